This is an optimization exercise on Yosys and OpenROAD, whose aim is small area, not a production implementation.
In this exercise RTL edits were held to simulation tests only and were not proved equivalent to the original.
Runs are listed by start time; runs that overlapped did not see each other's results, and the first one shown may already differ from the original design.
Some runs may be left out. An edit can pass the tests and still lose a function that they never use.
Power and IR drop assume default switching activity.

$ cat design.v
module ppk_sfe (
    input  wire        clk,
    input  wire        rst,           
    input  wire        cmd_valid,
    output wire        cmd_ready,
    input  wire [2:0]  cmd_op,
    input  wire        cmd_xvalid,
    input  wire [31:0] cmd_x,
    input  wire [31:0] cmd_word,
    output reg         ev_valid,
    output reg  [1:0]  ev_kind,       
    output wire [31:0] ev_cur,
    output wire [7:0]  ev_bits,
    output reg         done,
    output wire [13:0] res_raw_adc,
    output wire [2:0]  res_range,
    output wire [5:0]  res_counter,
    output wire [7:0]  res_digital,
    output wire [15:0] res_adc4,
    output wire [2:0]  res_rangec,
    output reg         res_yvalid,
    output wire [31:0] res_y,
    output wire [31:0] loss_count
);
    localparam [2:0] OP_DEC = 3'd0, OP_FLT = 3'd1, OP_TRK = 3'd2,
                     OP_SMP = 3'd3, OP_RSTL = 3'd4, OP_START = 3'd5;
    localparam [1:0] EV_SAMPLE = 2'd0, EV_PLACEHOLDER = 2'd1, EV_DIAG = 2'd2;
    localparam [3:0] S_IDLE  = 4'd0,  S_RSTW = 4'd1,  S_DISP = 4'd2,
                     S_FAST  = 4'd3,  S_SLOW = 4'd4,  S_YCPY = 4'd5,
                     S_TDEC  = 4'd6,  S_PUSH = 4'd7,  S_LADD = 4'd8,
                     S_LSAT  = 4'd9,  S_PH   = 4'd10, S_SCAN = 4'd11,
                     S_XFER  = 4'd12, S_FINAL = 4'd13;
    reg [4:0] ph;
    reg [3:0] st;
    reg       w2;                  
    wire      ph31 = (ph == 5'd31);
    wire      ph0  = (ph == 5'd0);
    wire      lo8  = (ph[4:3] == 2'd0);
    assign cmd_ready = (st == S_IDLE) && ph31;
    wire take = cmd_valid && cmd_ready;
    reg [2:0]  op;
    reg        xv;
    reg [13:0] w_adc;
    reg [2:0]  w_rng;
    reg [5:0]  w_ctr;
    reg [31:0] R;                  
    reg [7:0]  D;                  
    wire [2:0] rc = (w_rng > 3'd4) ? 3'd4 : w_rng;
    assign ev_cur      = R;
    assign res_y       = R;
    assign ev_bits     = D;
    assign res_digital = D;
    assign res_raw_adc = w_adc;
    assign res_range   = w_rng;
    assign res_counter = w_ctr;
    assign res_adc4    = {w_adc, 2'b00};
    assign res_rangec  = rc;
    reg        finit;
    reg [2:0]  prev_range;
    reg [1:0]  guard;              
    reg [31:0] fast, slow;
    reg        synced;
    reg [5:0]  E;                  
    reg [31:0] L;                  
    reg [2:0]  plen;
    reg [31:0] PC0, PC1, PC2, PC3, PC4;
    reg [7:0]  PB0, PB1, PB2, PB3, PB4;
    reg [5:0]  PT0, PT1, PT2, PT3, PT4;
    assign loss_count = L;
    reg [5:0]  K;                  
    reg [2:0]  j;                  
    reg [2:0]  k1;                 
    reg [2:0]  nem;                
    wire       changed = finit && (prev_range != rc);
    wire       gact    = changed || (guard != 2'd0);
    wire       hold    = gact && (rc == 3'd4) && (changed || guard[1]);
    wire       y_slow  = (rc == 3'd4);
    wire [1:0] guard_n = changed ? 2'd2 : (gact ? guard - 2'd1 : guard);
    wire ema_on = (st == S_FAST) || (st == S_SLOW);
    wire isfast = (st == S_FAST);
    wire act    = ema_on && (!w2 || ph < 5'd14);            
    wire wrwin  = ema_on && (w2 ? (ph < 5'd14) : (ph >= 5'd14));  
    wire t13    = ema_on && !w2 && (ph == 5'd13);
    reg  xs, ps;                   
    reg  cd, c3, c1, c2, cv, cf;
    reg  dd;
    reg  [10:1] el;
    wire p0  = isfast ? fast[0]  : slow[0];
    wire p18 = isfast ? fast[18] : slow[18];
    wire xb  = w2 ? xs : R[0];
    wire pb  = w2 ? ps : p0;
    wire dsum = xb ^ ~pb ^ cd;
    wire d    = act & dsum;
    wire d2   = isfast & dd;
    wire e    = d ^ d2 ^ c3;
    wire s1   = e ^ el[3] ^ c1;
    wire s2   = s1 ^ el[5] ^ c2;
    wire V    = el[10] ^ ~s2 ^ cv;
    wire rf   = p18 ^ V ^ cf;
    wire res  = finit ? rf : R[18];
    always @(posedge clk) begin
        cd <= act ? ((xb & ~pb) | (xb & cd) | (~pb & cd)) : 1'b1;
        c3 <= act ? ((d & d2) | (d & c3) | (d2 & c3)) : 1'b0;
        c1 <= act ? ((e & el[3]) | (e & c1) | (el[3] & c1)) : 1'b0;
        c2 <= act ? ((s1 & el[5]) | (s1 & c2) | (el[5] & c2)) : 1'b0;
        cv <= act ? ((el[10] & ~s2) | (el[10] & cv) | (~s2 & cv)) : 1'b1;
        cf <= t13 ? V : ((p18 & V) | (p18 & cf) | (V & cf));
        dd <= d;
        el <= {el[9:1], e};
        if (!w2) begin
            xs <= R[0];
            ps <= p0;
        end
    end
    wire [5:0] missing = w_ctr - E;
    wire       c_eq    = (missing == 6'd0);
    reg  lc, old_lt, new_lt;
    wire mbit  = (ph < 5'd6) && missing[ph[2:0]];
    wire lcin  = ph0 ? 1'b0 : lc;
    wire lsum  = L[0] ^ mbit ^ lcin;
    wire lco   = (L[0] & mbit) | (L[0] & lcin) | (mbit & lcin);
    wire kbit  = (ph < 5'd9) && (9'b111110100 >> ph[3:0]) & 1'b1;
    wire olt_i = ph0 ? 1'b0 : old_lt;
    wire nlt_i = ph0 ? 1'b0 : new_lt;
    wire diag  = old_lt && !new_lt;
    reg [5:0] pt_j;
    always @* begin
        case (j)
        3'd0: pt_j = PT0;
        3'd1: pt_j = PT1;
        3'd2: pt_j = PT2;
        3'd3: pt_j = PT3;
        default: pt_j = PT4;
        endcase
    end
    wire hit   = (j < plen) && (pt_j == K);
    wire first = (nem == 3'd0);
    wire [2:0] src = (st == S_FINAL) ? k1 : j;
    reg pc_src, pb_src;
    always @* begin
        case (src)
        3'd0: begin pc_src = PC0[0]; pb_src = PB0[0]; end
        3'd1: begin pc_src = PC1[0]; pb_src = PB1[0]; end
        3'd2: begin pc_src = PC2[0]; pb_src = PB2[0]; end
        3'd3: begin pc_src = PC3[0]; pb_src = PB3[0]; end
        default: begin pc_src = PC4[0]; pb_src = PB4[0]; end
        endcase
    end
    wire xfer = (st == S_XFER) || (st == S_FINAL);
    wire r_top = (st == S_YCPY) ? (y_slow ? slow[0] : fast[0]) :
                 xfer           ? pc_src : R[0];
    wire d_top = (xfer && lo8) ? pb_src : D[0];
    always @(posedge clk) begin
        if (take) begin
            R <= cmd_x;
            D <= cmd_word[31:24];
        end else begin
            R <= {r_top, R[31:1]};
            D <= {d_top, D[7:1]};
        end
    end
    wire fast_wr = (st == S_FAST) && wrwin;
    wire slow_wr = (st == S_SLOW) && wrwin;
    always @(posedge clk) begin
        fast <= {fast[0], fast[31:19], fast_wr ? res : fast[18], fast[17:1]};
        slow <= {slow[0], slow[31:19], slow_wr ? res : slow[18], slow[17:1]};
    end
    reg l_top;
    always @* begin
        case (st)
        S_RSTW, S_DISP: l_top = (st == S_RSTW) || (op == OP_RSTL) || (op == OP_START) ? 1'b0 : L[0];
        S_LADD:         l_top = lsum;
        S_LSAT:         l_top = 1'b1;
        default:        l_top = L[0];
        endcase
    end
    always @(posedge clk) L <= {l_top, L[31:1]};
    wire swap = (st == S_XFER) && first;
    wire [4:0] pwr;
    assign pwr[0] = ((st == S_PUSH) && plen == 3'd0) || (swap && j == 3'd0);
    assign pwr[1] = ((st == S_PUSH) && plen == 3'd1) || (swap && j == 3'd1);
    assign pwr[2] = ((st == S_PUSH) && plen == 3'd2) || (swap && j == 3'd2);
    assign pwr[3] = ((st == S_PUSH) && plen == 3'd3) || (swap && j == 3'd3);
    assign pwr[4] = ((st == S_PUSH) && plen == 3'd4) || (swap && j == 3'd4);
    always @(posedge clk) begin
        PC0 <= {pwr[0] ? R[0] : PC0[0], PC0[31:1]};
        PC1 <= {pwr[1] ? R[0] : PC1[0], PC1[31:1]};
        PC2 <= {pwr[2] ? R[0] : PC2[0], PC2[31:1]};
        PC3 <= {pwr[3] ? R[0] : PC3[0], PC3[31:1]};
        PC4 <= {pwr[4] ? R[0] : PC4[0], PC4[31:1]};
        PB0 <= {(pwr[0] && lo8) ? D[0] : PB0[0], PB0[7:1]};
        PB1 <= {(pwr[1] && lo8) ? D[0] : PB1[0], PB1[7:1]};
        PB2 <= {(pwr[2] && lo8) ? D[0] : PB2[0], PB2[7:1]};
        PB3 <= {(pwr[3] && lo8) ? D[0] : PB3[0], PB3[7:1]};
        PB4 <= {(pwr[4] && lo8) ? D[0] : PB4[0], PB4[7:1]};
    end
    wire filt = ((op == OP_FLT) || (op == OP_SMP)) && xv;
    always @(posedge clk) begin
        ev_valid <= 1'b0;
        done     <= 1'b0;
        ph       <= ph + 5'd1;
        if (st == S_LADD) begin
            lc     <= lco;
            old_lt <= L[0] ? (kbit & olt_i) : (kbit | olt_i);
            new_lt <= lsum ? (kbit & nlt_i) : (kbit | nlt_i);
        end
        if (take) begin
            op    <= cmd_op;
            xv    <= cmd_xvalid;
            w_adc <= cmd_word[13:0];
            w_rng <= cmd_word[16:14];
            w_ctr <= cmd_word[23:18];
        end
        if (rst) begin
            st     <= S_RSTW;
            ph     <= 5'd0;
            finit  <= 1'b0;
            guard  <= 2'd0;
            synced <= 1'b0;
            plen   <= 3'd0;
        end else begin
            case (st)
            S_IDLE: begin
                if (take) st <= S_DISP;
            end
            S_RSTW: begin
                if (ph31) st <= S_IDLE;
            end
            S_DISP: begin
                if (ph31) begin
                    res_yvalid <= filt;
                    w2         <= 1'b0;
                    st         <= S_IDLE;
                    case (op)
                    OP_FLT, OP_TRK, OP_SMP: begin
                        if (!xv) begin
                            if (op != OP_FLT) begin
                                ev_valid <= 1'b1;
                                ev_kind  <= EV_PLACEHOLDER;
                            end
                            done <= 1'b1;
                        end else if (op == OP_TRK) begin
                            st <= S_TDEC;
                        end else if (hold) begin
                            st <= S_YCPY;
                        end else begin
                            st <= S_FAST;
                        end
                    end
                    OP_RSTL: begin
                        synced <= 1'b0;
                        plen   <= 3'd0;
                        done   <= 1'b1;
                    end
                    OP_START: begin
                        synced <= 1'b0;
                        plen   <= 3'd0;
                        finit  <= 1'b0;
                        guard  <= 2'd0;
                        done   <= 1'b1;
                    end
                    default: done <= 1'b1;
                    endcase
                end
            end
            S_FAST, S_SLOW: begin
                if (ph31) begin
                    w2 <= !w2;
                    if (w2) begin
                        if (st == S_FAST) begin
                            st <= S_SLOW;
                        end else if (gact) begin
                            st <= S_YCPY;
                        end else begin
                            finit      <= 1'b1;
                            prev_range <= rc;
                            guard      <= guard_n;
                            if (op == OP_FLT) begin
                                done <= 1'b1;
                                st   <= S_IDLE;
                            end else begin
                                st <= S_TDEC;
                            end
                        end
                    end
                end
            end
            S_YCPY: begin
                if (ph31) begin
                    finit      <= 1'b1;
                    prev_range <= rc;
                    guard      <= guard_n;
                    if (op == OP_FLT) begin
                        done <= 1'b1;
                        st   <= S_IDLE;
                    end else begin
                        st <= S_TDEC;
                    end
                end
            end
            S_TDEC: begin
                if (ph31) begin
                    if (!synced || (c_eq && plen == 3'd0)) begin
                        synced   <= 1'b1;
                        E        <= w_ctr + 6'd1;
                        ev_valid <= 1'b1;
                        ev_kind  <= EV_SAMPLE;
                        done     <= 1'b1;
                        st       <= S_IDLE;
                    end else if (c_eq) begin
                        j   <= 3'd0;
                        nem <= 3'd0;
                        st  <= S_SCAN;
                    end else if (plen != 3'd5) begin
                        st <= S_PUSH;
                    end else begin
                        st <= S_LADD;
                    end
                end
            end
            S_PUSH: begin
                if (ph31) begin
                    case (plen)
                    3'd0: PT0 <= w_ctr;
                    3'd1: PT1 <= w_ctr;
                    3'd2: PT2 <= w_ctr;
                    3'd3: PT3 <= w_ctr;
                    default: PT4 <= w_ctr;
                    endcase
                    if (plen == 3'd0) K <= E;
                    plen <= plen + 3'd1;
                    E    <= E + 6'd1;
                    done <= 1'b1;
                    st   <= S_IDLE;
                end
            end
            S_LADD: begin
                if (ph31) st <= lco ? S_LSAT : S_PH;
            end
            S_LSAT: begin
                if (ph31) st <= S_PH;
            end
            S_PH: begin
                if (diag) begin
                    ev_valid <= 1'b1;
                    ev_kind  <= EV_DIAG;
                    old_lt   <= 1'b0;
                end else if (!c_eq) begin
                    ev_valid <= 1'b1;
                    ev_kind  <= EV_PLACEHOLDER;
                    E        <= E + 6'd1;
                end else if (ph31) begin
                    ev_valid <= 1'b1;
                    ev_kind  <= EV_SAMPLE;
                    done     <= 1'b1;
                    E        <= E + 6'd1;
                    plen     <= 3'd0;
                    st       <= S_IDLE;
                end
            end
            S_SCAN: begin
                if (nem == plen) begin
                    if (ph31) st <= S_FINAL;
                end else if (hit) begin
                    if (ph31) st <= S_XFER;
                end else begin
                    if (j == 3'd4) begin
                        j <= 3'd0;
                        K <= K + 6'd1;
                    end else begin
                        j <= j + 3'd1;
                    end
                end
            end
            S_XFER: begin
                if (ph31) begin
                    if (first) k1 <= j;
                    nem      <= nem + 3'd1;
                    ev_valid <= 1'b1;
                    ev_kind  <= EV_SAMPLE;
                    if (j == 3'd4) begin
                        j <= 3'd0;
                        K <= K + 6'd1;
                    end else begin
                        j <= j + 3'd1;
                    end
                    st <= S_SCAN;
                end
            end
            S_FINAL: begin
                if (ph31) begin
                    ev_valid <= 1'b1;
                    ev_kind  <= EV_SAMPLE;
                    done     <= 1'b1;
                    E        <= E + 6'd1;
                    plen     <= 3'd0;
                    st       <= S_IDLE;
                end
            end
            default: st <= S_IDLE;
            endcase
        end
    end
endmodule
$ cat run.sh
#!/bin/bash
# synth_recipe.tcl (not shown) runs the flow's synth.tcl, then flattens the netlist and writes it again
# the make line also repeats each setting of config.mk as NAME=value (left out here)
make -C /OpenROAD-flow-scripts/flow DESIGN_CONFIG=/design/flow/config.mk WORK_HOME=/design/flow/orfs CLKGATE_MAP_FILE= SYNTH_SCRIPT=/design/flow/synth_recipe.tcl finish
$ cat config.mk
export PLATFORM = sky130hd
export DESIGN_NAME = ppk_sfe
export DESIGN_NICKNAME = ppk_sfe
export VERILOG_FILES = /design/flow/design.v
export SDC_FILE = /design/flow/constraint.sdc
export NUM_CORES = 4
export LEC_CHECK = 0
export CAP_MARGIN = 20
export CORE_MARGIN = 2
export CORE_UTILIZATION = 40
export PLACE_DENSITY = 0.6
export SLEW_MARGIN = 20
$ cat constraint.sdc
create_clock -name core_clock -period 11.0 [get_ports {clk}]
set_input_delay 2.2000 -clock core_clock [delete_from_list [all_inputs] [get_ports {clk}]]
set_output_delay 2.2000 -clock core_clock [all_outputs]
set_load 0.01 [all_outputs]
==> results by group, run 1 <==
Run status
  • Status: no timing/DRC/antenna violations

Worst hold path
  • Worst Hold End: el[9]$_DFF_P_
  • Hold path start: el[8]$_DFF_P_
  • Hold Path Depth: 0
  • Hold Path Class: flip-flop to flip-flop

Worst setup path
  • Cell mode on critical path: fa_1
  • Reg-to-reg endpoint: slow[17]$_DFF_P_
  • Crit-path cells: nand2b_1 > nor2_1 > mux2i_1 > o21ai_0 > inv_1 > fa_1 > and2_1 > fa_1 > fa_1 > inv_1 > fa_1 > fa_1 > inv_1 > fa_1 > a21oi_1 > mux2_2
  • CP startpoint kind: flip-flop
  • Reg2reg start: st[1]$_SDFFE_PP0P_
  • Maximum fanout along the worst path: 21
  • Max incr delay on CP: 0.74 ns
  • Worst path bufs/invs: 3
  • R2r setup slk: 5.57 ns
  • Worst Path Arrival: 5.89 ns
  • Crit-path leading delay family: adder cells
  • Crit Path Category: flip-flop to flip-flop
  • Worst path slowest cell: dfxtp_1
  • CP Capture Type: flip-flop
  • WP data required: 11.45 ns
  • Worst r2r path cells: 16

Clocking
  • Maximum buffer depth of the clock tree: 3
  • Hold buffer count at cts: 0
  • Clock Latency Late Sink: 0.57 ns
  • Gates resized, CTS repair: 0
  • Clock slew at reported path FFs: 0.06 ns
  • CTS H-tree depth: 2
  • Clock Tree Root: clkbuf_16
  • TritonCTS clock tree: built
  • Post-CTS Setup Repair Bufs: 0
  • Inserted Clock Buffers: 45
  • CTS Sinks: 461

Routing
  • Vias per Instance: 4.776
  • Initial DRC Count: 538
  • Detailed Routing Iterations Pass 1: 5
  • Via Count: 8892
  • Drt drc: 0
  • Per-cell routed wire length: 15.98 um
  • Post-DRT Antenna Nets: 0
  • Detailed Route WL: 29.75 mm

Die
  • Die height: 194.8 um
  • Rows: 69
  • Initial core utilization: 40.75%
  • CORE AREA: 0.03574 mm2
  • Die X-Extent: 194.8 um
  • I/O pin cnt: 231
  • Die ar.: 0.03795 mm2

STA
  • Slew margin rel.: 33.25%
  • Clk_skew: 0.02397 ns
  • Period utilization: 49.41%
  • Slew Viols, Final: 0
  • Setup TNS: 0 ns
  • Fmax: 184.0 MHz
  • Final setup viols: 0
  • Period minus WS final: 5.435 ns
  • Final hold violation count: 0
  • PnR worst setup slack: 5.565 ns
  • Unrepaired setup endpoints after global routing: false
  • Worst-margin pin slew: 0.9990 ns

Synthesis
  • Simple-gate portion of the synthesized area: 10.60%
  • Share of synthesized flip-flops with an asynchronous set or reset: 0%
  • Largest family of logic cells by synthesized area: simple AND/OR/NAND/NOR gates
  • Compound-Gate Fraction of Synth Area: 7.353%
  • Post-synthesis xor/xnor area fraction: 1.383%
  • Top-area cell type share of the netlist area: 51.40%
  • Post-synth EDFFs: 87
  • Warnings, synthesis: 1
  • Proportion of synthesized area in mux cells: 2.766%
  • Largest area contributor in the netlist: dfxtp_1
  • Seq cells post-synth: 461
  • Sequential fraction of the synthesis area: 69.34%
  • Yosys cell types: 74
  • Top FF cell, synth: dfxtp_1
  • Synth area leaders: dfxtp_1 (51%), edfxtp_1 (18%), nand2_1 (4.3%)
  • Mapped Avg Cell Area: 12.40 um2
  • Adder-Cell Fraction of Synth Area: 3.505%
  • Mapped Area: 0.01457 mm2
  • Post-Syn Instances: 1175

Power and ir drop
  • Power per Cell Area: 181.9 mW/mm2
  • Leak: 7.124 nW
  • Worst vdd ir: 0.1035 mV

Placement
  • DP HPWL: 20.10 mm
  • GPL Wtd Cong: 0.8263
  • Buffers on Ports: 227
  • Post-place setup slack: 5.598 ns
  • Dpl cell area: 0.01688 mm2

Global routing
  • Initial antenna violation count: 0
  • Total track usage: 15.57%
  • Vias in the first global route: 9052
  • Grt total ovfl: 0
  • Largest net degree at the start of global routing: 52
  • First-pass GRT wire length: 47.49 mm

Layout
  • Design area: 0.01843 mm2
  • Share of cells above drive strength 1: 8.423%
  • N_diodes: 0
  • Nets@finish: 1472
  • Synthesis-to-finish area growth: 26.51%

Run
  • Max-cap check violation count: 0
-- cell families (layout without fill, tap and decap cells) --
kind of cell             count (synthesis)  after routing
other                                    1              2
multiplexers                            36             36
buffers and inverters                  128            353
adder cells (fa/ha/maj)                 36             36
flip-flops                             461            461
AO/OA/AOI/OAI                          154            154
XOR/XNOR                                23             23
AND/OR/NAND/NOR                        336            336
-- final cells by class --
type,count,area [um2]
repair buffers,235,2332
inverters,35,131.4
clock inverters,20,242.7
clock buffers,63,1305
flip-flops and latches,461,10100
multi-input cells,587,3739
fillers,3174,17320
well taps,461,576.8
-- cell usage in the layout (no fill, tap or decap), types with 12 or more instances in the layout --
cell type        instances
a21oi_1                 37
clkbuf_16               45
clkdlybuf4s50_1        227
dfxtp_1                374
edfxtp_1                87
ha_1                    28
inv_1                   34
mux2_2                  14
mux2i_1                 20
nand2_1                166
nand3_1                 16
nor2_1                  64
nor2b_1                 17
nor3_1                  17
o21ai_0                 32
xnor2_1                 12
-- worst max-delay path by stage --
stage	to	slack, ns	cells after the start	startpoint
6_report	slow[17]$_DFF_P_	5.57	16	st[1]$_SDFFE_PP0P_
5_1_grt	fast[17]$_DFF_P_	5.25	16	st[1]$_SDFFE_PP0P_
4_1_cts	slow[17]$_DFF_P_	5.59	16	st[1]$_SDFFE_PP0P_
3_5_place_dp	slow[17]$_DFF_P_	5.60	16	st[1]$_SDFFE_PP0P_
3_3_place_gp	fast[17]$_DFF_P_	5.59	16	st[1]$_SDFFE_PP0P_
2_1_floorplan	fast[17]$_DFF_P_	6.12	17	st[1]$_SDFFE_PP0P_
-- per-stage QoR --
| step | power, mW | std cells | utilization, % | hold slack [ns] |
|---|---|---|---|---|
| 2_1_floorplan | 1.792 | 1176 | - | 0.3096 |
| 6_report | 3.352 | 1862 | 51.55 | 0.3159 |
| 3_3_place_gp | 1.824 | 1779 | 47.22 | 0.3101 |
| 3_5_place_dp | 1.825 | 1779 | 47.22 | 0.3121 |
| 5_1_grt | 3.472 | 1862 | 51.55 | 0.3177 |
| 4_1_cts | 3.397 | 1862 | 51.55 | 0.3171 |
-- routing by layer --
metal / global-route usage [%] / wire (um) / up-vias
li1: - / - / 4327
met1: 21.16 / 13730 / 4219
met2: 24.76 / 13430 / 298
met3: 3.679 / 1974 / 48
met4: 4.722 / 618 / 0
met5: 0 / 0 / -
-- cells in the mapped netlist (all sizes together), types with 4 or more instances --
library cell	n
a2111oi	4
a211oi	6
a21o	7
a21oi	38
a222oi	6
a22oi	6
and2	7
and3	6
buf	59
clkbuf	34
dfxtp	374
edfxtp	87
fa	8
ha	28
inv	35
mux2	14
mux2i	20
nand2	166
nand2b	8
nand3	16
nand3b	5
nand4	6
nor2	64
nor2b	17
nor3	17
nor3b	7
o211ai	5
o21a	6
o21ai	35
o22ai	6
or3	7
xnor2	12
xor2	11
-- state kept, by name (all words and copies together) (netlist names), 10 cells and up --
| register | cells |
|---|---|
| PC3 | 32 |
| L | 32 |
| R | 32 |
| PC0 | 32 |
| el | 10 |
| fast | 32 |
| PC1 | 32 |
| PC4 | 32 |
| PC2 | 32 |
| slow | 32 |
| w_adc | 14 |
-- power breakdown --
part / total (mW) / internal [mW] / leakage, nW / switching [mW]
combinational: 0.0664 / 0.0361 / 2.56 / 0.0303
sequential: 1.72 / 1.72 / 3.81 / 0.00497
clock: 1.56 / 0.914 / 0.762 / 0.649
total: 3.35 / 2.67 / 7.12 / 0.684
==> inputs of run 2 (changes only) <==
==> design.v (replaced) <==
module ppk_sfe (
    input  wire        clk,
    input  wire        rst,           
    input  wire        cmd_valid,
    output wire        cmd_ready,
    input  wire [2:0]  cmd_op,
    input  wire        cmd_xvalid,
    input  wire [31:0] cmd_x,
    input  wire [31:0] cmd_word,
    output reg         ev_valid,
    output reg  [1:0]  ev_kind,       
    output wire [31:0] ev_cur,
    output wire [7:0]  ev_bits,
    output reg         done,
    output wire [13:0] res_raw_adc,
    output wire [2:0]  res_range,
    output wire [5:0]  res_counter,
    output wire [7:0]  res_digital,
    output wire [15:0] res_adc4,
    output wire [2:0]  res_rangec,
    output wire        res_yvalid,
    output wire [31:0] res_y,
    output wire [31:0] loss_count
);
    localparam [2:0] OP_DEC = 3'd0, OP_FLT = 3'd1, OP_TRK = 3'd2,
                     OP_SMP = 3'd3, OP_RSTL = 3'd4, OP_START = 3'd5;
    localparam [1:0] EV_SAMPLE = 2'd0, EV_PLACEHOLDER = 2'd1, EV_DIAG = 2'd2;
    localparam [3:0] S_IDLE  = 4'd0,  S_RSTW = 4'd1,  S_DISP = 4'd2,
                     S_FAST  = 4'd3,  S_SLOW = 4'd4,  S_YCPY = 4'd5,
                     S_TDEC  = 4'd6,  S_PUSH = 4'd7,  S_LADD = 4'd8,
                     S_LSAT  = 4'd9,  S_PH   = 4'd10, S_SCAN = 4'd11,
                     S_XFER  = 4'd12, S_END  = 4'd13;
    reg [4:0] ph;
    reg [3:0] st;
    reg       w2;                  
    wire      ph31 = (ph == 5'd31);
    wire      ph0  = (ph == 5'd0);
    wire      lo8  = (ph[4:3] == 2'd0);
    assign cmd_ready = (st == S_IDLE) && ph31;
    wire take = cmd_valid && cmd_ready;
    reg [2:0]  op;
    reg        xv;
    reg [13:0] w_adc;
    reg [2:0]  w_rng;
    reg [5:0]  w_ctr;
    reg [31:0] R;                  
    reg [7:0]  D;                  
    wire [2:0] rc = (w_rng > 3'd4) ? 3'd4 : w_rng;
    assign ev_cur      = R;
    assign res_y       = R;
    assign ev_bits     = D;
    assign res_digital = D;
    assign res_raw_adc = w_adc;
    assign res_range   = w_rng;
    assign res_counter = w_ctr;
    assign res_adc4    = {w_adc, 2'b00};
    assign res_rangec  = rc;
    reg        finit;
    reg [2:0]  prev_range;
    reg [1:0]  guard;              
    reg [31:0] fast, slow;
    reg        synced;
    reg [5:0]  E;                  
    reg [31:0] L;                  
    reg [2:0]  plen;
    reg [31:0] PC0, PC1, PC2, PC3, PC4;
    reg [7:0]  PB0, PB1, PB2, PB3, PB4;
    reg [5:0]  PT0, PT1, PT2, PT3, PT4;
    assign loss_count = L;
    reg [5:0]  K;                  
    reg [2:0]  j;                  
    reg [2:0]  k1;                 
    reg [2:0]  nem;                
    wire       changed = finit && (prev_range != rc);
    wire       gact    = changed || (guard != 2'd0);
    wire       hold    = gact && (rc == 3'd4) && (changed || guard[1]);
    wire       y_slow  = (rc == 3'd4);
    wire [1:0] guard_n = changed ? 2'd2 : (gact ? guard - 2'd1 : guard);
    wire ema_on = (st == S_FAST) || (st == S_SLOW);
    wire isfast = (st == S_FAST);
    wire hi18   = (ph >= 5'd18);
    wire act    = ema_on && (w2 || hi18);                   
    wire t13    = ema_on && !w2 && ph31;
    wire tsgn   = w2 && hi18;                               
    reg  dsg;                      
    reg  cd, c3, c1, c2, cv, cf;
    reg  dd;
    reg  [10:1] el;
    wire p0  = isfast ? fast[0]  : slow[0];
    wire p14 = isfast ? fast[14] : slow[14];
    wire xb  = R[14];
    wire pb  = p14;
    wire dsum = tsgn ? dsg : (xb ^ ~pb ^ cd);
    wire d    = act & dsum;
    wire d2   = isfast & dd;
    wire e    = d ^ d2 ^ c3;
    wire s1   = e ^ el[3] ^ c1;
    wire s2   = s1 ^ el[5] ^ c2;
    wire V    = el[10] ^ ~s2 ^ cv;
    wire rf   = p0 ^ V ^ cf;
    wire res  = finit ? rf : R[0];
    always @(posedge clk) begin
        cd <= act ? ((xb & ~pb) | (xb & cd) | (~pb & cd)) : 1'b1;
        c3 <= act ? ((d & d2) | (d & c3) | (d2 & c3)) : 1'b0;
        c1 <= act ? ((e & el[3]) | (e & c1) | (el[3] & c1)) : 1'b0;
        c2 <= act ? ((s1 & el[5]) | (s1 & c2) | (el[5] & c2)) : 1'b0;
        cv <= act ? ((el[10] & ~s2) | (el[10] & cv) | (~s2 & cv)) : 1'b1;
        cf <= t13 ? V : ((p0 & V) | (p0 & cf) | (V & cf));
        dd <= d;
        el <= {el[9:1], e};
        if (!tsgn) dsg <= xb ^ ~pb ^ ((xb & ~pb) | (xb & cd) | (~pb & cd));
    end
    wire [5:0] missing = w_ctr - E;
    wire       c_eq    = (missing == 6'd0);
    reg  lc, old_lt, new_lt;
    wire mbit  = (ph < 5'd6) && missing[ph[2:0]];
    wire lcin  = ph0 ? 1'b0 : lc;
    wire lsum  = L[0] ^ mbit ^ lcin;
    wire lco   = (L[0] & mbit) | (L[0] & lcin) | (mbit & lcin);
    wire kbit  = (ph < 5'd9) && (9'b111110100 >> ph[3:0]) & 1'b1;
    wire olt_i = ph0 ? 1'b0 : old_lt;
    wire nlt_i = ph0 ? 1'b0 : new_lt;
    wire diag  = old_lt && !new_lt;
    reg [5:0] pt_j;
    always @* begin
        case (j)
        3'd0: pt_j = PT0;
        3'd1: pt_j = PT1;
        3'd2: pt_j = PT2;
        3'd3: pt_j = PT3;
        default: pt_j = PT4;
        endcase
    end
    wire hit   = (j < plen) && (pt_j == K);
    wire first = (nem == 3'd0);
    wire       fin = (st == S_END) && (nem != 3'd0);    
    wire [2:0] src = fin ? k1 : j;
    reg pc_src, pb_src;
    always @* begin
        case (src)
        3'd0: begin pc_src = PC0[0]; pb_src = PB0[0]; end
        3'd1: begin pc_src = PC1[0]; pb_src = PB1[0]; end
        3'd2: begin pc_src = PC2[0]; pb_src = PB2[0]; end
        3'd3: begin pc_src = PC3[0]; pb_src = PB3[0]; end
        default: begin pc_src = PC4[0]; pb_src = PB4[0]; end
        endcase
    end
    wire xfer = (st == S_XFER) || fin;
    wire r_top = (st == S_YCPY) ? (y_slow ? slow[0] : fast[0]) :
                 xfer           ? pc_src : R[0];
    wire d_top = (xfer && lo8) ? pb_src : D[0];
    always @(posedge clk) begin
        if (take) begin
            R <= cmd_x;
            D <= cmd_word[31:24];
        end else begin
            R <= {r_top, R[31:1]};
            D <= {d_top, D[7:1]};
        end
    end
    wire fast_wr = (st == S_FAST) && w2;
    wire slow_wr = (st == S_SLOW) && w2;
    always @(posedge clk) begin
        fast <= {fast_wr ? res : fast[0], fast[31:1]};
        slow <= {slow_wr ? res : slow[0], slow[31:1]};
    end
    reg l_top;
    always @* begin
        case (st)
        S_RSTW, S_DISP: l_top = (st == S_RSTW) || (op == OP_RSTL) || (op == OP_START) ? 1'b0 : L[0];
        S_LADD:         l_top = lsum;
        S_LSAT:         l_top = 1'b1;
        default:        l_top = L[0];
        endcase
    end
    always @(posedge clk) L <= {l_top, L[31:1]};
    wire swap = (st == S_XFER) && first;
    wire [4:0] pwr;
    assign pwr[0] = ((st == S_PUSH) && plen == 3'd0) || (swap && j == 3'd0);
    assign pwr[1] = ((st == S_PUSH) && plen == 3'd1) || (swap && j == 3'd1);
    assign pwr[2] = ((st == S_PUSH) && plen == 3'd2) || (swap && j == 3'd2);
    assign pwr[3] = ((st == S_PUSH) && plen == 3'd3) || (swap && j == 3'd3);
    assign pwr[4] = ((st == S_PUSH) && plen == 3'd4) || (swap && j == 3'd4);
    always @(posedge clk) begin
        PC0 <= {pwr[0] ? R[0] : PC0[0], PC0[31:1]};
        PC1 <= {pwr[1] ? R[0] : PC1[0], PC1[31:1]};
        PC2 <= {pwr[2] ? R[0] : PC2[0], PC2[31:1]};
        PC3 <= {pwr[3] ? R[0] : PC3[0], PC3[31:1]};
        PC4 <= {pwr[4] ? R[0] : PC4[0], PC4[31:1]};
        PB0 <= {(pwr[0] && lo8) ? D[0] : PB0[0], PB0[7:1]};
        PB1 <= {(pwr[1] && lo8) ? D[0] : PB1[0], PB1[7:1]};
        PB2 <= {(pwr[2] && lo8) ? D[0] : PB2[0], PB2[7:1]};
        PB3 <= {(pwr[3] && lo8) ? D[0] : PB3[0], PB3[7:1]};
        PB4 <= {(pwr[4] && lo8) ? D[0] : PB4[0], PB4[7:1]};
    end
    wire filt = ((op == OP_FLT) || (op == OP_SMP)) && xv;
    wire trk  = (op == OP_TRK) || (op == OP_SMP);
    assign res_yvalid = filt;
    wire       ph_ev   = (st == S_PH) && (diag || (!c_eq && synced));
    wire       j_adv   = (st == S_XFER) ? ph31 : ((st == S_SCAN) && (nem != plen) && !hit);
    wire [1:0] guard_u = gact ? guard_n : guard;
    always @(posedge clk) begin
        ph       <= ph + 5'd1;
        done     <= ph31 && ((st == S_END) || (st == S_PUSH));
        ev_valid <= (ph31 && (((st == S_END) && trk) || (st == S_XFER))) || ph_ev;
        ev_kind  <= (st == S_PH) ? (diag ? EV_DIAG : EV_PLACEHOLDER)
                                 : ((st == S_END && !xv) ? EV_PLACEHOLDER : EV_SAMPLE);
        lc <= lco;
        if (st == S_LADD) begin
            old_lt <= L[0] ? (kbit & olt_i) : (kbit | olt_i);
            new_lt <= lsum ? (kbit & nlt_i) : (kbit | nlt_i);
        end
        if (take) begin
            op    <= cmd_op;
            xv    <= cmd_xvalid;
            w_adc <= cmd_word[13:0];
            w_rng <= cmd_word[16:14];
            w_ctr <= cmd_word[23:18];
        end
        if (j_adv) begin
            if (j == 3'd4) begin
                j <= 3'd0;
                K <= K + 6'd1;
            end else begin
                j <= j + 3'd1;
            end
        end
        if (!rst && st == S_PH) begin
            if (diag)
                old_lt <= 1'b0;
            else if (!c_eq)
                E <= E + 6'd1;
        end
        if (rst) begin
            st     <= S_RSTW;
            ph     <= 5'd0;
            finit  <= 1'b0;
            guard  <= 2'd0;
            synced <= 1'b0;
            plen   <= 3'd0;
            nem    <= 3'd0;
            E      <= 6'd0;
            done     <= 1'b0;
            ev_valid <= 1'b0;
        end else if (ph31) begin
            case (st)
            S_IDLE: begin
                if (cmd_valid) st <= S_DISP;
            end
            S_RSTW: st <= S_IDLE;
            S_DISP: begin
                w2 <= 1'b0;
                if (filt)
                    st <= hold ? S_YCPY : S_FAST;
                else if (trk && xv)
                    st <= S_TDEC;
                else
                    st <= S_END;
                if (op == OP_RSTL || op == OP_START) begin
                    synced <= 1'b0;
                    plen   <= 3'd0;
                end
                if (op == OP_START) begin
                    finit <= 1'b0;
                    guard <= 2'd0;
                end
            end
            S_FAST, S_SLOW: begin
                w2 <= !w2;
                if (w2) begin
                    if (st == S_FAST) begin
                        st <= S_SLOW;
                    end else if (gact) begin
                        st <= S_YCPY;
                    end else begin
                        finit      <= 1'b1;
                        prev_range <= rc;
                        st         <= trk ? S_TDEC : S_END;
                    end
                end
            end
            S_YCPY: begin
                finit      <= 1'b1;
                prev_range <= rc;
                guard      <= guard_u;
                st         <= trk ? S_TDEC : S_END;
            end
            S_TDEC: begin
                if (!synced) begin
                    old_lt <= 1'b0;
                    st     <= S_PH;
                end else if (c_eq) begin
                    j   <= 3'd0;
                    st  <= (plen == 3'd0) ? S_END : S_SCAN;
                end else if (plen != 3'd5) begin
                    st <= S_PUSH;
                end else begin
                    st <= S_LADD;
                end
            end
            S_PUSH: begin
                case (plen)
                3'd0: PT0 <= w_ctr;
                3'd1: PT1 <= w_ctr;
                3'd2: PT2 <= w_ctr;
                3'd3: PT3 <= w_ctr;
                default: PT4 <= w_ctr;
                endcase
                if (plen == 3'd0) K <= E;
                plen <= plen + 3'd1;
                E    <= E + 6'd1;
                st   <= S_IDLE;
            end
            S_LADD: st <= lco ? S_LSAT : S_PH;
            S_LSAT: st <= S_PH;
            S_PH: begin
                if (!diag && c_eq) begin
                    plen   <= 3'd0;
                    synced <= 1'b1;
                    st     <= S_END;
                end
            end
            S_SCAN: begin
                if (nem == plen) begin
                    plen <= 3'd0;
                    st   <= S_END;
                end else if (hit) begin
                    st <= S_XFER;
                end
            end
            S_XFER: begin
                if (first) k1 <= j;
                nem <= nem + 3'd1;
                st  <= S_SCAN;
            end
            S_END: begin
                if (trk && xv) E <= E + 6'd1;
                nem <= 3'd0;
                st  <= S_IDLE;
            end
            default: st <= S_IDLE;
            endcase
        end
    end
endmodule
==> flow/run.sh (new file) <==
#!/bin/bash
set -euo pipefail
export BUFFER_PORTS_ARGS="-buffer_cell sky130_fd_sc_hd__buf_1"
export CTS_ARGS="-sink_clustering_enable -repair_clock_nets -dont_use_dummy_load -buf_list sky130_fd_sc_hd__clkbuf_8 -sink_clustering_size 12 -sink_clustering_max_diameter 50"
bash standard.sh > standard.log 2>&1
==> standard.sh (new file) <==
#!/bin/bash
# synth_recipe.tcl (not shown) runs the flow's synth.tcl, then flattens the netlist and writes it again
# the make line also repeats each setting of config.mk as NAME=value (left out here)
make -C /OpenROAD-flow-scripts/flow DESIGN_CONFIG=/design/flow/config.mk WORK_HOME=/design/flow/orfs CLKGATE_MAP_FILE= SYNTH_SCRIPT=/design/flow/synth_recipe.tcl "${@:-finish}"
removed: run.sh
==> results by group, run 2 <==
Worst setup path
  • Crit Path Category: flip-flop to flip-flop
  • Worst Path Arrival: 6.09 ns (+0.20 ns)
  • CP Capture Type: flip-flop
  • Crit. Startpoint: st[1]$_SDFFE_PP0P_
  • Worst path slowest cell: dfxtp_1
  • Reg2reg start: st[1]$_SDFFE_PP0P_
  • WP data required: 11.49 ns (+0.04 ns)
  • Crit-path cells: nand2_1 > nor3_1 > buf_4 > mux2_2 > fa_1 > a211oi_1 > fa_1 > fa_1 > inv_1 > fa_1 > fa_1 > inv_1 > fa_1 > a21oi_1 > mux2_2
  • Max incr delay on CP: 0.75 ns (about the same)
  • CP startpoint kind: flip-flop
  • Cell mode on critical path: fa_1
  • Maximum fanout along the worst path: 21 (unchanged)

Clocking
  • Clock Latency Late Sink: 0.64 ns (+0.07 ns)
  • Clock Tree Root: clkbuf_8
  • Inserted Clock Buffers: 50 (+11%)
  • Clock slew at reported path FFs: 0.08 ns (+0.02 ns)
  • Gates resized, CTS repair: 0 (unchanged)
  • CTS Sinks: 459 (-0.43%)
  • Post-CTS Setup Repair Bufs: 0 (unchanged)
  • Hold buffer count at cts: 0 (unchanged)
  • TritonCTS clock tree: built
  • Maximum buffer depth of the clock tree: 3 (unchanged)
  • CTS H-tree depth: 2 (unchanged)

Routing
  • Vias per Instance: 4.630 (-3.0%)
  • Detailed Route WL: 26.77 mm (-10%)
  • Detailed Routing Iterations Pass 1: 5 (unchanged)
  • Per-cell routed wire length: 14.99 um (-6.2%)
  • Drt drc: 0 (unchanged)
  • Initial DRC Count: 394 (-27%)
  • Via Count: 8270 (-7.0%)
  • Post-DRT Antenna Nets: 0 (unchanged)

Synthesis
  • Share of synthesized flip-flops with an asynchronous set or reset: 0% (unchanged)
  • Top FF cell, synth: dfxtp_1
  • Warnings, synthesis: 1 (unchanged)
  • Mapped Area: 0.01403 mm2 (-3.7%)
  • Seq cells post-synth: 459 (-0.43%)
  • Synth area leaders: dfxtp_1 (56%), edfxtp_1 (14%), nand2_1 (4.6%)
  • Sequential fraction of the synthesis area: 70.20% (+0.86 points)
  • Largest area contributor in the netlist: dfxtp_1
  • Mapped Avg Cell Area: 12.33 um2 (-0.54%)
  • Top post-synthesis cells by count: dfxtp_1 (393), nand2_1 (172), edfxtp_1 (66)
  • Top-area cell type share of the netlist area: 56.07% (+4.7 points)
  • Post-synth EDFFs: 66 (-24%)
  • Most frequent cell after synthesis: dfxtp_1
  • Post-Syn Instances: 1138 (-3.1%)
  • Yosys cell types: 70 (-5.4%)

Placement
  • Buffers on Ports: 227 (unchanged)
  • GPL Wtd Cong: 0.8824 (+6.8%)
  • DP HPWL: 18.18 mm (-9.6%)

Global routing
  • Initial antenna violation count: 0 (unchanged)
  • Total track usage: 14.88% (-0.70 points)
  • Grt total ovfl: 0 (unchanged)
  • First-pass GRT wire length: 42.52 mm (-10%)
  • Vias in the first global route: 8121 (-10%)
  • Largest net degree at the start of global routing: 63 (+21%)

STA
  • Clk_skew: 0.08224 ns (+0.05827 ns)
  • Fmax: 178.5 MHz (-3.0%)
  • Slew Viols, Final: 0 (unchanged)
  • Final setup viols: 0 (unchanged)
  • Period minus WS final: 5.601 ns (+0.1665 ns)
  • Worst-margin pin slew: 1.014 ns (+0.01521 ns)
  • Period utilization: 50.92% (+1.5 points)
  • Unrepaired setup endpoints after global routing: false
  • Final hold violation count: 0 (unchanged)
  • Slew margin rel.: 31.86% (-1.4 points)
  • Setup TNS: 0 ns (unchanged)

Run status
  • Status: no timing/DRC/antenna violations

Layout
  • Commonest non-fill, non-tap cell in the layout: dfxtp_1
  • FF/Latch Area: 0.009849 mm2 (-2.5%)
  • Share of cells above drive strength 1: 6.386% (-2.0 points)
  • Synthesis-to-finish area growth: 11.32%
  • Fillcell total: 3263 (+2.8%)
  • Most frequent cells in the layout: dfxtp_1 (393), buf_1 (227), nand2_1 (172)
  • Nets@finish: 1439 (-2.2%)
  • Area of the multi-input gates: 0.003491 mm2 (-6.6%)
  • N_diodes: 0 (unchanged)

Die
  • Die X-Extent: 191.3 um (-1.8%)
  • Die ar.: 0.03659 mm2 (-3.6%)
  • I/O pin cnt: 231 (unchanged)
  • Die height: 191.3 um (-1.8%)
  • Rows: 68 (-1.4%)
  • CORE AREA: 0.03454 mm2 (-3.4%)
  • Initial core utilization: 40.62% (-0.13 points)

Worst hold path
  • Hold path start: fast[30]$_DFF_P_
  • Hold Path Class: flip-flop to flip-flop

Run
  • Max-cap check violation count: 0 (unchanged)
==> run 2: cell type report <==
class	instances	area share, %
inverters	35	0.8411
multi-input cells	555	22.35
flip-flops and latches	459	63.06
well taps	455	3.645
repair buffers	232	5.696
clock buffers	50	4.406
==> run 2: kinds of logic (layout without fill, tap and decap cells) <==
group	Yosys count	after routing	synth area share (%)
adder cells (fa/ha/maj)	36	36	3.674
XOR/XNOR	23	23	1.436
other	1	2	0.02673
multiplexers	38	38	2.836
flip-flops	459	459	70.20
buffers and inverters	125	317	4.949
AND/OR/NAND/NOR	328	328	10.61
AO/OA/AOI/OAI	128	128	6.269
==> run 2: through the flow <==
stage / instances / util [%] / hold WS, ns / cell area, um2 / setup slack (ns)
2_1_floorplan: 1139 / - / 0.3096 / 14030 / 5.726
3_3_place_gp: 1736 / 43.22 / 0.3095 / 14930 / 5.509
3_5_place_dp: 1736 / 43.22 / 0.3121 / 14930 / 5.427
4_1_cts: 1786 / 45.22 / 0.2752 / 15620 / 5.395
5_1_grt: 1786 / 45.22 / 0.2748 / 15620 / 5.125
6_report: 1786 / 45.22 / 0.2830 / 15620 / 5.399
==> run 2: final timing paths <==
check | to | slack (ns) | depth (start not counted)
worst min register to register | fast[29]$_DFF_P_ | 0.28 | 0
worst min-delay path | fast[29]$_DFF_P_ | 0.28 | 0
worst max register to register | fast[31]$_DFF_P_ | 5.40 | 15
worst max-delay path | fast[31]$_DFF_P_ | 5.40 | 15
==> run 2: worst max-delay path, delay by kind of cell (launching register included) <==
family                   cells  cell delay [ns]
adder cells (fa/ha/maj)      6             2.91
AND/OR/NAND/NOR              2             0.46
multiplexers                 2             0.63
AO/OA/AOI/OAI                2             0.44
flip-flops                   1             0.75
buffers and inverters        3             0.30
==> run 2: routing by layer <==
layer	vias up	track usage [%]	part of all wire, %
met3	57	3.800	6.1
met2	267	23.12	44
met1	3842	20.05	47
li1	4104	-	-
met5	-	0	0
met4	0	5.385	2.8
Power of run 2 is not shown: the default activity estimate is doubtful for this run.
==> inputs of run 3 (changes only) <==
--- a/design.v
+++ b/design.v
@@ -146,17 +146,14 @@
         endcase
     end
     wire xfer = (st == S_XFER) || fin;
-    wire r_top = (st == S_YCPY) ? (y_slow ? slow[0] : fast[0]) :
+    wire idle  = (st == S_IDLE);
+    wire r_top = idle ? 1'b0 :
+                 (st == S_YCPY) ? (y_slow ? slow[0] : fast[0]) :
                  xfer           ? pc_src : R[0];
-    wire d_top = (xfer && lo8) ? pb_src : D[0];
+    wire d_top = idle ? 1'b0 : (xfer && lo8) ? pb_src : D[0];
     always @(posedge clk) begin
-        if (take) begin
-            R <= cmd_x;
-            D <= cmd_word[31:24];
-        end else begin
-            R <= {r_top, R[31:1]};
-            D <= {d_top, D[7:1]};
-        end
+        R <= {r_top, R[31:1]} | ({32{take}} & cmd_x);
+        D <= {d_top, D[7:1]}  | ({8{take}} & cmd_word[31:24]);
     end
     wire fast_wr = (st == S_FAST) && w2;
     wire slow_wr = (st == S_SLOW) && w2;
@@ -169,7 +166,7 @@
         case (st)
         S_RSTW, S_DISP: l_top = (st == S_RSTW) || (op == OP_RSTL) || (op == OP_START) ? 1'b0 : L[0];
         S_LADD:         l_top = lsum;
-        S_LSAT:         l_top = 1'b1;
+        S_PH:           l_top = L[0] | (lc & synced);    
         default:        l_top = L[0];
         endcase
     end
@@ -205,7 +202,7 @@
         ev_valid <= (ph31 && (((st == S_END) && trk) || (st == S_XFER))) || ph_ev;
         ev_kind  <= (st == S_PH) ? (diag ? EV_DIAG : EV_PLACEHOLDER)
                                  : ((st == S_END && !xv) ? EV_PLACEHOLDER : EV_SAMPLE);
-        lc <= lco;
+        if (st == S_LADD) lc <= lco;    
         if (st == S_LADD) begin
             old_lt <= L[0] ? (kbit & olt_i) : (kbit | olt_i);
             new_lt <= lsum ? (kbit & nlt_i) : (kbit | nlt_i);
@@ -311,8 +308,7 @@
                 E    <= E + 6'd1;
                 st   <= S_IDLE;
             end
-            S_LADD: st <= lco ? S_LSAT : S_PH;
-            S_LSAT: st <= S_PH;
+            S_LADD: st <= S_PH;
             S_PH: begin
                 if (!diag && c_eq) begin
                     plen   <= 3'd0;
==> flow/run.sh (replaced) <==
#!/bin/bash
set -euo pipefail
export BUFFER_PORTS_ARGS="-buffer_cell sky130_fd_sc_hd__buf_1"
export CTS_ARGS="-sink_clustering_enable -repair_clock_nets -dont_use_dummy_load -buf_list sky130_fd_sc_hd__clkbuf_4 -sink_clustering_size 10 -sink_clustering_max_diameter 50"
bash standard.sh > standard.log 2>&1
==> results by group, run 3 <==
Run status
  • Status: no timing/DRC/antenna violations

Synthesis
  • Adder-Cell Fraction of Synth Area: 3.625% (-0.049 points)
  • Simple-gate portion of the synthesized area: 7.402% (-3.2 points)
  • Mapped Area: 0.01395 mm2 (-0.61%)
  • Seq cells post-synth: 459 (unchanged)
  • Largest family of logic cells by synthesized area: compound AO/OA/AOI/OAI gates
  • Post-Syn Instances: 1076 (-5.4%)
  • Largest area contributor in the netlist: dfxtp_1
  • Top FF cell, synth: dfxtp_1
  • Post-synthesis xor/xnor area fraction: 1.310% (-0.13 points)
  • Sequential fraction of the synthesis area: 70.70% (+0.50 points)
  • Yosys cell types: 71 (+1.4%)
  • Synth area leaders: dfxtp_1 (56%), edfxtp_1 (14%), buf_4 (3.1%)
  • Warnings, synthesis: 1 (unchanged)
  • Post-synth EDFFs: 67 (+1.5%)
  • Most frequent cell after synthesis: dfxtp_1
  • Mapped Avg Cell Area: 12.96 um2 (+5.1%)
  • Proportion of synthesized area in mux cells: 2.736% (-0.099 points)
  • Top post-synthesis cells by count: dfxtp_1 (392), edfxtp_1 (67), nor2_1 (63)
  • Share of synthesized flip-flops with an asynchronous set or reset: 0% (unchanged)
  • Compound-Gate Fraction of Synth Area: 9.340% (+3.1 points)
  • Top-area cell type share of the netlist area: 56.27% (+0.20 points)

Layout
  • Nets@finish: 1386 (-3.7%)
  • Commonest non-fill, non-tap cell in the layout: dfxtp_1
  • Design area: 0.01528 mm2 (-2.2%)
  • Share of cells above drive strength 1: 6.808% (+0.42 points)
  • Core utilization of the finished layout: 44.34% (-0.88 points)
  • Fillcell total: 3246 (-0.52%)
  • Synthesis-to-finish area growth: 9.555%
  • Most frequent cells in the layout: dfxtp_1 (392), buf_1 (227), edfxtp_1 (67)

STA
  • Worst-margin pin slew: 1.018 ns (+0.003467 ns)
  • Final hold violation count: 0 (unchanged)
  • Period utilization: 48.22% (-2.7 points)
  • Slew Viols, Final: 0 (unchanged)
  • Slew margin rel.: 31.63% (-0.23 points)
  • Fmax: 188.5 MHz (+5.6%)
  • Unrepaired setup endpoints after global routing: false
  • Clk_skew: 0.09636 ns (+0.01412 ns)
  • Setup TNS: 0 ns (unchanged)
  • Worst hold slack: 0.2723 ns (-0.01068 ns)
  • Final setup viols: 0 (unchanged)
  • Period minus WS final: 5.304 ns (-0.2973 ns)

Worst setup path
  • Worst path slowest cell: dfxtp_1
  • CP startpoint kind: flip-flop
  • Worst Path Arrival: 5.97 ns (-0.12 ns)
  • Cell mode on critical path: fa_1
  • CP Capture Type: flip-flop
  • Crit Path Category: flip-flop to flip-flop
  • Crit-path cells: nor2_1 > and3_1 > mux2_2 > fa_1 > a211oi_1 > fa_1 > fa_1 > inv_1 > fa_1 > fa_1 > fa_1 > mux2i_1 > a31oi_1
  • Worst r2r path cells: 13 (-2)
  • Max incr delay on CP: 0.82 ns (+0.07 ns)
  • Maximum fanout along the worst path: 24 (+14%)
  • WP data required: 11.67 ns (+0.18 ns)

Global routing
  • First-pass GRT wire length: 42.43 mm (-0.21%)
  • Initial antenna violation count: 0 (unchanged)
  • Grt total ovfl: 0 (unchanged)
  • Vias in the first global route: 8034 (-1.1%)
  • Total track usage: 14.71% (-0.17 points)
  • Largest net degree at the start of global routing: 36 (-43%)

Clocking
  • Clock slew at reported path FFs: 0.11 ns (+0.03 ns)
  • TritonCTS clock tree: built
  • Gates resized, CTS repair: 0 (unchanged)
  • Maximum buffer depth of the clock tree: 3 (unchanged)
  • CTS H-tree depth: 2 (unchanged)
  • Clock Latency Late Sink: 0.79 ns (+0.15 ns)
  • Post-CTS Setup Repair Bufs: 0 (unchanged)
  • Inserted Clock Buffers: 56 (+12%)
  • Hold buffer count at cts: 0 (unchanged)
  • Clock Tree Root: clkbuf_4
  • CTS Sinks: 459 (unchanged)

Routing
  • Detailed Routing Iterations Pass 1: 7 (+2)
  • Per-cell routed wire length: 15.19 um (+1.4%)
  • Drt drc: 0 (unchanged)
  • Post-DRT Antenna Nets: 0 (unchanged)
  • Vias per Instance: 4.783 (+3.3%)
  • Initial DRC Count: 446 (+13%)
  • Detailed Route WL: 26.34 mm (-1.6%)
  • Via Count: 8293 (+0.28%)

Placement
  • Buffers on Ports: 227 (unchanged)
  • DP HPWL: 18.21 mm (+0.17%)
  • Dpl cell area: 0.01486 mm2 (-0.50%)
  • GPL Wtd Cong: 0.8310 (-5.8%)

Run
  • Max-cap check violation count: 0 (unchanged)

Die
  • Rows: 68 (unchanged)
  • CORE AREA: 0.03446 mm2 (-0.25%)
  • Die X-Extent: 190.7 um (-0.30%)
  • Die height: 190.7 um (-0.30%)
  • Die ar.: 0.03637 mm2 (-0.60%)
  • Initial core utilization: 40.47% (-0.15 points)
  • I/O pin cnt: 231 (unchanged)

Worst hold path
  • Hold Path Depth: 0 (unchanged)
  • Hold Path Class: flip-flop to flip-flop
run 3: kinds of logic (layout without fill, tap and decap cells):
family | Yosys count | in the layout
other | 1 | 3
buffers and inverters | 123 | 324
muxes | 35 | 35
xor gates and xnor gates | 20 | 20
and+or+nand+nor | 210 | 210
DFF | 459 | 459
adders and majority gates | 35 | 35
AOI/OAI and AO/OA | 193 | 193
run 3: critical path: cells and delay by family (launching register included):
family	cells	cell delay, ns
fa+ha+maj	6	2.89
flops	1	0.82
mux	2	0.50
simple gates	2	0.47
compound gates	2	0.47
buf+inv	1	0.05
run 3: through the flow:
stage	cells	setup slack, ns
global route	1733	5.299
floorplan	1077	6.143
detailed placement	1677	5.638
global placement	1677	5.688
finish	1734	5.696
CTS	1733	5.660
run 3: cell type report:
cell class              count  area (um2)  area share (%)
well taps                 455       569.3           3.726
clock buffers              56       420.4           2.752
repair buffers            229       867.1           5.675
multi-input cells         495        3413           22.34
flip-flops and latches    459        9859           64.53
diodes                      1       2.502         0.01638
inverters                  39       146.4          0.9582
run 3: path summary, 6_finish.rpt:
path                                          from                to  slack, ns
worst max register to register  st[3]$_SDFFE_PP0P_  fast[31]$_DFF_P_       5.70
worst min register to register      PB1[7]$_DFF_P_    PB1[6]$_DFF_P_       0.27
worst min-delay path                PB1[7]$_DFF_P_    PB1[6]$_DFF_P_       0.27
worst max-delay path            st[3]$_SDFFE_PP0P_  fast[31]$_DFF_P_       5.70
run 3: metal layers:
metal / vias to the layer above / routed length [um] / track usage [%]
li1: 4052 / - / -
met1: 3910 / 12410 / 20.74
met2: 267 / 11520 / 22.08
met3: 64 / 1771 / 3.699
met4: 0 / 640 / 4.860
met5: - / 0 / 0
Power of run 3 is not shown: the default activity estimate is doubtful for this run.
==> inputs of run 4 (changes only) <==
--- a/design.v
+++ b/design.v
@@ -28,7 +28,7 @@
     localparam [3:0] S_IDLE  = 4'd0,  S_RSTW = 4'd1,  S_DISP = 4'd2,
                      S_FAST  = 4'd3,  S_SLOW = 4'd4,  S_YCPY = 4'd5,
                      S_TDEC  = 4'd6,  S_PUSH = 4'd7,  S_LADD = 4'd8,
-                     S_LSAT  = 4'd9,  S_PH   = 4'd10, S_SCAN = 4'd11,
+                     S_RWND  = 4'd9,  S_PH   = 4'd10, S_SCAN = 4'd11,
                      S_XFER  = 4'd12, S_END  = 4'd13;
     reg [4:0] ph;
     reg [3:0] st;
@@ -65,9 +65,8 @@
     reg [2:0]  plen;
     reg [31:0] PC0, PC1, PC2, PC3, PC4;
     reg [7:0]  PB0, PB1, PB2, PB3, PB4;
-    reg [5:0]  PT0, PT1, PT2, PT3, PT4;
+    reg [5:0]  PT0, PT1, PT2, PT3, PT4;    
     assign loss_count = L;
-    reg [5:0]  K;                  
     reg [2:0]  j;                  
     reg [2:0]  k1;                 
     reg [2:0]  nem;                
@@ -112,6 +111,7 @@
     end
     wire [5:0] missing = w_ctr - E;
     wire       c_eq    = (missing == 6'd0);
+    wire [5:0] key     = missing + {3'd0, plen};
     reg  lc, old_lt, new_lt;
     wire mbit  = (ph < 5'd6) && missing[ph[2:0]];
     wire lcin  = ph0 ? 1'b0 : lc;
@@ -131,7 +131,7 @@
         default: pt_j = PT4;
         endcase
     end
-    wire hit   = (j < plen) && (pt_j == K);
+    wire hit   = (j < plen) && (pt_j == E);
     wire first = (nem == 3'd0);
     wire       fin = (st == S_END) && (nem != 3'd0);    
     wire [2:0] src = fin ? k1 : j;
@@ -166,7 +166,7 @@
         case (st)
         S_RSTW, S_DISP: l_top = (st == S_RSTW) || (op == OP_RSTL) || (op == OP_START) ? 1'b0 : L[0];
         S_LADD:         l_top = lsum;
-        S_PH:           l_top = L[0] | (lc & synced);    
+        S_PH:           l_top = L[0] | lc;    
         default:        l_top = L[0];
         endcase
     end
@@ -193,7 +193,7 @@
     wire filt = ((op == OP_FLT) || (op == OP_SMP)) && xv;
     wire trk  = (op == OP_TRK) || (op == OP_SMP);
     assign res_yvalid = filt;
-    wire       ph_ev   = (st == S_PH) && (diag || (!c_eq && synced));
+    wire       ph_ev   = (st == S_PH) && (diag || !c_eq);
     wire       j_adv   = (st == S_XFER) ? ph31 : ((st == S_SCAN) && (nem != plen) && !hit);
     wire [1:0] guard_u = gact ? guard_n : guard;
     always @(posedge clk) begin
@@ -217,13 +217,13 @@
         if (j_adv) begin
             if (j == 3'd4) begin
                 j <= 3'd0;
-                K <= K + 6'd1;
+                E <= E + 6'd1;
             end else begin
                 j <= j + 3'd1;
             end
         end
-        if (!rst && st == S_PH) begin
-            if (diag)
+        if (!rst && (st == S_PH || st == S_RWND)) begin
+            if (st == S_PH && diag)
                 old_lt <= 1'b0;
             else if (!c_eq)
                 E <= E + 6'd1;
@@ -284,11 +284,15 @@
             end
             S_TDEC: begin
                 if (!synced) begin
-                    old_lt <= 1'b0;
-                    st     <= S_PH;
+                    st <= S_RWND;
                 end else if (c_eq) begin
-                    j   <= 3'd0;
-                    st  <= (plen == 3'd0) ? S_END : S_SCAN;
+                    j <= 3'd0;
+                    if (plen == 3'd0) begin
+                        st <= S_END;
+                    end else begin
+                        E  <= 6'd0;
+                        st <= S_SCAN;
+                    end
                 end else if (plen != 3'd5) begin
                     st <= S_PUSH;
                 end else begin
@@ -297,20 +301,19 @@
             end
             S_PUSH: begin
                 case (plen)
-                3'd0: PT0 <= w_ctr;
-                3'd1: PT1 <= w_ctr;
-                3'd2: PT2 <= w_ctr;
-                3'd3: PT3 <= w_ctr;
-                default: PT4 <= w_ctr;
+                3'd0: PT0 <= key;
+                3'd1: PT1 <= key;
+                3'd2: PT2 <= key;
+                3'd3: PT3 <= key;
+                default: PT4 <= key;
                 endcase
-                if (plen == 3'd0) K <= E;
                 plen <= plen + 3'd1;
                 E    <= E + 6'd1;
                 st   <= S_IDLE;
             end
             S_LADD: st <= S_PH;
-            S_PH: begin
-                if (!diag && c_eq) begin
+            S_PH, S_RWND: begin
+                if ((st == S_RWND || !diag) && c_eq) begin
                     plen   <= 3'd0;
                     synced <= 1'b1;
                     st     <= S_END;
@@ -318,8 +321,7 @@
             end
             S_SCAN: begin
                 if (nem == plen) begin
-                    plen <= 3'd0;
-                    st   <= S_END;
+                    st <= S_RWND;
                 end else if (hit) begin
                     st <= S_XFER;
                 end
==> results by group, run 4 <==
Layout
  • Nets@finish: 1396 (+0.72%)
  • Synthesis-to-finish area growth: 9.739%
  • Fillcell total: 3264 (+0.55%)
  • Area of the multi-input gates: 0.003510 mm2 (+2.8%)
  • FF/Latch Area: 0.009739 mm2 (-1.2%)
  • Fin cells: 1741 (+0.40%)
  • Design area: 0.01531 mm2 (+0.21%)
  • Commonest non-fill, non-tap cell in the layout: dfxtp_1
  • Share of cells above drive strength 1: 7.549% (+0.74 points)
  • Core utilization of the finished layout: 44.43% (+0.095 points)
  • Most frequent cells in the layout: dfxtp_1 (386), buf_1 (227), edfxtp_1 (67)

Placement
  • Dpl cells: 1683 (+0.36%)
  • DP HPWL: 18.69 mm (+2.7%)
  • GPL Wtd Cong: 0.8356 (+0.55%)
  • Dpl cell area: 0.01488 mm2 (+0.13%)
  • Buffers on Ports: 227 (unchanged)

Worst setup path
  • WP data required: 11.60 ns (-0.07 ns)
  • CP Capture Type: flip-flop
  • Maximum fanout along the worst path: 21 (-13%)
  • CP startpoint kind: flip-flop
  • Crit Path Category: flip-flop to flip-flop
  • Worst Path Arrival: 6.16 ns (+0.19 ns)

Synthesis
  • Yosys cell types: 71 (unchanged)
  • Post-Syn Instances: 1079 (+0.28%)
  • Top FF cell, synth: dfxtp_1
  • Sequential fraction of the synthesis area: 69.81% (-0.89 points)
  • Share of synthesized flip-flops with an asynchronous set or reset: 0% (unchanged)
  • Largest area contributor in the netlist: dfxtp_1
  • Seq cells post-synth: 453 (-1.3%)
  • Warnings, synthesis: 1 (unchanged)
  • Mapped Area: 0.01395 mm2 (about the same)
  • Most frequent cell after synthesis: dfxtp_1
  • Top post-synthesis cells by count: dfxtp_1 (386), edfxtp_1 (67), nor2_1 (66)
  • Mapped Avg Cell Area: 12.93 um2 (-0.23%)
  • Post-synth EDFFs: 67 (unchanged)
  • Synth area leaders: dfxtp_1 (55%), edfxtp_1 (14%), buf_4 (3.1%)
  • Top-area cell type share of the netlist area: 55.39% (-0.89 points)

Die
  • Die height: 190.8 um (about the same)
  • Initial core utilization: 40.49% (about the same)
  • Rows: 68 (unchanged)
  • I/O pin cnt: 231 (unchanged)
  • Die ar.: 0.03639 mm2 (about the same)
  • Die X-Extent: 190.8 um (about the same)
  • CORE AREA: 0.03446 mm2 (unchanged)

Clocking
  • Inserted Clock Buffers: 57 (+1.8%)
  • Maximum buffer depth of the clock tree: 3 (unchanged)
  • Post-CTS Setup Repair Bufs: 0 (unchanged)
  • Clock Latency Late Sink: 0.83 ns (+0.04 ns)
  • Clock Tree Root: clkbuf_4
  • CTS H-tree depth: 2 (unchanged)
  • CTS Sinks: 453 (-1.3%)
  • Gates resized, CTS repair: 0 (unchanged)
  • Clock slew at reported path FFs: 0.10 ns (about the same)
  • TritonCTS clock tree: built
  • Hold buffer count at cts: 0 (unchanged)

Routing
  • Per-cell routed wire length: 15.67 um (+3.2%)
  • Post-DRT Antenna Nets: 0 (unchanged)
  • Drt drc: 0 (unchanged)
  • Initial DRC Count: 419 (-6.1%)
  • Vias per Instance: 4.769 (-0.28%)
  • Detailed Routing Iterations Pass 1: 6 (-1)
  • Detailed Route WL: 27.29 mm (+3.6%)
  • Via Count: 8303 (+0.12%)

Global routing
  • Layer with the highest usage: met2
  • Grt total ovfl: 0 (unchanged)
  • Vias in the first global route: 7945 (-1.1%)
  • Initial antenna violation count: 2 (+2)
  • Largest net degree at the start of global routing: 67 (+86%)
  • M1 GR Usage: 20.69% (-0.041 points)
  • First-pass GRT wire length: 42.94 mm (+1.2%)
  • Total track usage: 15.17% (+0.45 points)
  • Met2 usage: 23.10% (+1.0 points)
  • M3 GR Usage: 4.177% (+0.48 points)

STA
  • Period minus WS final: 5.558 ns (+0.2541 ns)
  • Slew margin rel.: 27.84% (-3.8 points)
  • Setup TNS: 0 ns (unchanged)
  • Period utilization: 50.53% (+2.3 points)
  • Unrepaired setup endpoints after global routing: false
  • Clk_skew: 0.1487 ns (+0.05238 ns)
  • Fmax: 179.9 MHz (-4.6%)
  • Final hold violation count: 0 (unchanged)
  • Worst-margin pin slew: 1.068 ns (+0.05074 ns)
  • Final setup viols: 0 (unchanged)
  • Slew Viols, Final: 0 (unchanged)

Run
  • Max-cap check violation count: 0 (unchanged)

Worst hold path
  • Hold Path Class: flip-flop to flip-flop

Run status
  • Status: no timing/DRC/antenna violations
==> run 4: layout make-up <==
cell class | count | area share, %
flip-flops and latches | 453 | 63.61
multi-input cells | 498 | 22.92
repair buffers | 233 | 5.859
well taps | 455 | 3.718
clock buffers | 57 | 2.795
inverters | 44 | 1.079
diodes | 1 | 0.01634
==> run 4: per-stage QoR <==
step | worst slack [ns] | hold slack, ns
finish | 5.442 | 0.2312
global route | 5.064 | 0.2268
CTS | 5.469 | 0.2168
detailed placement | 5.389 | 0.3121
global placement | 5.400 | 0.3104
floorplan | 6.123 | 0.3096
==> run 4: final timing paths <==
path | startpoint | endpoint | cells past startpoint | slack, ns
max | st[0]$_SDFFE_PP1P_ | fast[31]$_DFF_P_ | 14 | 5.44
min | PB2[3]$_DFF_P_ | PB2[2]$_DFF_P_ | 0 | 0.23
max reg2reg | st[0]$_SDFFE_PP1P_ | fast[31]$_DFF_P_ | 14 | 5.44
min reg2reg | PB2[3]$_DFF_P_ | PB2[2]$_DFF_P_ | 0 | 0.23
==> run 4: worst max-delay path, cell delays in order, from the launching register on <==
cell and delay, ns:
dfxtp_1 0.75, nand2_1 0.19, nor3_1 0.68, mux2i_1 0.24, fa_1 0.53, mux2i_1 0.06
nor3_1 0.26, fa_1 0.50, fa_1 0.52, fa_1 0.43, fa_1 0.51, inv_1 0.06
fa_1 0.44, mux2i_1 0.19, a31oi_1 0.11
==> run 4: logic make-up (layout without fill, tap and decap cells) <==
kind of cell / Yosys count / count (layout) / share of synthesized area (%)
muxes: 33 / 33 / 2.717
AOI/OAI and AO/OA: 186 / 186 / 9.461
adders and majority gates: 38 / 38 / 3.946
DFF: 453 / 453 / 69.81
and+or+nand+nor: 219 / 219 / 7.676
other: 1 / 3 / 0.02688
buffers and inverters: 129 / 334 / 5.112
xor gates and xnor gates: 20 / 20 / 1.255
==> run 4: per-layer routing <==
layer,share of wire (%),vias to the layer above
met4,2.5,2
met5,0.051,-
met3,6.8,54
met2,43,294
li1,-,4061
met1,48,3892
Power of run 4 is not shown: the default activity estimate is doubtful for this run.
==> inputs of run 5 (changes only) <==
--- a/design.v
+++ b/design.v
@@ -196,6 +196,16 @@
     wire       ph_ev   = (st == S_PH) && (diag || !c_eq);
     wire       j_adv   = (st == S_XFER) ? ph31 : ((st == S_SCAN) && (nem != plen) && !hit);
     wire [1:0] guard_u = gact ? guard_n : guard;
+    wire e_clr = rst || (ph31 && (st == S_TDEC) && synced && c_eq && (plen != 3'd0));
+    wire e_inc = (((st == S_PH) && !diag) || (st == S_RWND)) && !c_eq    
+              || (j_adv && (j == 3'd4))                                  
+              || (ph31 && ((st == S_PUSH) || ((st == S_END) && trk && xv)));
+    always @(posedge clk) begin
+        if (e_clr)
+            E <= 6'd0;
+        else if (e_inc)
+            E <= E + 6'd1;
+    end
     always @(posedge clk) begin
         ph       <= ph + 5'd1;
         done     <= ph31 && ((st == S_END) || (st == S_PUSH));
@@ -217,7 +227,6 @@
         if (j_adv) begin
             if (j == 3'd4) begin
                 j <= 3'd0;
-                E <= E + 6'd1;
             end else begin
                 j <= j + 3'd1;
             end
@@ -225,8 +234,6 @@
         if (!rst && (st == S_PH || st == S_RWND)) begin
             if (st == S_PH && diag)
                 old_lt <= 1'b0;
-            else if (!c_eq)
-                E <= E + 6'd1;
         end
         if (rst) begin
             st     <= S_RSTW;
@@ -236,7 +243,6 @@
             synced <= 1'b0;
             plen   <= 3'd0;
             nem    <= 3'd0;
-            E      <= 6'd0;
             done     <= 1'b0;
             ev_valid <= 1'b0;
         end else if (ph31) begin
@@ -290,7 +296,6 @@
                     if (plen == 3'd0) begin
                         st <= S_END;
                     end else begin
-                        E  <= 6'd0;
                         st <= S_SCAN;
                     end
                 end else if (plen != 3'd5) begin
@@ -308,7 +313,6 @@
                 default: PT4 <= key;
                 endcase
                 plen <= plen + 3'd1;
-                E    <= E + 6'd1;
                 st   <= S_IDLE;
             end
             S_LADD: st <= S_PH;
@@ -332,7 +336,6 @@
                 st  <= S_SCAN;
             end
             S_END: begin
-                if (trk && xv) E <= E + 6'd1;
                 nem <= 3'd0;
                 st  <= S_IDLE;
             end
==> results by group, run 5 <==
Synthesis
  • Synth area leaders: dfxtp_1 (56%), edfxtp_1 (14%), buf_4 (3.1%)
  • Post-Syn Instances: 1053 (-2.4%)
  • Warnings, synthesis: 1 (unchanged)
  • Share of synthesized flip-flops with an asynchronous set or reset: 0% (unchanged)
  • Top-area cell type share of the netlist area: 55.62% (+0.24 points)
  • Seq cells post-synth: 453 (unchanged)
  • Sequential fraction of the synthesis area: 70.11% (+0.30 points)
  • Top post-synthesis cells by count: dfxtp_1 (386), edfxtp_1 (67), buf_4 (58)
  • Top FF cell, synth: dfxtp_1
  • Mapped Area: 0.01389 mm2 (-0.43%)
  • Mapped Avg Cell Area: 13.19 um2 (+2.0%)
  • Most frequent cell after synthesis: dfxtp_1
  • Largest area contributor in the netlist: dfxtp_1
  • Post-synth EDFFs: 67 (unchanged)
  • Yosys cell types: 81 (+14%)

STA
  • Unrepaired setup endpoints after global routing: false
  • Slew margin rel.: 37.33% (+9.5 points)
  • Setup TNS: 0 ns (unchanged)
  • Period minus WS final: 5.879 ns (+0.3207 ns)
  • Period utilization: 53.44% (+2.9 points)
  • Clk_skew: 0.04680 ns (-0.1019 ns)
  • Fmax: 170.1 MHz (-5.5%)
  • Worst-margin pin slew: 0.9380 ns (-0.1305 ns)
  • Slew Viols, Final: 0 (unchanged)
  • PnR worst setup slack: 5.121 ns (-0.3207 ns)
  • Final hold violation count: 0 (unchanged)
  • Final setup viols: 0 (unchanged)

Routing
  • Via Count: 8156 (-1.8%)
  • Detailed Route WL: 26.73 mm (-2.0%)
  • Vias per Instance: 4.767 (about the same)
  • Initial DRC Count: 408 (-2.6%)
  • Detailed Routing Iterations Pass 1: 6 (unchanged)
  • Per-cell routed wire length: 15.62 um (-0.31%)
  • Drt drc: 0 (unchanged)
  • Post-DRT Antenna Nets: 0 (unchanged)

Placement
  • GPL Wtd Cong: 0.8681 (+3.9%)
  • Buffers on Ports: 227 (unchanged)
  • Dpl cell area: 0.01478 mm2 (-0.64%)
  • DP HPWL: 18.61 mm (-0.43%)
  • Post-place setup slack: 5.240 ns (-0.1495 ns)

Die
  • CORE AREA: 0.03437 mm2 (-0.25%)
  • Die height: 190.4 um (-0.21%)
  • Die X-Extent: 190.4 um (-0.21%)
  • Die ar.: 0.03624 mm2 (-0.42%)
  • I/O pin cnt: 231 (unchanged)
  • Rows: 68 (unchanged)
  • Initial core utilization: 40.42% (-0.074 points)

Run status
  • Status: no timing/DRC/antenna violations

Layout
  • Design area: 0.01519 mm2 (-0.77%)
  • Most frequent cells in the layout: dfxtp_1 (386), buf_1 (227), edfxtp_1 (67)
  • Commonest non-fill, non-tap cell in the layout: dfxtp_1
  • Share of cells above drive strength 1: 8.367% (+0.82 points)
  • Nets@finish: 1366 (-2.1%)
  • Synthesis-to-finish area growth: 9.367%
  • Fillcell total: 3211 (-1.6%)

Worst setup path
  • Worst Path Arrival: 6.42 ns (+0.26 ns)
  • Crit Path Category: flip-flop to flip-flop
  • Worst path slowest cell: dfxtp_1
  • Worst path bufs/invs: 1 (unchanged)
  • Cell mode on critical path: fa_1
  • Crit-path leading delay family: adder cells
  • WP data required: 11.54 ns (-0.06 ns)
  • Max incr delay on CP: 0.85 ns (+0.10 ns)
  • Crit-path cells: nand2_1 > nor3_1 > mux2_2 > fa_1 > a211oi_1 > fa_1 > fa_1 > inv_1 > fa_1 > fa_1 > fa_1 > mux2i_1 > a31oi_1
  • CP startpoint kind: flip-flop
  • R2r setup slk: 5.12 ns (-0.32 ns)
  • Maximum fanout along the worst path: 24 (+14%)
  • CP Capture Type: flip-flop

Clocking
  • TritonCTS clock tree: built
  • Clock Latency Late Sink: 0.68 ns (-0.15 ns)
  • Clock slew at reported path FFs: 0.11 ns (about the same)
  • Inserted Clock Buffers: 54 (-5.3%)
  • Clock Tree Root: clkbuf_4
  • Gates resized, CTS repair: 0 (unchanged)
  • Hold buffer count at cts: 0 (unchanged)
  • Maximum buffer depth of the clock tree: 3 (unchanged)
  • Post-CTS Setup Repair Bufs: 0 (unchanged)
  • CTS Sinks: 453 (unchanged)
  • CTS H-tree depth: 2 (unchanged)

Global routing
  • Largest net degree at the start of global routing: 60 (-10%)
  • Vias in the first global route: 7908 (-0.47%)
  • Total track usage: 14.71% (-0.46 points)
  • Grt total ovfl: 0 (unchanged)
  • First-pass GRT wire length: 41.67 mm (-3.0%)
  • Initial antenna violation count: 1 (-1)

Run
  • Max-cap check violation count: 0 (unchanged)

Worst hold path
  • Hold Path Class: flip-flop to flip-flop
## run 5: cell families (layout without fill, tap and decap cells)
kind of cell / count (synthesis) / count (layout) / share of synthesized area (%)
adder cells (fa/ha/maj): 39 / 39 / 4.035
flip-flops: 453 / 453 / 70.11
AND/OR/NAND/NOR: 196 / 196 / 7.070
XOR/XNOR: 17 / 17 / 1.126
AO/OA/AOI/OAI: 187 / 187 / 9.511
other: 1 / 3 / 0.02699
multiplexers: 39 / 39 / 2.981
buffers and inverters: 121 / 322 / 5.143
## run 5: per-stage QoR
step	utilization, %	hold slack (ns)	instances
final	44.20	0.3120	1711
after floorplan	-	0.3096	1054
after detailed placement	43.00	0.3121	1656
after global routing	44.20	0.2934	1711
after CTS	44.18	0.2902	1710
after global placement	43.00	0.3100	1656
## run 5: cell type report
class	instances	area, um2	share of cell area [%]
inverters	35	131.4	0.8647
multi-input cells	480	3448	22.70
flip-flops and latches	453	9739	64.10
well taps	455	569.3	3.747
repair buffers	233	897.1	5.905
diodes	1	2.502	0.01647
clock buffers	54	405.4	2.668
## run 5: path summary, 6_finish.rpt
check	startpoint	end	cells past startpoint
worst max-delay path	st[1]$_SDFFE_PP0P_	fast[31]$_DFF_P_	13
worst min-delay path	PB0[1]$_DFF_P_	PB0[0]$_DFF_P_	0
worst max register to register	st[1]$_SDFFE_PP0P_	fast[31]$_DFF_P_	13
worst min register to register	PB0[1]$_DFF_P_	PB0[0]$_DFF_P_	0
## run 5: metal layers
layer	share of wire, %	GRT usage [%]	wire length [um]
met1	44	19.07	11810
met2	46	23.80	12350
met3	6.1	3.073	1622
met4	3.5	6.440	943
met5	0	0	0
Power of run 5 is not shown: the default activity estimate is doubtful for this run.
==> inputs of run 6 (changes only) <==
--- a/design.v
+++ b/design.v
@@ -217,13 +217,11 @@
             old_lt <= L[0] ? (kbit & olt_i) : (kbit | olt_i);
             new_lt <= lsum ? (kbit & nlt_i) : (kbit | nlt_i);
         end
-        if (take) begin
-            op    <= cmd_op;
-            xv    <= cmd_xvalid;
-            w_adc <= cmd_word[13:0];
-            w_rng <= cmd_word[16:14];
-            w_ctr <= cmd_word[23:18];
-        end
+        op    <= (op    & {3{!idle}})  | ({3{take}}  & cmd_op);
+        xv    <= (xv    & !idle)       | (take       & cmd_xvalid);
+        w_adc <= (w_adc & {14{!idle}}) | ({14{take}} & cmd_word[13:0]);
+        w_rng <= (w_rng & {3{!idle}})  | ({3{take}}  & cmd_word[16:14]);
+        w_ctr <= (w_ctr & {6{!idle}})  | ({6{take}}  & cmd_word[23:18]);
         if (j_adv) begin
             if (j == 3'd4) begin
                 j <= 3'd0;
==> results by group, run 6 <==
Die
  • I/O pin cnt: 231 (unchanged)
  • CORE AREA: 0.03370 mm2 (-2.0%)
  • Die ar.: 0.03595 mm2 (-0.79%)
  • Rows: 67 (-1.5%)
  • Die height: 189.6 um (-0.39%)
  • Initial core utilization: 40.89% (+0.48 points)
  • Die X-Extent: 189.6 um (-0.39%)

Worst setup path
  • Worst path bufs/invs: 1 (unchanged)
  • Worst path slowest cell: dfxtp_1
  • Maximum fanout along the worst path: 23 (-4.2%)
  • Worst Path Arrival: 6.71 ns (+0.29 ns)
  • WP data required: 11.48 ns (-0.06 ns)
  • R2r setup slk: 4.78 ns (-0.35 ns)
  • Crit Path Category: flip-flop to flip-flop
  • Crit-path leading delay family: adder cells
  • Max incr delay on CP: 0.80 ns (-0.05 ns)
  • Reg-to-reg endpoint: fast[31]$_DFF_P_
  • CP startpoint kind: flip-flop
  • Crit-path cells: nand2_1 > nor3_1 > mux2_2 > fa_1 > a2111oi_0 > fa_1 > fa_1 > inv_1 > fa_1 > fa_1 > fa_1 > mux2i_1 > a31oi_1
  • Cell mode on critical path: fa_1
  • Reg2reg start: st[1]$_SDFFE_PP0P_
  • Worst r2r path cells: 13 (unchanged)
  • CP Capture Type: flip-flop

Global routing
  • Largest net degree at the start of global routing: 53 (-12%)
  • Initial antenna violation count: 1 (unchanged)
  • Grt total ovfl: 0 (unchanged)
  • Vias in the first global route: 8048 (+1.8%)
  • First-pass GRT wire length: 41.30 mm (-0.90%)
  • Total track usage: 14.28% (-0.43 points)

Clocking
  • Hold buffer count at cts: 0 (unchanged)
  • Post-CTS Setup Repair Bufs: 0 (unchanged)
  • CTS H-tree depth: 2 (unchanged)
  • Gates resized, CTS repair: 0 (unchanged)
  • Clock Latency Late Sink: 0.71 ns (+0.03 ns)
  • Clock Tree Root: clkbuf_4
  • CTS Sinks: 453 (unchanged)
  • Inserted Clock Buffers: 55 (+1.9%)
  • Clock slew at reported path FFs: 0.09 ns (-0.02 ns)
  • TritonCTS clock tree: built
  • Maximum buffer depth of the clock tree: 3 (unchanged)

Layout
  • Commonest non-fill, non-tap cell in the layout: dfxtp_1
  • Share of cells above drive strength 1: 6.522% (-1.8 points)
  • Fillcell total: 3158 (-1.7%)
  • Synthesis-to-finish area growth: 9.433% (about the same)
  • Nets@finish: 1399 (+2.4%)
  • Most frequent cells in the layout: dfxtp_1 (413), buf_1 (227), nand2_1 (55), clkbuf_4 (55), nor2_1 (46)
  • Design area: 0.01508 mm2 (-0.74%)
  • FF/Latch Area: 0.009469 mm2 (-2.8%)
  • Area of the multi-input gates: 0.003603 mm2 (+4.5%)

STA
  • Final hold violation count: 0 (unchanged)
  • Fmax: 160.7 MHz (-5.6%)
  • Final setup viols: 0 (unchanged)
  • Clk_skew: 0.07734 ns (+0.03054 ns)
  • Setup TNS: 0 ns (unchanged)
  • Slew Viols, Final: 0 (unchanged)
  • Period minus WS final: 6.225 ns (+0.3458 ns)
  • Worst-margin pin slew: 0.9471 ns (+0.009048 ns)
  • Period utilization: 56.59% (+3.1 points)
  • Unrepaired setup endpoints after global routing: false
  • Slew margin rel.: 36.57% (-0.76 points)

Synthesis
  • Top-area cell type share of the netlist area: 60.00% (+4.4 points)
  • Mapped Area: 0.01378 mm2 (-0.80%)
  • Warnings, synthesis: 1 (unchanged)
  • Share of synthesized flip-flops with an asynchronous set or reset: 0% (unchanged)
  • Yosys cell types: 63 (-22%)
  • Post-synth EDFFs: 40 (-40%)
  • Top FF cell, synth: dfxtp_1
  • Sequential fraction of the synthesis area: 68.71% (-1.4 points)
  • Synth area leaders: dfxtp_1 (60%), edfxtp_1 (8.7%), buf_4 (3.1%)
  • Most frequent cell after synthesis: dfxtp_1
  • Top post-synthesis cells by count: dfxtp_1 (413), buf_4 (57), nand2_1 (55)
  • Post-Syn Instances: 1093 (+3.8%)
  • Largest area contributor in the netlist: dfxtp_1
  • Seq cells post-synth: 453 (unchanged)
  • Mapped Avg Cell Area: 12.61 um2 (-4.4%)

Placement
  • Buffers on Ports: 227 (unchanged)
  • DP HPWL: 18.03 mm (-3.1%)
  • GPL Wtd Cong: 0.8267 (-4.8%)
  • Dpl cell area: 0.01466 mm2 (-0.81%)

Run status
  • Status: no timing/DRC/antenna violations

Routing
  • Detailed Routing Iterations Pass 1: 5 (-1)
  • Met2 routed WL: 11.74 mm (-5.0%)
  • Via Count: 8280 (+1.5%)
  • M1 WL: 12.03 mm (+1.9%)
  • Detailed Route WL: 26.01 mm (-2.7%)
  • Post-DRT Antenna Nets: 0 (unchanged)
  • Met3 Routed Length: 1.645 mm (+1.4%)
  • Vias per Instance: 4.767 (about the same)
  • Highest metal used: met4
  • Per-cell routed wire length: 14.97 um (-4.2%)
  • Drt drc: 0 (unchanged)
  • Initial DRC Count: 461 (+13%)

Worst hold path
  • Worst Hold End: PC2[16]$_DFF_P_
  • Hold Path Depth: 0 (unchanged)
  • Hold path start: PC2[17]$_DFF_P_
  • Hold Path Class: flip-flop to flip-flop

Run
  • Max-cap check violation count: 0 (unchanged)
-- run 6: cell types whose count changed in the layout (fill, tap and decap cells not counted), sizes merged, moves of 4 or more --
cell	delta
mux2	-4
dfxtp	+27
edfxtp	-27
a22o	+28
inv	+7
nand3	-4
nand2b	+4
o22ai	+4
o21ai	-4
a31oi	+8
-- run 6: area by class of cell --
type | instances | share of cell area, %
Multi-Input combinational cell | 508 | 23.89
Antenna cell | 1 | 0.01659
Clock buffer | 55 | 2.738
Tap cell | 448 | 3.717
Timing Repair Buffer | 230 | 5.799
Sequential cell | 453 | 62.79
Inverter | 42 | 1.045
-- run 6: worst max-delay path by stage --
stage | from | to | slack [ns] | cells after the start
detailed placement | st[0]$_SDFFE_PP1P_ | fast[31]$_DFF_P_ | 4.87 | 13
global placement | st[0]$_SDFFE_PP1P_ | fast[31]$_DFF_P_ | 4.96 | 13
floorplan | st[1]$_SDFFE_PP0P_ | fast[31]$_DFF_P_ | 5.69 | 14
CTS | st[1]$_SDFFE_PP0P_ | fast[31]$_DFF_P_ | 4.85 | 13
global route | st[1]$_SDFFE_PP0P_ | fast[31]$_DFF_P_ | 4.55 | 13
finish | st[1]$_SDFFE_PP0P_ | fast[31]$_DFF_P_ | 4.78 | 13
-- run 6: cell families (layout without fill, tap and decap cells) --
group / count (synthesis) / after routing / synth area share (%)
xor+xnor: 16 / 16 / 1.071
fa+ha+maj: 38 / 38 / 3.995
other cells: 1 / 3 / 0.02721
buf+inv: 133 / 327 / 5.211
compound gates: 217 / 217 / 11.19
mux: 36 / 36 / 2.751
simple gates: 199 / 199 / 7.046
flops: 453 / 453 / 68.71
-- run 6: metal layers --
metal | vias up | track usage (%)
met1 | 3848 | 19.20
li1 | 4095 | -
met3 | 50 | 2.712
met4 | 0 | 5.188
met2 | 287 | 23.03
met5 | - | 0
-- run 6: stage by stage --
step	hold WS, ns	cells	setup slack (ns)	util, %
detailed placement	0.3121	1681	4.872	43.50
floorplan	0.3096	1094	5.688	-
global placement	0.3099	1681	4.960	43.50
finish	0.2798	1737	4.775	44.75
CTS	0.2453	1736	4.851	44.73
global route	0.2368	1737	4.548	44.75
Power of run 6 is not shown: the default activity estimate is doubtful for this run.

## re-timing with driven ports
No port has a modelled driver above. Below, the same layouts with a new extraction and two added sets of constraints. Step 1, drivers: a clkbuf_16 drives clk and a buf_2 each remaining input, both assumed. Step 2 times the ports against the registers' clock, not the clock port: input delays grow and output delays shrink by t, the midpoint of the rising clock arrivals with the driver on. Three values: ideal ports, drivers, drivers and shift; two values: the first two.
run | shift t [ns] | slack for setup (ns) | worst setup path after step 2 | worst slew at a driven data input, ns | pins driven straight from the clock port
run 1 | 0.605 | 5.565 / 5.565 / 5.565 | register to register | 0.05 | 1
run 2 | 0.641 | 5.399 / 5.399 / 5.399 | register to register | 0.04 | 1
run 3 | 0.773 | 5.696 / 5.696 / 5.696 | register to register | 0.06 | 1
run 4 | 0.803 | 5.442 / 5.442 / 5.442 | register to register | 0.07 | 1
run 5 | 0.703 | 5.121 / 5.121 / 5.121 | register to register | 0.07 | 1
run 6 | 0.704 | 4.775 / 4.775 / 4.775 | register to register | 0.04 | 1
After both steps every run listed still meets setup and hold.
